Background: an optimization exercise with open tools, aiming at a short achievable clock period and few clock cycles per item. Do not read the settings as production practice. The RTL was checked by simulation tests, not by an equivalence proof against the original design. Order is by start time. A run may have started before the one above it ended, and the first run may already hold edits. Some runs may be left out. An edit can pass the tests and still lose a function that they never use.

==> flow/design.v <==
module sf_rast (
    input  wire        clk,
    input  wire        rst,           
    input  wire        start,         
    input  wire [7:0]  bg_ctrl,       
    input  wire [9:0]  fb_w,          
    input  wire [8:0]  fb_h,          
    input  wire [9:0]  clip_min_x,
    input  wire [9:0]  clip_max_x,
    input  wire [8:0]  clip_min_y,
    input  wire [8:0]  clip_max_y,
    output reg         busy,
    output reg         done,          
    output reg  [7:0]  result,        
    output reg  [10:0] ram_addr,
    input  wire [7:0]  ram_rdata,
    output reg  [18:0] rom_addr,
    input  wire [7:0]  rom_rdata,
    output reg         fb_we,
    output reg  [8:0]  fb_x,
    output reg  [7:0]  fb_y,
    output reg  [7:0]  fb_data
);
    localparam [3:0] S_IDLE   = 4'd0,
                     S_CHECK  = 4'd1,
                     S_CLEAR  = 4'd2,
                     S_STAR   = 4'd3,    
                     S_ENTRY  = 4'd4,    
                     S_SETUP  = 4'd5,    
                     S_PX0    = 4'd6,    
                     S_PX1    = 4'd7,    
                     S_DONE   = 4'd8;
    localparam [18:0] BG_ROM_BASE = 19'h60000;
    reg [3:0]  state;
    reg [2:0]  step;
    reg [9:0]  cx;
    reg [8:0]  cy;
    reg [11:0] star;         
    reg [7:0]  star_a, star_b, star_pen;
    reg [7:0]  entry;        
    reg [7:0]  e_y, e_x, e_lo, e_hi;
    reg [1:0]  n_m1;         
    reg        flip_x, flip_y;
    reg signed [10:0] spr_x, spr_y;
    reg [12:0] code;
    reg [1:0]  row, col;
    reg        clone;        
    reg [2:0]  tx, ty;
    wire fb_bad   = (fb_w == 10'd0) || (fb_w > 10'd512) ||
                    (fb_h == 9'd0)  || (fb_h > 9'd256);
    wire clip_bad = !(clip_min_x < clip_max_x && clip_max_x <= fb_w &&
                      clip_min_y < clip_max_y && clip_max_y <= fb_h);
    function in_clip(input signed [11:0] x, input signed [11:0] y);
        in_clip = (x >= $signed({2'b0, clip_min_x})) && (x < $signed({2'b0, clip_max_x})) &&
                  (y >= $signed({3'b0, clip_min_y})) && (y < $signed({3'b0, clip_max_y}));
    endfunction
    wire [1:0]  pattern    = bg_ctrl[2:1];
    wire        blinking   = bg_ctrl[3];
    wire [1:0]  blink_mask = bg_ctrl[5:4];
    wire [4:0]  slot_addr  = {star[3:0], 1'b0};                    
    wire [14:0] star_offs  = {pattern, star[11:0], 1'b0};          
    wire [9:0]  star_pos   = {star_b, star_a[7]};                  
    wire [10:0] star_x     = {2'b0, rom_rdata, 1'b0} + {1'b0, star_pos} + 11'h5B;
    wire [7:0]  star_row   = star[11:4] + 8'd1;                    
    wire        star_shown = !(blinking && blink_mask == star_pen[1:0]);
    wire [15:0] code16    = {e_hi, e_lo};
    wire [1:0]  size_cls  = {code16[7], code16[3]};
    wire [2:0]  n_dec     = (size_cls == 2'b11) ? 3'd4 : (size_cls == 2'b01) ? 3'd2 : 3'd1;
    wire [3:0]  low_code  = (size_cls == 2'b11) ? 4'd0 :
                            (size_cls == 2'b01) ? {code16[5], 1'b0, code16[4], 1'b0} :
                                                  code16[7:4];
    wire [12:0] high_code = {2'b0, code16[14:8], 4'b0} +
                            (code16[15] ? (bg_ctrl[7] ? 13'h1000 : 13'h0800) : 13'h0000);
    wire signed [10:0] raw_x = $signed({2'b0, e_x, code16[0]});
    wire signed [10:0] raw_y = $signed({3'b0, e_y});
    wire signed [10:0] n8    = $signed({5'b0, n_dec, 3'b0});
    wire [1:0]  dx = flip_x ? (n_m1 - col) : col;
    wire [1:0]  dy = flip_y ? (n_m1 - row) : row;
    wire [2:0]  sx = flip_x ? (3'd7 - tx) : tx;
    wire [2:0]  sy = flip_y ? (3'd7 - ty) : ty;
    wire [18:0] spr_byte = {code[12:4], 10'b0} + {9'b0, code[3:2], sy, 5'b0} + {14'b0, code[1:0], sx};
    wire signed [11:0] pix_x = spr_x + $signed({7'b0, dx, 3'b0}) + $signed({9'b0, tx});
    wire signed [11:0] pix_y = spr_y + $signed({7'b0, dy, 3'b0}) + $signed({9'b0, ty})
                             - (clone ? 12'sd256 : 12'sd0);
    always @(*) begin
        ram_addr = 11'd0;
        rom_addr = 19'd0;
        case (state)
            S_STAR: begin
                case (step)
                    3'd0:    ram_addr = {3'b100, 3'b111, slot_addr};           
                    3'd1:    ram_addr = {3'b100, 3'b111, slot_addr} + 11'd1;
                    3'd2:    rom_addr = BG_ROM_BASE + {4'b0, star_offs};
                    default: rom_addr = BG_ROM_BASE + {4'b0, star_offs} + 19'd1;
                endcase
            end
            S_ENTRY: ram_addr = {1'b0, entry, step[1:0]};
            S_PX0:   rom_addr = spr_byte;
            default: ;
        endcase
    end
    always @(posedge clk) begin
        if (rst) begin
            state    <= S_IDLE;
            busy     <= 1'b0;
            done     <= 1'b0;
            result   <= 8'd0;
            fb_we    <= 1'b0;
            fb_x     <= 9'd0;
            fb_y     <= 8'd0;
            fb_data  <= 8'd0;
            step     <= 3'd0;
            cx       <= 10'd0;
            cy       <= 9'd0;
            star     <= 12'd0;
            star_a   <= 8'd0;
            star_b   <= 8'd0;
            star_pen <= 8'd0;
            entry    <= 8'd0;
            e_y      <= 8'd0;
            e_x      <= 8'd0;
            e_lo     <= 8'd0;
            e_hi     <= 8'd0;
            n_m1     <= 2'd0;
            flip_x   <= 1'b0;
            flip_y   <= 1'b0;
            spr_x    <= 11'sd0;
            spr_y    <= 11'sd0;
            code     <= 13'd0;
            row      <= 2'd0;
            col      <= 2'd0;
            clone    <= 1'b0;
            tx       <= 3'd0;
            ty       <= 3'd0;
        end else begin
            done  <= 1'b0;
            fb_we <= 1'b0;
            case (state)
                S_IDLE: begin
                    if (start) begin
                        busy  <= 1'b1;
                        state <= S_CHECK;
                    end
                end
                S_CHECK: begin
                    if (fb_bad) begin
                        result <= 8'h02;
                        state  <= S_DONE;
                    end else if (clip_bad) begin
                        result <= 8'h03;
                        state  <= S_DONE;
                    end else begin
                        result <= 8'h00;
                        cx     <= clip_min_x;
                        cy     <= clip_min_y;
                        state  <= S_CLEAR;
                    end
                end
                S_CLEAR: begin
                    fb_we   <= 1'b1;
                    fb_x    <= cx[8:0];
                    fb_y    <= cy[7:0];
                    fb_data <= 8'hFF;
                    if (cx + 10'd1 == clip_max_x) begin
                        cx <= clip_min_x;
                        if (cy + 9'd1 == clip_max_y) begin
                            star  <= 12'd0;
                            step  <= 3'd0;
                            state <= S_STAR;
                        end else begin
                            cy <= cy + 9'd1;
                        end
                    end else begin
                        cx <= cx + 10'd1;
                    end
                end
                S_STAR: begin
                    case (step)
                        3'd0: step <= 3'd1;
                        3'd1: begin
                            star_a <= ram_rdata;
                            step   <= 3'd2;
                        end
                        3'd2: begin
                            star_b <= ram_rdata;
                            step   <= 3'd3;
                        end
                        3'd3: begin
                            star_pen <= rom_rdata;
                            step     <= 3'd4;
                        end
                        default: begin
                            if (star_shown && in_clip($signed({3'b0, star_x[8:0]}), $signed({4'b0, star_row}))) begin
                                fb_we   <= 1'b1;
                                fb_x    <= star_x[8:0];
                                fb_y    <= star_row;
                                fb_data <= star_pen;
                            end
                            step <= 3'd0;
                            star <= star + 12'd1;
                            if (star == 12'hFFF) begin
                                entry <= 8'd0;
                                state <= S_ENTRY;
                            end
                        end
                    endcase
                end
                S_ENTRY: begin
                    case (step)
                        3'd0: step <= 3'd1;
                        3'd1: begin
                            e_y  <= ram_rdata;
                            step <= 3'd2;
                        end
                        3'd2: begin
                            e_x  <= ram_rdata;
                            step <= 3'd3;
                        end
                        3'd3: begin
                            e_lo <= ram_rdata;
                            step <= 3'd4;
                        end
                        default: begin
                            e_hi  <= ram_rdata;
                            step  <= 3'd0;
                            state <= S_SETUP;
                        end
                    endcase
                end
                S_SETUP: begin
                    n_m1 <= n_dec[1:0] - 2'd1;
                    code <= high_code + {9'b0, low_code};
                    if (bg_ctrl[0]) begin
                        spr_x  <= 11'sd512 - raw_x - n8;
                        spr_y  <= 11'sd256 - raw_y - n8;
                        flip_x <= !code16[1];
                        flip_y <= !code16[2];
                    end else begin
                        spr_x  <= raw_x;
                        spr_y  <= raw_y;
                        flip_x <= code16[1];
                        flip_y <= code16[2];
                    end
                    row   <= 2'd0;
                    col   <= 2'd0;
                    clone <= 1'b0;
                    tx    <= 3'd0;
                    ty    <= 3'd0;
                    state <= S_PX0;
                end
                S_PX0: state <= S_PX1;
                S_PX1: begin
                    if (rom_rdata != 8'hFF && in_clip(pix_x, pix_y)) begin
                        fb_we   <= 1'b1;
                        fb_x    <= pix_x[8:0];
                        fb_y    <= pix_y[7:0];
                        fb_data <= rom_rdata;
                    end
                    state <= S_PX0;
                    tx    <= tx + 3'd1;
                    if (tx == 3'd7) begin
                        ty <= ty + 3'd1;
                        if (ty == 3'd7) begin
                            clone <= !clone;
                            if (clone) begin
                                code <= code + 13'd1;
                                col  <= col + 2'd1;
                                if (col == n_m1) begin
                                    col <= 2'd0;
                                    row <= row + 2'd1;
                                    if (n_m1 == 2'd1) code <= code + 13'd3;
                                    if (row == n_m1) begin
                                        entry <= entry + 8'd1;
                                        state <= (entry == 8'd255) ? S_DONE : S_ENTRY;
                                    end
                                end
                            end
                        end
                    end
                end
                S_DONE: begin
                    done  <= 1'b1;
                    busy  <= 1'b0;
                    state <= S_IDLE;
                end
                default: state <= S_IDLE;
            endcase
        end
    end
endmodule
==> flow/run.sh <==
#!/bin/bash
# synth_recipe.tcl (not shown) runs the flow's synth.tcl, then flattens the netlist and writes it again
# the make line also repeats each setting of config.mk as NAME=value (left out here)
make -C /OpenROAD-flow-scripts/flow DESIGN_CONFIG=/design/flow/config.mk WORK_HOME=/design/flow/orfs CLKGATE_MAP_FILE= SYNTH_SCRIPT=/design/flow/synth_recipe.tcl finish
==> flow/config.mk <==
export PLATFORM = sky130hd
export DESIGN_NAME = sf_rast
export DESIGN_NICKNAME = sf_rast
export VERILOG_FILES = /design/flow/design.v
export SDC_FILE = /design/flow/constraint.sdc
export NUM_CORES = 4
export LEC_CHECK = 0
export CAP_MARGIN = 20
export CORE_MARGIN = 2
export CORE_UTILIZATION = 40
export SLEW_MARGIN = 20
==> flow/constraint.sdc <==
create_clock -name core_clock -period 7.0 [get_ports {clk}]
set_input_delay 1.4000 -clock core_clock [delete_from_list [all_inputs] [get_ports {clk}]]
set_output_delay 1.4000 -clock core_clock [all_outputs]
set_load 0.01 [all_outputs]
==> impl_metrics.tcl, run 1 <==
set metrics [dict create \
    wl_per_cell_um 18.08 \
    num_rows 67 \
    avgSynthCellArea_um2 7.978 \
    worstMarginPinSlew_ns 1.046 \
    core-area_um2 33620 \
    synthCells 1714 \
    hpwlAfterDp_um 31740 \
    max_slew_margin 0.3002 \
    cts_tree "built" \
    postCtsHoldBufs 0 \
    ios 150 \
    area_delta_synth_final_pct 17.51 \
    arrival_ns 6.14 \
    post-route-drc-count 0 \
    cts_resized 0 \
    nets 2068 \
    path_cells "clkdlybuf4s50_1 -> inv_1 -> ha_1 -> inv_1 -> ha_1 -> fa_1 -> a21o_1 -> a21oi_1 -> o21bai_1 -> a21oi_1 -> xnor2_1 -> ha_1 -> nand2_1 -> a32oi_1 -> a41oi_1 -> nand4b_1 -> nor4_1 -> o21ai_2 -> buf_4 -> mux2i_1" \
    cap_violations 0 \
    skew_ns 0.01016 \
    die_h_um 188.9 \
    grt_usage 0.2286 \
    synth_warnings 1 \
    grt_pass1_vias 12020 \
    antenna_found_initial 0 \
    pre_cts_slack_ns 0.8082 \
    die_x_um 188.9 \
    status "finished clean" \
    synth_area_leaders "dfxtp_1, ha_1, nor2_1" \
    viasPerCell 5.547 \
    min_from "e_lo[5]" \
    dieArea_um2 35680 \
    ys_seq_area_frac 0.2562 \
    async_flop_share 0 \
    required_ns 7.37 \
    critPathTopFamily "compound AO/OA/AOI/OAI gates" \
    path_clk_slew_ns 0.08 \
    yosysTopAreaCellShare 0.2562 \
    crit_top_cell "ha_1" \
    finalCritPeriodShare 0.8236 \
    setup.worst_path.end_class "register" \
    cts.sinks 175 \
    drt_iter0_markers 938 \
    rsz0062_at_grt "false" \
    fillers 3329 \
    setup_violations 0 \
    r2r_start "n_m1[0]" \
    htreeDepth 4 \
    grt.overflow.total 0 \
    crit_start "rom_rdata[0]" \
    drive_above_1_share 0.04934 \
    critPathMaxStageDelay_ns 0.80 \
    portBuffers 142 \
    setup_slack_ns 1.235 \
    drv_slew 0 \
    finalSetupTns_ns 0 \
    cts_buffers 17 \
    num_vias 12600 \
    clock_latency_ns 0.44 \
    wl_um 41070 \
    ys.flop_type "dfxtp_1" \
    hold_viol_final 0 \
    hold_class "register to register" \
    post-cts-setup-buffers 0 \
    globalplace.congestion 0.9153 \
    synth_area_leader_cell "dfxtp_1" \
    cp_slowest_cell "o21ai_2" \
    crit_fanout 16 \
    cts-root-buf "clkbuf_16" \
    synth_edf_count 0 \
    diodes 0 \
    ant_nets 0 \
    clock_path_buffers 2 \
    syn_area_um2 13670 \
    fmax_mhz 173.5 \
    synth_cell_type_count 81 \
    grt_pass1_wl_um 64960 \
    grt_max_degree 86 \
    fin_crit_ns 5.765 \
    start_kind "input port" \
    reg2reg_slack_ns 1.82 \
    path_class "input port to register" \
    synth-seq-cells 175 \
    drt_first_pass_iters 5 \
    initial_core_util 0.4068 \
    crit_buf_inv 4 \
]
==> worst paths after layout <==
kind,endpoint,cells after the start
worst min-delay path,e_lo[5],2
worst min register to register,e_lo[5],2
worst max-delay path,fb_x[6],20
worst max register to register,fb_x[0],24
==> through the flow <==
| stage | utilization | cells | cell area [um^2] | hold WS (ns) |
|---|---|---|---|---|
| 3_3_place_gp | 0.4592 | 2240 | 15440 | 0.4416 |
| 5_1_grt | 0.4780 | 2272 | 16070 | 0.4827 |
| 3_5_place_dp | 0.4592 | 2240 | 15440 | 0.4485 |
| 4_1_cts | 0.4780 | 2272 | 16070 | 0.4598 |
| 6_report | 0.4780 | 2272 | 16070 | 0.4610 |
| 2_1_floorplan | - | 1719 | 13690 | 0.4319 |
==> final cells by class <==
type                       instances  area (um^2)  area share
multi-input combinational       1326         9339      0.5812
sequential                       175         3503      0.2180
timing repair buffer             157         1531     0.09530
tap                              448        560.5     0.03488
inverter                         134        503.0     0.03130
clock buffer                      18        439.2     0.02733
clock inverter                    14        192.7     0.01199
==> cells by family (layout without fill, tap and decap cells) <==
| kind of cell | count (synthesis) | after routing | synth area share |
|---|---|---|---|
| flops | 175 | 175 | 0.2562 |
| fa+ha+maj | 173 | 173 | 0.1599 |
| other cells | 1 | 6 | 0.0002742 |
| compound gates | 402 | 402 | 0.1982 |
| mux | 86 | 86 | 0.06460 |
| buf+inv | 218 | 323 | 0.06286 |
| simple gates | 558 | 558 | 0.1932 |
| xor+xnor | 101 | 101 | 0.06469 |
==> routing by layer <==
layer / GRT usage / vias up / part of all wire
li1: - / 6284 / -
met1: 0.3149 / 5957 / 0.48
met2: 0.3743 / 311 / 0.45
met3: 0.02799 / 51 / 0.045
met4: 0.06761 / 0 / 0.023
met5: 0 / - / 0
==> cells in the final DEF, fill, tap and decap left out, types with 6 or more instances in the layout <==
| cell type | instances |
|---|---|
| a22oi_1 | 21 |
| o211ai_1 | 18 |
| xnor2_1 | 62 |
| inv_1 | 133 |
| buf_4 | 16 |
| dfxtp_1 | 175 |
| clkdlybuf4s50_1 | 141 |
| nor2b_1 | 32 |
| a22o_1 | 20 |
| a21o_1 | 26 |
| a41oi_1 | 6 |
| conb_1 | 6 |
| o21a_1 | 12 |
| nor4_1 | 9 |
| nand2_1 | 153 |
| a211o_1 | 6 |
| a211oi_1 | 27 |
| xor2_1 | 39 |
| mux2i_1 | 68 |
| and2_1 | 7 |
| and3_1 | 19 |
| and4_1 | 6 |
| nand2b_1 | 14 |
| mux2_2 | 18 |
| nand4_1 | 24 |
| a21oi_1 | 112 |
| clkbuf_16 | 17 |
| nand3_1 | 49 |
| nor3_1 | 28 |
| nor2_1 | 185 |
| o31a_1 | 6 |
| o22ai_1 | 6 |
| o21bai_1 | 7 |
| ha_1 | 170 |
| o32ai_1 | 8 |
| a31oi_1 | 13 |
| o21ai_0 | 56 |
==> tightest hold or removal path, delay by kind of cell, from the launching register on <==
kind | cells | cell delay, ns
simple gates | 1 | 0.05
flops | 1 | 0.32
compound gates | 1 | 0.05
==> cells in the mapped netlist, types with 19 or more instances <==
cell type,count
a211oi_1,27
a21o_1,26
a21oi_1,112
a22o_1,20
a22oi_1,21
and3_1,19
clkbuf_1,60
dfxtp_1,175
ha_1,170
inv_1,133
mux2i_1,68
nand2_1,153
nand3_1,49
nand4_1,24
nor2_1,187
nor2b_1,32
nor3_1,28
o21ai_0,56
xnor2_1,62
xor2_1,39
==> state kept, by name, indices dropped and copies added, names as in the netlist, 9 cells and up <==
signal	flops
code	13
cx	10
cy	9
fb_x	9
spr_x	11
spr_y	11
star	12
Testbench counts, summed over its fixed seeds: cycles 9,386,550, frames 18.
Power of run 1 is not shown: the default activity estimate is doubtful for this run.
==> run 2: changes to the inputs <==
==> flow/design.v (replaced) <==
module sf_rast (
    input  wire        clk,
    input  wire        rst,           
    input  wire        start,         
    input  wire [7:0]  bg_ctrl,       
    input  wire [9:0]  fb_w,          
    input  wire [8:0]  fb_h,          
    input  wire [9:0]  clip_min_x,
    input  wire [9:0]  clip_max_x,
    input  wire [8:0]  clip_min_y,
    input  wire [8:0]  clip_max_y,
    output reg         busy,
    output reg         done,          
    output reg  [7:0]  result,        
    output reg  [10:0] ram_addr,
    input  wire [7:0]  ram_rdata,
    output reg  [18:0] rom_addr,
    input  wire [7:0]  rom_rdata,
    output reg         fb_we,
    output reg  [8:0]  fb_x,
    output reg  [7:0]  fb_y,
    output reg  [7:0]  fb_data
);
    reg [7:0]  bg_q;
    reg [9:0]  fbw_q, cminx, cmaxx;
    reg [8:0]  fbh_q, cminy, cmaxy;
    reg [7:0]  ram_q, rom_q;
    always @(posedge clk) begin
        bg_q  <= bg_ctrl;
        fbw_q <= fb_w;
        fbh_q <= fb_h;
        cminx <= clip_min_x;
        cmaxx <= clip_max_x;
        cminy <= clip_min_y;
        cmaxy <= clip_max_y;
        ram_q <= ram_rdata;
        rom_q <= rom_rdata;
    end
    wire fb_bad   = (fbw_q == 10'd0) || (fbw_q > 10'd512) ||
                    (fbh_q == 9'd0)  || (fbh_q > 9'd256);
    wire clip_bad = !(cminx < cmaxx && cmaxx <= fbw_q &&
                      cminy < cmaxy && cmaxy <= fbh_q);
    localparam [1:0] T_IDLE = 2'd0, T_CHK = 2'd1, T_RUN = 2'd2;
    reg [1:0] tst;
    reg       init;             
    wire      run = (tst == T_RUN);
    reg [9:0] out_rem;          
    reg       out_last;         
    reg       out_nz, out_one, out_le2;    
    wire      fin_now = run && out_last && out_one;
    always @(posedge clk) begin
        if (rst) begin
            tst    <= T_IDLE;
            busy   <= 1'b0;
            done   <= 1'b0;
            init   <= 1'b0;
        end else begin
            done <= 1'b0;
            init <= 1'b0;
            case (tst)
                T_IDLE: if (start) begin
                    busy <= 1'b1;
                    init <= 1'b1;
                    tst  <= T_CHK;
                end
                T_CHK: begin
                    if (fb_bad) begin
                        result <= 8'h02;
                        done   <= 1'b1;
                        busy   <= 1'b0;
                        tst    <= T_IDLE;
                    end else if (clip_bad) begin
                        result <= 8'h03;
                        done   <= 1'b1;
                        busy   <= 1'b0;
                        tst    <= T_IDLE;
                    end else begin
                        result <= 8'h00;
                        tst    <= T_RUN;
                    end
                end
                T_RUN: if (fin_now) begin
                    done <= 1'b1;
                    busy <= 1'b0;
                    tst  <= T_IDLE;
                end
                default: tst <= T_IDLE;
            endcase
        end
    end
    reg [9:0] width;            
    reg [7:0] last_line;        
    reg       w_is1, w_le2;     
    always @(posedge clk) begin
        w_is1 <= (width == 10'd1);
        w_le2 <= (width <= 10'd2);
        if (init) begin
            width     <= cmaxx - cminx;
            last_line <= cmaxy[7:0] - 8'd1;
        end
    end
    reg        l_on, l_spr;
    reg        r1_v, r1_spr, r2_v, r2_spr;
    reg [4:0]  bg_cnt;
    reg        bg_ready;
    reg [7:0]  a_h;
    reg [8:0]  posp [0:15];     
    reg        yb;              
    reg [7:0]  y_h;
    reg        ne_v;
    reg [10:0] ne;              
    reg [8:0]  ring_cnt;
    wire       ring_full = ring_cnt[8];
    reg [7:0]  hq_k_c;          
    reg        hf_on;           
    reg [1:0]  hf_ph;           
    wire       hf_pop;
    wire [17:0] hq_head;
    always @(posedge clk) begin
        if (init) begin
            l_on     <= 1'b1;
            l_spr    <= 1'b0;
            ram_addr <= 11'h4E0;
        end else if (l_on) begin
            if (!l_spr) begin
                ram_addr <= ram_addr + 11'd1;
                if (ram_addr[4:0] == 5'h1F) begin
                    ram_addr <= 11'h000;
                    l_spr    <= 1'b1;
                end
            end else begin
                ram_addr <= ram_addr + 11'd2;           
                if (ram_addr[9:0] == 10'h3FE)
                    l_on <= 1'b0;
            end
        end else if (hf_pop) begin
            ram_addr <= {1'b0, hq_head[17:10], 2'b01};
        end else if (hf_on) begin
            ram_addr <= ram_addr + 11'd1;
        end
    end
    always @(posedge clk) begin
        r1_v   <= l_on && !init;
        r1_spr <= l_spr;
        r2_v   <= r1_v && !init;
        r2_spr <= r1_spr;
    end
    integer pi;
    always @(posedge clk) begin
        if (init) begin
            bg_cnt   <= 5'd0;
            bg_ready <= 1'b0;
        end else if (r2_v && !r2_spr) begin
            bg_cnt <= bg_cnt + 5'd1;
            if (!bg_cnt[0]) begin
                a_h <= ram_q;
            end else begin
                for (pi = 0; pi < 15; pi = pi + 1) posp[pi] <= posp[pi+1];
                posp[15] <= {ram_q, a_h[7]} + 9'h05B;
                if (bg_cnt == 5'd31) bg_ready <= 1'b1;
            end
        end
    end
    wire [1:0]  l_nsel = (ram_q[7] & ram_q[3]) ? 2'b11 : ram_q[3] ? 2'b01 : 2'b00;
    wire [8:0]  l_sy   = bg_q[0] ? (9'd248 - {1'b0, y_h} - {4'b0, l_nsel, 3'b0})
                                 : {1'b0, y_h};
    always @(posedge clk) begin
        ne_v <= 1'b0;
        if (init) begin
            yb <= 1'b0;
        end else if (r2_v && r2_spr) begin
            yb <= !yb;
            if (!yb) begin
                y_h <= ram_q;
            end else begin
                ne_v <= 1'b1;
                ne   <= {l_sy, l_nsel};
            end
        end
    end
    reg  [11*256-1:0] ring;
    reg        scan_on, scan_go, ring_sh;
    reg [7:0]  scan_k, scan_l;
    reg        hq_ok;           
    wire [10:0] head = ring[10:0];
    always @(posedge clk) begin
        if (ring_sh)
            ring <= {(ring_full ? head : ne), ring[11*256-1:11]};
    end
    wire scan_end = scan_go && scan_k == 8'd255 && scan_l == last_line;
    always @(posedge clk) begin
        if (init) begin
            ring_cnt <= 9'd0;
            scan_on  <= 1'b0;
            scan_go  <= 1'b0;
            ring_sh  <= 1'b0;
        end else begin
            if (ne_v) begin
                ring_cnt <= ring_cnt + 9'd1;
                if (ring_cnt == 9'd255) begin
                    scan_on <= 1'b1;
                    scan_k  <= 8'd0;
                    scan_l  <= cminy[7:0];
                end
            end
            if (scan_go) begin
                scan_k <= scan_k + 8'd1;
                if (scan_k == 8'd255) begin
                    scan_l <= scan_l + 8'd1;
                    if (scan_l == last_line) scan_on <= 1'b0;
                end
            end
            scan_go <= scan_on && !scan_end && hq_ok;
            ring_sh <= (r2_v && r2_spr && yb) || (scan_on && !scan_end && hq_ok);
        end
    end
    reg        s1_v, s1_eol;
    reg [9:0]  s1_d;
    reg [1:0]  s1_n;
    reg [7:0]  s1_k;
    wire [8:0] h_y = head[10:2];
    always @(posedge clk) begin
        s1_v   <= scan_go && !init;
        s1_eol <= scan_k == 8'd255;
        s1_d   <= {2'b0, scan_l} - {h_y[8], h_y};
        s1_n   <= head[1:0];
        s1_k   <= scan_k;
    end
    wire row_in = (s1_d[9:5] == 5'b00000 || s1_d[9:5] == 5'b11000) &&
                  ((s1_d[4:3] & ~s1_n) == 2'b00);
    wire hq_push = s1_v && (row_in || s1_eol);
    reg [17:0] hq [0:7];
    reg [2:0]  hq_wp, hq_rp;
    reg [3:0]  hq_cnt;
    reg        hq_ne;
    assign hq_head = hq[hq_rp];
    always @(posedge clk) begin
        if (hq_push) hq[hq_wp] <= {s1_k, row_in, s1_eol, 1'b0, s1_d[4:0], s1_n};
    end
    always @(posedge clk) begin
        if (init) begin
            hq_wp  <= 3'd0;
            hq_rp  <= 3'd0;
            hq_cnt <= 4'd0;
            hq_ne  <= 1'b0;
            hq_ok  <= 1'b1;
        end else begin
            if (hq_push) hq_wp <= hq_wp + 3'd1;
            if (hf_pop)  hq_rp <= hq_rp + 3'd1;
            if (hq_push && !hf_pop) begin
                hq_cnt <= hq_cnt + 4'd1;
                hq_ne  <= 1'b1;
                hq_ok  <= (hq_cnt <= 4'd2);
            end else if (hf_pop && !hq_push) begin
                hq_cnt <= hq_cnt - 4'd1;
                hq_ne  <= (hq_cnt != 4'd1);
                hq_ok  <= (hq_cnt <= 4'd4);
            end
        end
    end
    reg        dq_ok;           
    reg        hf_hit, hf_eol;
    reg [4:0]  hf_r;
    reg [1:0]  hf_n;
    assign hf_pop = !init && run && ring_full && !l_on && hq_ne && dq_ok &&
                    (!hf_on || hf_ph == 2'd3);
    reg [1:0]  h0_ph, h1_ph, h2_ph;    
    reg        h0_hit, h1_hit, h2_hit, h0_eol, h1_eol, h2_eol;
    reg [4:0]  h0_r, h1_r, h2_r;
    reg [1:0]  h0_n, h1_n, h2_n;
    always @(posedge clk) begin
        h0_ph <= 2'd0;
        if (init) begin
            hf_on <= 1'b0;
        end else begin
            if (hf_pop) begin
                hf_hit <= hq_head[9];
                hf_eol <= hq_head[8];
                hf_r   <= hq_head[6:2];
                hf_n   <= hq_head[1:0];
                if (hq_head[9]) begin
                    hf_on <= 1'b1;
                    hf_ph <= 2'd1;
                    h0_ph <= 2'd1;
                end else begin
                    hf_on <= 1'b0;
                    h0_ph <= 2'd3;        
                end
                h0_hit <= hq_head[9];
                h0_eol <= hq_head[8];
                h0_r   <= hq_head[6:2];
                h0_n   <= hq_head[1:0];
            end else if (hf_on) begin
                hf_ph <= hf_ph + 2'd1;
                h0_ph <= hf_ph + 2'd1;
                if (hf_ph == 2'd3) hf_on <= 1'b0;
                if (hf_ph == 2'd3) h0_ph <= 2'd0;
            end
        end
    end
    always @(posedge clk) begin
        h1_ph  <= init ? 2'd0 : h0_ph;
        h1_hit <= h0_hit;
        h1_eol <= h0_eol;
        h1_r   <= h0_r;
        h1_n   <= h0_n;
        h2_ph  <= init ? 2'd0 : h1_ph;
        h2_hit <= h1_hit;
        h2_eol <= h1_eol;
        h2_r   <= h1_r;
        h2_n   <= h1_n;
    end
    reg [7:0]  x_h, lo_h;
    reg        d1_v, d1_hit, d1_eol, d1_fx;
    reg [9:0]  d1_x9;
    reg [1:0]  d1_n;
    reg [4:0]  d1_v5;
    reg [8:0]  d1_h;
    reg [3:0]  d1_low;
    wire [4:0] h2_mask = {h2_n, 3'b111};
    wire       h2_fy   = lo_h[2] ^ bg_q[0];
    always @(posedge clk) begin
        if (h2_ph == 2'd1) x_h  <= ram_q;
        if (h2_ph == 2'd2) lo_h <= ram_q;
        d1_v   <= !init && (h2_ph == 2'd3);
        d1_hit <= h2_hit;
        d1_eol <= h2_eol;
        d1_fx  <= lo_h[1] ^ bg_q[0];
        d1_x9  <= {1'b0, x_h, lo_h[0]};
        d1_n   <= h2_n;
        d1_v5  <= h2_fy ? (~h2_r & h2_mask) : h2_r;
        d1_h   <= {2'b0, ram_q[6:0]} + (ram_q[7] ? (bg_q[7] ? 9'h100 : 9'h080) : 9'h000);
        d1_low <= (h2_n == 2'b11) ? 4'd0 :
                  (h2_n == 2'b01) ? {lo_h[5], 1'b0, lo_h[4], 1'b0} : lo_h[7:4];
    end
    reg        d2_v, d2_hit, d2_eol, d2_fx;
    reg [9:0]  d2_sx;
    reg [1:0]  d2_n;
    reg [4:0]  d2_v5;
    reg [8:0]  d2_h;
    reg [3:0]  d2_low;
    always @(posedge clk) begin
        d2_v   <= d1_v && !init;
        d2_hit <= d1_hit;
        d2_eol <= d1_eol;
        d2_fx  <= d1_fx;
        d2_sx  <= bg_q[0] ? (10'd504 - d1_x9 - {5'b0, d1_n, 3'b0}) : d1_x9;
        d2_n   <= d1_n;
        d2_v5  <= d1_v5;
        d2_h   <= d1_h;
        d2_low <= d1_low;
    end
    reg        d3_v, d3_hit, d3_eol, d3_fx;
    reg [10:0] d3_a, d3_b;
    reg [1:0]  d3_n;
    reg [4:0]  d3_v5;
    reg [8:0]  d3_h;
    reg [3:0]  d3_low;
    always @(posedge clk) begin
        d3_v   <= d2_v && !init;
        d3_hit <= d2_hit;
        d3_eol <= d2_eol;
        d3_fx  <= d2_fx;
        d3_a   <= {1'b0, cminx} - {d2_sx[9], d2_sx};
        d3_b   <= {1'b0, cmaxx} - {d2_sx[9], d2_sx};
        d3_n   <= d2_n;
        d3_v5  <= d2_v5;
        d3_h   <= d2_h;
        d3_low <= d2_low;
    end
    reg        d4_v, d4_eol, d4_hit, d4_fx;
    reg [4:0]  d4_v5, d4_ps, d4_mask;
    reg [5:0]  d4_pe;
    reg [8:0]  d4_widx;
    reg [8:0]  d4_h;
    reg [3:0]  d4_low;
    wire [4:0] d3_mask  = {d3_n, 3'b111};
    wire [5:0] d3_n8    = {1'b0, d3_mask} + 6'd1;
    wire       a_neg    = d3_a[10];
    wire       a_lt     = a_neg || (d3_a[10:5] == 6'd0 && (d3_a[4:3] & ~d3_n) == 2'b00);
    wire       b_pos    = !d3_b[10] && (d3_b != 11'd0);
    wire       b_lt     = !d3_b[10] && d3_b[10:5] == 6'd0 && (d3_b[4:3] & ~d3_n) == 2'b00;
    wire [10:0] a_abs   = 11'd0 - d3_a;
    always @(posedge clk) begin
        d4_v    <= d3_v && !init;
        d4_eol  <= d3_eol;
        d4_hit  <= d3_hit && a_lt && b_pos;
        d4_fx   <= d3_fx;
        d4_v5   <= d3_v5;
        d4_ps   <= a_neg ? 5'd0 : d3_a[4:0];
        d4_pe   <= b_lt ? d3_b[5:0] : d3_n8;
        d4_mask <= d3_mask;
        d4_widx <= a_neg ? a_abs[8:0] : 9'd0;
        d4_h    <= d3_h;
        d4_low  <= d3_low;
    end
    wire [5:0]  d4_len = d4_pe - {1'b0, d4_ps};
    wire [4:0]  d4_u0  = d4_fx ? (~d4_ps & d4_mask) : d4_ps;
    wire [13:0] d4_ahi = {d4_h, d4_low[3:2] | d4_v5[4:3], d4_v5[2:0]};
    wire [4:0]  d4_alo = {d4_low[1:0] | d4_u0[4:3], d4_u0[2:0]};
    wire        push   = d4_v && (d4_hit || d4_eol);
    wire [36:0] push_d = {d4_hit, d4_eol, d4_ahi, d4_alo, d4_fx, d4_len, d4_widx};
    reg [36:0] fifo [0:15];
    reg [3:0]  fifo_wp, fifo_rp;
    reg [4:0]  fifo_cnt;
    reg        fifo_ne;
    wire [36:0] fhead = fifo[fifo_rp];
    wire        pop;
    always @(posedge clk) begin
        if (push) fifo[fifo_wp] <= push_d;
    end
    always @(posedge clk) begin
        if (init) begin
            fifo_wp  <= 4'd0;
            fifo_rp  <= 4'd0;
            fifo_cnt <= 5'd0;
            fifo_ne  <= 1'b0;
            dq_ok    <= 1'b1;
        end else begin
            if (push) fifo_wp <= fifo_wp + 4'd1;
            if (pop)  fifo_rp <= fifo_rp + 4'd1;
            if (push && !pop) begin
                fifo_cnt <= fifo_cnt + 5'd1;
                fifo_ne  <= 1'b1;
                dq_ok    <= (fifo_cnt <= 5'd7);
            end else if (pop && !push) begin
                fifo_cnt <= fifo_cnt - 5'd1;
                fifo_ne  <= (fifo_cnt != 5'd1);
                dq_ok    <= (fifo_cnt <= 5'd9);
            end
        end
    end
    localparam [2:0] F_WAIT = 3'd0, F_STAR = 3'd1, F_SPR = 3'd2, F_TOK = 3'd3, F_END = 3'd4;
    reg [2:0]  fst;
    reg [7:0]  lf, lfm1;         
    reg [4:0]  sidx;             
    reg [13:0] cur_hi;
    reg [4:0]  cur_lo;
    reg        cur_dir, cur_eol;
    reg [5:0]  cur_rem;
    reg [8:0]  cur_widx;
    reg        bsel;             
    reg [1:0]  full;             
    reg [7:0]  line_b0, line_b1;
    reg        last_b0, last_b1;
    reg        t0_pen, t0_sx, t0_spr, t0_tok;
    reg [8:0]  t0_f;
    reg        t1_pen, t1_sx, t1_spr, t1_tok;
    reg [8:0]  t1_f;
    reg        t2_pen, t2_sx, t2_spr, t2_tok;
    reg [8:0]  t2_f;
    wire in_spr   = (fst == F_SPR);
    wire cur_fin  = (cur_rem[5:1] == 5'd0);
    wire spr_iss  = in_spr && (cur_rem != 6'd0);
    wire line_end = in_spr && cur_fin && cur_eol;
    assign pop    = in_spr && cur_fin && !cur_eol && fifo_ne;
    wire tok_iss  = (fst == F_TOK);
    always @(posedge clk) begin
        t0_pen <= 1'b0;
        t0_sx  <= 1'b0;
        t0_spr <= 1'b0;
        t0_tok <= 1'b0;
        if (init) begin
            fst     <= F_WAIT;
            lf      <= cminy[7:0];
            lfm1    <= cminy[7:0] - 8'd1;
            sidx    <= 5'd0;
            cur_rem <= 6'd0;
            cur_eol <= 1'b0;
            bsel    <= 1'b0;
        end else begin
            case (fst)
                F_WAIT: if (bg_ready && !full[bsel]) fst <= F_STAR;
                F_STAR: begin
                    rom_addr <= {4'b1100, bg_q[2:1], lfm1, sidx};
                    t0_pen   <= !sidx[0];
                    t0_sx    <= sidx[0];
                    t0_f     <= posp[sidx[4:1]];
                    sidx     <= sidx + 5'd1;
                    if (sidx == 5'd31) fst <= F_SPR;
                end
                F_SPR: begin
                    if (spr_iss) begin
                        rom_addr <= {cur_hi, cur_lo};
                        t0_spr   <= 1'b1;
                        t0_f     <= cur_widx;
                        cur_lo   <= cur_dir ? cur_lo - 5'd1 : cur_lo + 5'd1;
                        cur_widx <= cur_widx + 9'd1;
                        cur_rem  <= cur_rem - 6'd1;
                    end
                    if (pop) begin
                        {cur_hi, cur_lo, cur_dir} <= fhead[34:15];
                        cur_eol  <= fhead[35];
                        cur_rem  <= fhead[36] ? fhead[14:9] : 6'd0;
                        cur_widx <= fhead[8:0];
                    end
                    if (line_end) begin
                        cur_eol <= 1'b0;
                        fst     <= F_TOK;
                    end
                end
                F_TOK: begin
                    t0_tok   <= 1'b1;
                    if (bsel) begin
                        line_b1 <= lf;
                        last_b1 <= (lf == last_line);
                    end else begin
                        line_b0 <= lf;
                        last_b0 <= (lf == last_line);
                    end
                    bsel     <= !bsel;
                    lf       <= lf + 8'd1;
                    lfm1     <= lfm1 + 8'd1;
                    sidx     <= 5'd0;
                    fst      <= (lf == last_line) ? F_END : F_WAIT;
                end
                default: ;
            endcase
        end
    end
    always @(posedge clk) begin
        t1_pen <= t0_pen && !init;
        t1_sx  <= t0_sx  && !init;
        t1_spr <= t0_spr && !init;
        t1_tok <= t0_tok && !init;
        t1_f   <= t0_f;
        t2_pen <= t1_pen && !init;
        t2_sx  <= t1_sx  && !init;
        t2_spr <= t1_spr && !init;
        t2_tok <= t1_tok && !init;
        t2_f   <= t1_f;
    end
    reg [7:0]  pen_h;
    reg        p1_star, p1_ok, p1_tok;
    reg [8:0]  p1_val;
    reg [7:0]  p1_data;
    reg        p2_we, p2_tok;
    reg [8:0]  p2_idx;
    reg [7:0]  p2_data;
    reg        p3_tok, p3_tb, b2;
    reg [7:0]  p3_hi0, p3_hi1, p3_mid, p3_lo;
    reg [7:0]  p3_data;
    wire star_show = !(bg_q[3] && bg_q[5:4] == pen_h[1:0]);
    always @(posedge clk) begin
        if (t2_pen) pen_h <= rom_q;
        if (init) b2 <= 1'b0;
        else if (p2_tok) b2 <= !b2;
        p1_star <= t2_sx;
        p1_tok  <= t2_tok && !init;
        p1_ok   <= !init && (t2_sx ? star_show : (t2_spr && rom_q != 8'hFF));
        p1_val  <= t2_sx ? ({rom_q, 1'b0} + t2_f) : t2_f;
        p1_data <= t2_sx ? pen_h : rom_q;
        p2_we   <= !init && p1_ok && (!p1_star ||
                   ({1'b0, p1_val} >= cminx && {1'b0, p1_val} < cmaxx));
        p2_tok  <= p1_tok && !init;
        p2_idx  <= p1_star ? (p1_val - cminx[8:0]) : p1_val;
        p2_data <= p1_data;
        p3_tok  <= p2_tok && !init;
        p3_tb   <= b2;
        p3_hi0  <= (p2_we && !init && !b2) ? (8'd1 << p2_idx[8:6]) : 8'd0;
        p3_hi1  <= (p2_we && !init &&  b2) ? (8'd1 << p2_idx[8:6]) : 8'd0;
        p3_mid  <= 8'd1 << p2_idx[5:3];
        p3_lo   <= 8'd1 << p2_idx[2:0];
        p3_data <= p2_data;
    end
    reg [4095:0] rb0, rb1;
    reg [1:0]    sh;             
    reg [1:0]    ready;          
    reg          obuf;           
    reg          cur_ob;         
    reg [1:0]    xfer_b;         
    wire [4095:0] rb0_nx = {8'hFF, rb0[4095:8]};
    wire [4095:0] rb1_nx = {8'hFF, rb1[4095:8]};
    genvar gi;
    generate
        for (gi = 0; gi < 512; gi = gi + 1) begin : g_row
            always @(posedge clk) begin
                if (init)
                    rb0[gi*8 +: 8] <= 8'hFF;
                else if (sh[0])
                    rb0[gi*8 +: 8] <= rb0_nx[gi*8 +: 8];
                else if (p3_hi0[gi/64] && p3_mid[(gi/8)%8] && p3_lo[gi%8])
                    rb0[gi*8 +: 8] <= p3_data;
                if (init)
                    rb1[gi*8 +: 8] <= 8'hFF;
                else if (sh[1])
                    rb1[gi*8 +: 8] <= rb1_nx[gi*8 +: 8];
                else if (p3_hi1[gi/64] && p3_mid[(gi/8)%8] && p3_lo[gi%8])
                    rb1[gi*8 +: 8] <= p3_data;
            end
        end
    endgenerate
    wire [1:0] ready_nx = (ready & ~xfer_b) | {p3_tok & p3_tb, p3_tok & !p3_tb};
    wire       xfer     = xfer_b[0] | xfer_b[1];
    wire       out_free = !out_nz || out_le2;    
    wire       out_end  = out_nz && out_one;     
    reg [8:0]  ox;
    reg [7:0]  oy;
    always @(posedge clk) begin
        if (init) begin
            ready  <= 2'b00;
            full   <= 2'b00;
            obuf   <= 1'b0;
            cur_ob <= 1'b0;
            xfer_b <= 2'b00;
            sh     <= 2'b00;
        end else begin
            ready  <= ready_nx;
            full   <= (full & ~{out_end & cur_ob, out_end & !cur_ob}) |
                      {tok_iss & bsel, tok_iss & !bsel};
            sh     <= (sh & ~{out_end & cur_ob, out_end & !cur_ob}) | xfer_b;
            if (xfer) begin
                obuf   <= !obuf;
                cur_ob <= obuf;
            end
            xfer_b[0] <= !xfer && out_free && !obuf && ready_nx[0];
            xfer_b[1] <= !xfer && out_free &&  obuf && ready_nx[1];
        end
    end
    always @(posedge clk) begin
        if (init) begin
            out_rem  <= 10'd0;
            out_last <= 1'b0;
            out_nz   <= 1'b0;
            out_one  <= 1'b0;
            out_le2  <= 1'b1;
        end else if (xfer) begin
            out_rem  <= width;
            out_nz   <= 1'b1;
            out_one  <= w_is1;
            out_le2  <= w_le2;
            out_last <= obuf ? last_b1 : last_b0;
            ox       <= cminx[8:0];
            oy       <= obuf ? line_b1 : line_b0;
        end else if (out_nz) begin
            out_rem <= out_rem - 10'd1;
            ox      <= ox + 9'd1;
            out_nz  <= !out_one;
            out_one <= (out_rem == 10'd2);
            out_le2 <= (out_rem <= 10'd3);
        end
    end
    always @(posedge clk) begin
        if (rst)
            fb_we <= 1'b0;
        else
            fb_we <= run && out_nz;
        fb_x    <= ox;
        fb_y    <= oy;
        fb_data <= cur_ob ? rb1[7:0] : rb0[7:0];
    end
endmodule
--- a/flow/config.mk
+++ b/flow/config.mk
@@ -7,5 +7,9 @@
 export LEC_CHECK = 0
+export ABC_CLOCK_PERIOD_IN_PS = 2800
 export CAP_MARGIN = 20
 export CORE_MARGIN = 2
-export CORE_UTILIZATION = 40
+export CORE_UTILIZATION = 50
+export PLACE_DENSITY = 0.62
+export SETUP_SLACK_MARGIN = 4.0
 export SLEW_MARGIN = 20
+export TNS_END_PERCENT = 5
==> impl_metrics.tcl, run 2 <==
set metrics [dict create \
    grt_pass1_wl_um 1836000 \
    final_common_cell "dfxtp_1" \
    whs_ns 0.3109 \
    htreeDepth 7 \
    rsz0062_at_grt "true" \
    post-route-drc-count 0 \
    path_class "register to output pin" \
    wl_per_cell_um 20.28 \
    ys.flop_type "dfxtp_1" \
    status "finished clean" \
    reg_top3 "rb0 x4096, rb1 x4096, ring x2816" \
    grt_usage 0.2318 \
    worstMarginPinSlew_ns 1.210 \
    yosysTopAreaCellShare 0.3720 \
    critPathMaxStageDelay_ns 0.65 \
    hpwlAfterDp_um 625000 \
    ant_nets 0 \
    drive_above_1_share 0.06478 \
    synth_area_leader_cell "dfxtp_1" \
    grt_pass1_vias 330000 \
    die_x_um 973.5 \
    drt_first_pass_iters 6 \
    grt.overflow.total 0 \
    crit_buf_inv 1 \
    num_rows 356 \
    num_vias 342000 \
    area_delta_synth_final_pct 11.42 \
    die_h_um 973.5 \
    synth_area_leaders "dfxtp_1, edfxtp_1, a211oi_1" \
    avgSynthCellArea_um2 10.41 \
    core-area_um2 938100 \
    fin_crit_ns 3.406 \
    crit_fanout 5 \
    hold_class "register to register" \
    path_cells "buf_2" \
    final_cell_mix "dfxtp_1, nor2_1, a211oi_1, o21ai_0, edfxtp_1" \
    setup.worst_path.end_class "output pin" \
    finalSetupTns_ns 0 \
    cts_tree "built" \
    setup_violations 0 \
    nets 43740 \
    syn_area_um2 470000 \
    finalCritPeriodShare 0.4866 \
    clock_path_buffers 5 \
    arrival_ns 2.01 \
    ios 150 \
    synth_most_common_cell "dfxtp_1" \
    final_core_util 0.5582 \
    synthCells 45140 \
    path_clk_slew_ns 0.06 \
    hold_viol_final 0 \
    wl_um 1159000 \
    drt_iter0_markers 30790 \
    critPathTopFamily "flip-flops" \
    synth-seq-cells 12620 \
    globalplace.congestion 0.8061 \
    required_ns 5.60 \
    grt_max_degree 301 \
    synth_cell_type_count 79 \
    antenna_found_initial 41 \
    cts.sinks 12620 \
    dieArea_um2 947700 \
    synthTopCellsByCount "dfxtp_1, nor2_1, a211oi_1, o21ai_0, edfxtp_1" \
    cts_buffers 1295 \
    viasPerCell 5.987 \
    portBuffers 142 \
    fmax_mhz 293.6 \
    cp_slowest_cell "edfxtp_1" \
    start_kind "register" \
    async_flop_share 0 \
    max_slew_margin 0.1931 \
    initial_core_util 0.5010 \
    skew_ns 0.1113 \
    synth_edf_count 3886 \
    cts-root-buf "clkbuf_16" \
    synth_warnings 2 \
    cap_violations 0 \
    ys_seq_area_frac 0.6203 \
    drv_slew 0 \
    clock_latency_ns 1.18 \
]
## run 2: final timing paths
check	from	end	slack, ns	cells past startpoint
setup / recovery	rom_addr[1]	rom_addr[1]	3.59	1
setup reg to reg	init	p3_hi1[0]	3.63	6
hold reg to reg	d3_low[2]	d4_low[2]	0.31	0
hold / removal	d3_low[2]	d4_low[2]	0.31	0
## run 2: worst reg2reg max path, delay by kind of cell, from the launching register on
kind / cells / cell delay (ns)
buffers and inverters: 2 / 0.89
flip-flops: 1 / 0.39
AND/OR/NAND/NOR: 4 / 1.84
## run 2: timing repair
action / 4_1_cts / 5_1_grt
setup endpoints to repair: 7415 / 7137
gates cloned: 16 / 13
hold endpoints to repair: 0 / 0
hold buffers: 0 / 0
pin swaps: 0 / 1
setup buffers: 33 / 11
gates resized for setup: 180 / 84
## run 2: area by class of cell
type | instances | area [um^2]
Antenna cell | 74 | 185.2
Clock buffer | 1811 | 36900
Clock inverter | 517 | 5958
Fill cell | 79990 | 414500
Inverter | 177 | 671.9
Multi-Input combinational cell | 28760 | 164200
Sequential cell | 12620 | 291600
Tap cell | 12530 | 15680
Timing Repair Buffer | 639 | 8392
## run 2: cell families after synthesis
group,Yosys count,share of synthesized area
AO/OA/AOI/OAI,18860,0.2511
flip-flops,12620,0.6203
AND/OR/NAND/NOR,9214,0.07630
buffers and inverters,3770,0.03133
multiplexers,332,0.01312
XOR/XNOR,174,0.003243
adder cells (fa/ha/maj),168,0.004600
other,1,0.000007979
## run 2: routing by layer
layer | global-route usage | vias to the layer above | wire length [um]
li1 | - | 163900 | -
met1 | 0.3385 | 167500 | 547000
met2 | 0.3644 | 8644 | 523500
met3 | 0.02752 | 1909 | 57710
met4 | 0.06851 | 4 | 30390
met5 | 0 | - | 23
## run 2: through the flow
stage               instances  setup slack [ns]  instance area, um^2
CTS                     57020             3.476               522500
floorplan               45140            -13.11               470000
global placement        54640             3.238               478500
finish                  57120             3.594               523600
global route            57090             3.530               523500
detailed placement      54640             3.153               478500
Testbench counts for the RTL of run 2, summed over its fixed seeds: cycles 2,306,733, frames 18.
Power of run 2 is not shown: the default activity estimate is doubtful for this run.
==> run 3: changes to the inputs <==
--- a/flow/design.v
+++ b/flow/design.v
@@ -51,38 +51,33 @@
     always @(posedge clk) begin
+        result <= fb_bad ? 8'h02 : clip_bad ? 8'h03 : 8'h00;
+    end
+    always @(posedge clk) begin
         if (rst) begin
-            tst    <= T_IDLE;
-            busy   <= 1'b0;
-            done   <= 1'b0;
-            init   <= 1'b0;
-        end else begin
+            tst  <= T_IDLE;
+            busy <= 1'b0;
             done <= 1'b0;
             init <= 1'b0;
+        end else begin
+            init <= (tst == T_IDLE) && start;
             case (tst)
-                T_IDLE: if (start) begin
-                    busy <= 1'b1;
-                    init <= 1'b1;
-                    tst  <= T_CHK;
+                T_IDLE: begin
+                    busy <= start;
+                    done <= 1'b0;
+                    tst  <= start ? T_CHK : T_IDLE;
                 end
                 T_CHK: begin
-                    if (fb_bad) begin
-                        result <= 8'h02;
-                        done   <= 1'b1;
-                        busy   <= 1'b0;
-                        tst    <= T_IDLE;
-                    end else if (clip_bad) begin
-                        result <= 8'h03;
-                        done   <= 1'b1;
-                        busy   <= 1'b0;
-                        tst    <= T_IDLE;
-                    end else begin
-                        result <= 8'h00;
-                        tst    <= T_RUN;
-                    end
+                    busy <= !(fb_bad || clip_bad);
+                    done <= fb_bad || clip_bad;
+                    tst  <= (fb_bad || clip_bad) ? T_IDLE : T_RUN;
+                end
+                T_RUN: begin
+                    busy <= !fin_now;
+                    done <= fin_now;
+                    tst  <= fin_now ? T_IDLE : T_RUN;
                 end
-                T_RUN: if (fin_now) begin
-                    done <= 1'b1;
+                default: begin
                     busy <= 1'b0;
+                    done <= 1'b0;
                     tst  <= T_IDLE;
                 end
-                default: tst <= T_IDLE;
             endcase
@@ -102,3 +97,3 @@
     reg        l_on, l_spr;
-    reg        r1_v, r1_spr, r2_v, r2_spr;
+    reg        r0_v, r0_spr, r1_v, r1_spr, r2_v, r2_spr;
     reg [4:0]  bg_cnt;
@@ -110,3 +105,3 @@
     reg        ne_v;
-    reg [10:0] ne;              
+    reg [9:0]  ne;              
     reg [8:0]  ring_cnt;
@@ -115,2 +110,3 @@
     reg        hf_on;           
+    reg        hq_ok;           
     reg [1:0]  hf_ph;           
@@ -118,2 +114,6 @@
     wire [17:0] hq_head;
+    reg  [10:0] l_addr;
+    wire        hf_use = hf_pop || (hf_on && hf_ph != 2'd3);
+    wire        l_iss  = l_on && hq_ok && !hf_use;
+    wire        sc_iss;          
     always @(posedge clk) begin
@@ -122,19 +122,26 @@
             l_spr    <= 1'b0;
+            l_addr   <= 11'h4E0;
             ram_addr <= 11'h4E0;
-        end else if (l_on) begin
-            if (!l_spr) begin
-                ram_addr <= ram_addr + 11'd1;
-                if (ram_addr[4:0] == 5'h1F) begin
-                    ram_addr <= 11'h000;
-                    l_spr    <= 1'b1;
+        end else begin
+            if (hf_pop)
+                ram_addr <= {1'b0, hq_head[17:10], 2'b01};
+            else if (l_iss)
+                ram_addr <= l_addr;
+            else if (sc_iss)
+                ram_addr <= {1'b0, scan_k, 2'b00};
+            else
+                ram_addr <= ram_addr + 11'd1;            
+            if (l_iss) begin
+                if (!l_spr) begin
+                    l_addr <= l_addr + 11'd1;
+                    if (l_addr[4:0] == 5'h1F) begin
+                        l_addr <= 11'h000;
+                        l_spr  <= 1'b1;
+                    end
+                end else begin
+                    l_addr <= l_addr + 11'd2;           
+                    if (l_addr[9:0] == 10'h3FE)
+                        l_on <= 1'b0;
                 end
-            end else begin
-                ram_addr <= ram_addr + 11'd2;           
-                if (ram_addr[9:0] == 10'h3FE)
-                    l_on <= 1'b0;
             end
-        end else if (hf_pop) begin
-            ram_addr <= {1'b0, hq_head[17:10], 2'b01};
-        end else if (hf_on) begin
-            ram_addr <= ram_addr + 11'd1;
         end
@@ -142,4 +149,6 @@
     always @(posedge clk) begin
-        r1_v   <= l_on && !init;
-        r1_spr <= l_spr;
+        r0_v   <= l_iss && !init;            
+        r0_spr <= l_spr;
+        r1_v   <= r0_v && !init;
+        r1_spr <= r0_spr;
         r2_v   <= r1_v && !init;
@@ -147,3 +156,3 @@
     end
-    integer pi;
+    wire bg_slot = r2_v && !r2_spr && bg_cnt[0];    
     always @(posedge clk) begin
@@ -154,9 +163,6 @@
             bg_cnt <= bg_cnt + 5'd1;
-            if (!bg_cnt[0]) begin
+            if (!bg_cnt[0])
                 a_h <= ram_q;
-            end else begin
-                for (pi = 0; pi < 15; pi = pi + 1) posp[pi] <= posp[pi+1];
-                posp[15] <= {ram_q, a_h[7]} + 9'h05B;
-                if (bg_cnt == 5'd31) bg_ready <= 1'b1;
-            end
+            else if (bg_cnt == 5'd31)
+                bg_ready <= 1'b1;
         end
@@ -164,4 +170,2 @@
     wire [1:0]  l_nsel = (ram_q[7] & ram_q[3]) ? 2'b11 : ram_q[3] ? 2'b01 : 2'b00;
-    wire [8:0]  l_sy   = bg_q[0] ? (9'd248 - {1'b0, y_h} - {4'b0, l_nsel, 3'b0})
-                                 : {1'b0, y_h};
     always @(posedge clk) begin
@@ -176,3 +180,3 @@
                 ne_v <= 1'b1;
-                ne   <= {l_sy, l_nsel};
+                ne   <= {y_h, l_nsel};
             end
@@ -180,12 +184,13 @@
     end
-    reg  [11*256-1:0] ring;
-    reg        scan_on, scan_go, ring_sh;
+    reg  [2*256-1:0] ring;
+    reg        scan_on;
     reg [7:0]  scan_k, scan_l;
-    reg        hq_ok;           
-    wire [10:0] head = ring[10:0];
+    reg        sy0_v, sy1_v, sy2_v, sy0_eol, sy1_eol, sy2_eol;
+    reg [7:0]  sy0_k, sy1_k, sy2_k, sy0_l, sy1_l, sy2_l;
+    wire [1:0] head = ring[1:0];
+    wire       ring_sh = ne_v || sy2_v;
     always @(posedge clk) begin
         if (ring_sh)
-            ring <= {(ring_full ? head : ne), ring[11*256-1:11]};
+            ring <= {(ring_full ? head : ne[1:0]), ring[2*256-1:2]};
     end
-    wire scan_end = scan_go && scan_k == 8'd255 && scan_l == last_line;
     always @(posedge clk) begin
@@ -194,4 +199,2 @@
             scan_on  <= 1'b0;
-            scan_go  <= 1'b0;
-            ring_sh  <= 1'b0;
         end else begin
@@ -200,8 +203,8 @@
                 if (ring_cnt == 9'd255) begin
-                    scan_on <= 1'b1;
+                    scan_on <= (cminy[7:0] != last_line);
                     scan_k  <= 8'd0;
-                    scan_l  <= cminy[7:0];
+                    scan_l  <= cminy[7:0] + 8'd1;
                 end
             end
-            if (scan_go) begin
+            if (sc_iss) begin
                 scan_k <= scan_k + 8'd1;
@@ -212,6 +215,32 @@
             end
-            scan_go <= scan_on && !scan_end && hq_ok;
-            ring_sh <= (r2_v && r2_spr && yb) || (scan_on && !scan_end && hq_ok);
         end
     end
+    always @(posedge clk) begin
+        sy0_v   <= sc_iss && !init;
+        sy0_eol <= scan_k == 8'd255;
+        sy0_k   <= scan_k;
+        sy0_l   <= scan_l;
+        sy1_v   <= sy0_v && !init;
+        sy1_eol <= sy0_eol;
+        sy1_k   <= sy0_k;
+        sy1_l   <= sy0_l;
+        sy2_v   <= sy1_v && !init;
+        sy2_eol <= sy1_eol;
+        sy2_k   <= sy1_k;
+        sy2_l   <= sy1_l;
+    end
+    reg        c0_v, c0_eol;
+    reg [8:0]  c0_y;
+    reg [1:0]  c0_n;
+    reg [7:0]  c0_k, c0_l;
+    wire [7:0] y_src = ring_full ? ram_q : ne[9:2];
+    wire [1:0] n_src = ring_full ? head : ne[1:0];
+    always @(posedge clk) begin
+        c0_v   <= !init && (ring_full ? sy2_v : ne_v);
+        c0_eol <= ring_full ? sy2_eol : (ring_cnt[7:0] == 8'd255);
+        c0_k   <= ring_full ? sy2_k : ring_cnt[7:0];
+        c0_l   <= ring_full ? sy2_l : cminy[7:0];
+        c0_n   <= n_src;
+        c0_y   <= bg_q[0] ? (9'd248 - {1'b0, y_src} - {4'b0, n_src, 3'b0}) : {1'b0, y_src};
+    end
     reg        s1_v, s1_eol;
@@ -220,9 +249,8 @@
     reg [7:0]  s1_k;
-    wire [8:0] h_y = head[10:2];
     always @(posedge clk) begin
-        s1_v   <= scan_go && !init;
-        s1_eol <= scan_k == 8'd255;
-        s1_d   <= {2'b0, scan_l} - {h_y[8], h_y};
-        s1_n   <= head[1:0];
-        s1_k   <= scan_k;
+        s1_v   <= c0_v && !init;
+        s1_eol <= c0_eol;
+        s1_d   <= {2'b0, c0_l} - {c0_y[8], c0_y};
+        s1_n   <= c0_n;
+        s1_k   <= c0_k;
     end
@@ -231,9 +259,19 @@
     wire hq_push = s1_v && (row_in || s1_eol);
-    reg [17:0] hq [0:7];
-    reg [2:0]  hq_wp, hq_rp;
-    reg [3:0]  hq_cnt;
+    reg [17:0] hq [0:15];        
+    reg [4:0]  hq_cnt;
     reg        hq_ne;
-    assign hq_head = hq[hq_rp];
+    assign hq_head = hq[0];
+    assign sc_iss  = scan_on && !l_on && hq_ok && !hf_use;
+    integer hi;
     always @(posedge clk) begin
-        if (hq_push) hq[hq_wp] <= {s1_k, row_in, s1_eol, 1'b0, s1_d[4:0], s1_n};
+        for (hi = 0; hi < 16; hi = hi + 1) begin
+            if (hf_pop) begin
+                if (hq_push && hi == hq_cnt - 5'd1)
+                    hq[hi] <= {s1_k, row_in, s1_eol, 1'b0, s1_d[4:0], s1_n};
+                else if (hi < 15)
+                    hq[hi] <= hq[hi+1];
+            end else if (hq_push && hi == hq_cnt) begin
+                hq[hi] <= {s1_k, row_in, s1_eol, 1'b0, s1_d[4:0], s1_n};
+            end
+        end
     end
@@ -241,5 +279,3 @@
         if (init) begin
-            hq_wp  <= 3'd0;
-            hq_rp  <= 3'd0;
-            hq_cnt <= 4'd0;
+            hq_cnt <= 5'd0;
             hq_ne  <= 1'b0;
@@ -247,12 +283,10 @@
         end else begin
-            if (hq_push) hq_wp <= hq_wp + 3'd1;
-            if (hf_pop)  hq_rp <= hq_rp + 3'd1;
             if (hq_push && !hf_pop) begin
-                hq_cnt <= hq_cnt + 4'd1;
+                hq_cnt <= hq_cnt + 5'd1;
                 hq_ne  <= 1'b1;
-                hq_ok  <= (hq_cnt <= 4'd2);
+                hq_ok  <= (hq_cnt <= 5'd7);
             end else if (hf_pop && !hq_push) begin
-                hq_cnt <= hq_cnt - 4'd1;
-                hq_ne  <= (hq_cnt != 4'd1);
-                hq_ok  <= (hq_cnt <= 4'd4);
+                hq_cnt <= hq_cnt - 5'd1;
+                hq_ne  <= (hq_cnt != 5'd1);
+                hq_ok  <= (hq_cnt <= 5'd9);
             end
@@ -264,3 +298,3 @@
     reg [1:0]  hf_n;
-    assign hf_pop = !init && run && ring_full && !l_on && hq_ne && dq_ok &&
+    assign hf_pop = !init && run && hq_ne && dq_ok &&
                     (!hf_on || hf_ph == 2'd3);
@@ -402,10 +436,19 @@
     wire [36:0] push_d = {d4_hit, d4_eol, d4_ahi, d4_alo, d4_fx, d4_len, d4_widx};
-    reg [36:0] fifo [0:15];
-    reg [3:0]  fifo_wp, fifo_rp;
+    reg [36:0] fifo [0:15];      
     reg [4:0]  fifo_cnt;
     reg        fifo_ne;
-    wire [36:0] fhead = fifo[fifo_rp];
+    wire [36:0] fhead = fifo[0];
     wire        pop;
+    integer fi;
     always @(posedge clk) begin
-        if (push) fifo[fifo_wp] <= push_d;
+        for (fi = 0; fi < 16; fi = fi + 1) begin
+            if (pop) begin
+                if (push && fi == fifo_cnt - 5'd1)
+                    fifo[fi] <= push_d;
+                else if (fi < 15)
+                    fifo[fi] <= fifo[fi+1];
+            end else if (push && fi == fifo_cnt) begin
+                fifo[fi] <= push_d;
+            end
+        end
     end
@@ -413,4 +456,2 @@
         if (init) begin
-            fifo_wp  <= 4'd0;
-            fifo_rp  <= 4'd0;
             fifo_cnt <= 5'd0;
@@ -419,4 +460,2 @@
         end else begin
-            if (push) fifo_wp <= fifo_wp + 4'd1;
-            if (pop)  fifo_rp <= fifo_rp + 4'd1;
             if (push && !pop) begin
@@ -474,6 +513,5 @@
                 F_STAR: begin
-                    rom_addr <= {4'b1100, bg_q[2:1], lfm1, sidx};
                     t0_pen   <= !sidx[0];
                     t0_sx    <= sidx[0];
-                    t0_f     <= posp[sidx[4:1]];
+                    t0_f     <= posp[0];
                     sidx     <= sidx + 5'd1;
@@ -483,3 +521,2 @@
                     if (spr_iss) begin
-                        rom_addr <= {cur_hi, cur_lo};
                         t0_spr   <= 1'b1;
@@ -521,2 +558,16 @@
     always @(posedge clk) begin
+        rom_addr <= (fst == F_STAR) ? {4'b1100, bg_q[2:1], lfm1, sidx} : {cur_hi, cur_lo};
+    end
+    integer pi;
+    wire star_rot = (fst == F_STAR) && sidx[0] && !init;
+    always @(posedge clk) begin
+        if (bg_slot && !init) begin
+            for (pi = 0; pi < 15; pi = pi + 1) posp[pi] <= posp[pi+1];
+            posp[15] <= {ram_q, a_h[7]} + 9'h05B;
+        end else if (star_rot) begin
+            for (pi = 0; pi < 15; pi = pi + 1) posp[pi] <= posp[pi+1];
+            posp[15] <= posp[0];
+        end
+    end
+    always @(posedge clk) begin
         t1_pen <= t0_pen && !init;
@@ -540,5 +591,8 @@
     reg        p3_tok, p3_tb, b2;
-    reg [7:0]  p3_hi0, p3_hi1, p3_mid, p3_lo;
-    reg [7:0]  p3_data;
+    reg [7:0]  p3_hi0, p3_hi1;
+    reg [7:0]  p3_mid [0:7];     
+    reg [7:0]  p3_lo  [0:7];
+    reg [7:0]  p3_d   [0:7];
     wire star_show = !(bg_q[3] && bg_q[5:4] == pen_h[1:0]);
+    integer qi;
     always @(posedge clk) begin
@@ -561,5 +615,13 @@
         p3_hi1  <= (p2_we && !init &&  b2) ? (8'd1 << p2_idx[8:6]) : 8'd0;
-        p3_mid  <= 8'd1 << p2_idx[5:3];
-        p3_lo   <= 8'd1 << p2_idx[2:0];
-        p3_data <= p2_data;
+        for (qi = 0; qi < 8; qi = qi + 1) begin
+            if ({b2, p2_idx[8:7]} == qi[2:0]) begin
+                p3_mid[qi] <= 8'd1 << p2_idx[5:3];
+                p3_lo[qi]  <= 8'd1 << p2_idx[2:0];
+                p3_d[qi]   <= p2_data;
+            end else begin
+                p3_mid[qi] <= 8'd0;
+                p3_lo[qi]  <= 8'd0;
+                p3_d[qi]   <= 8'd0;
+            end
+        end
     end
@@ -567,2 +629,4 @@
     reg [1:0]    sh;             
+    reg [7:0]    shg0, shg1;     
+    reg [7:0]    grp_act;        
     reg [1:0]    ready;          
@@ -579,12 +643,12 @@
                     rb0[gi*8 +: 8] <= 8'hFF;
-                else if (sh[0])
+                else if (shg0[gi/64])
                     rb0[gi*8 +: 8] <= rb0_nx[gi*8 +: 8];
-                else if (p3_hi0[gi/64] && p3_mid[(gi/8)%8] && p3_lo[gi%8])
-                    rb0[gi*8 +: 8] <= p3_data;
+                else if (p3_hi0[gi/64] && p3_mid[gi/128][(gi/8)%8] && p3_lo[gi/128][gi%8])
+                    rb0[gi*8 +: 8] <= p3_d[gi/128];
                 if (init)
                     rb1[gi*8 +: 8] <= 8'hFF;
-                else if (sh[1])
+                else if (shg1[gi/64])
                     rb1[gi*8 +: 8] <= rb1_nx[gi*8 +: 8];
-                else if (p3_hi1[gi/64] && p3_mid[(gi/8)%8] && p3_lo[gi%8])
-                    rb1[gi*8 +: 8] <= p3_data;
+                else if (p3_hi1[gi/64] && p3_mid[4 + gi/128][(gi/8)%8] && p3_lo[4 + gi/128][gi%8])
+                    rb1[gi*8 +: 8] <= p3_d[4 + gi/128];
             end
@@ -596,2 +660,8 @@
     wire       out_end  = out_nz && out_one;     
+    wire [1:0] sh_nx    = (sh & ~{out_end & cur_ob, out_end & !cur_ob}) | xfer_b;
+    integer gk;
+    always @(posedge clk) begin
+        for (gk = 0; gk < 8; gk = gk + 1)
+            grp_act[gk] <= ({22'd0, width} > gk * 64);
+    end
     reg [8:0]  ox;
@@ -606,3 +676,7 @@
             sh     <= 2'b00;
+            shg0   <= 8'd0;
+            shg1   <= 8'd0;
         end else begin
+            shg0   <= sh_nx[0] ? grp_act : 8'd0;
+            shg1   <= sh_nx[1] ? grp_act : 8'd0;
             ready  <= ready_nx;
@@ -610,3 +684,3 @@
                       {tok_iss & bsel, tok_iss & !bsel};
-            sh     <= (sh & ~{out_end & cur_ob, out_end & !cur_ob}) | xfer_b;
+            sh     <= sh_nx;
             if (xfer) begin
--- a/flow/config.mk
+++ b/flow/config.mk
@@ -10,4 +10,4 @@
 export CORE_MARGIN = 2
-export CORE_UTILIZATION = 50
-export PLACE_DENSITY = 0.62
+export CORE_UTILIZATION = 55
+export PLACE_DENSITY = 0.66
 export SETUP_SLACK_MARGIN = 4.0
==> impl_metrics.tcl, run 3 <==
set metrics [dict create \
    path_cells "inv_12 -> buf_12 -> buf_4 -> buf_16 -> o21ai_0" \
    synth-seq-cells 10720 \
    grt.overflow.total 0 \
    rr_worst_depth 5 \
    ios 150 \
    reg_top3 "rb0 x4096, rb1 x4096, fifo x592" \
    viasPerCell 5.980 \
    finalSetupTns_ns 0 \
    synth_area_leaders "dfxtp_1, edfxtp_1, a211oi_1" \
    hpwlAfterDp_um 606400 \
    path_clk_slew_ns 0.06 \
    busiest_layer "met2" \
    synth_area_leader_cell "dfxtp_1" \
    skew_ns 0.04953 \
    path_class "register to register" \
    drt_first_pass_iters 6 \
    antenna_found_initial 54 \
    use_met1 0.3566 \
    die_h_um 890.2 \
    max_slew_margin 0.1576 \
    setup.worst_path.end_class "register" \
    post-route-drc-count 0 \
    fin_crit_ns 3.241 \
    grt_pass1_vias 311000 \
    gr-usage-met2 0.4174 \
    pre_cts_slack_ns 2.780 \
    drive_above_1_share 0.1144 \
    arrival_ns 4.28 \
    grt_usage 0.2583 \
    portBuffers 142 \
    wl_um 1073000 \
    final_cell_mix "dfxtp_1, nor2_1, o21ai_0, a211oi_1, nand2_1" \
    drt_iter0_markers 27010 \
    final_cells 54180 \
    num_vias 324000 \
    htreeDepth 7 \
    cap_violations 0 \
    hold_class "register to register" \
    critPathMaxStageDelay_ns 0.44 \
    finalCritPeriodShare 0.4630 \
    final_common_cell "dfxtp_1" \
    async_flop_share 0 \
    yosysTopAreaCellShare 0.4180 \
    postCtsHoldBufs 0 \
    setup_slack_ns 3.759 \
    nets 43080 \
    rsz0062_at_grt "true" \
    cts.sinks 10720 \
    reg2reg_slack_ns 3.76 \
    die_x_um 890.2 \
    dieArea_um2 792400 \
    crit_buf_inv 4 \
    cts-root-buf "clkbuf_16" \
    status "finished clean" \
    worstMarginPinSlew_ns 1.264 \
    crit_fanout 281 \
    core-area_um2 782800 \
    ant_nets 0 \
    cts_buffers 1175 \
    avgSynthCellArea_um2 9.680 \
    grt_pass1_wl_um 1713000 \
    synthCells 44620 \
    critPathTopFamily "buffers and inverters" \
    num_rows 325 \
    placed_area_um2 437200 \
    globalplace.congestion 0.8268 \
    drv_slew 0 \
    clock_path_buffers 5 \
    synthTopCellsByCount "dfxtp_1, nor2_1, o21ai_0, a211oi_1, nand2_1" \
    hold_viol_final 0 \
    area_delta_synth_final_pct 10.10 \
    grt_max_degree 321 \
    synth_cell_type_count 96 \
    syn_area_um2 431900 \
    synth_warnings 7 \
    finish.instance_area_um2 475500 \
    fmax_mhz 308.5 \
    initial_core_util 0.5518 \
    ys.flop_type "dfxtp_1" \
    start_kind "register" \
    cts_tree "built" \
    cp.depth 5 \
    hold_path_depth 0 \
    place_inst 52060 \
    cp_slowest_cell "buf_4" \
    required_ns 8.04 \
    synth_edf_count 1696 \
    synth_most_common_cell "dfxtp_1" \
    ys_seq_area_frac 0.5359 \
    clock_latency_ns 1.24 \
    setup_violations 0 \
    wl_per_cell_um 19.81 \
    grt_use_met3 0.03915 \
]
==> run 3: changes by cell type after synthesis, moves of 287 or more <==
cell | before | now
nand2_1 | 255 | 3464
mux2_2 | 73 | 2304
edfxtp_1 | 3886 | 1696
a211oi_1 | 8203 | 6155
mux2i_1 | 39 | 2072
nor2_1 | 8426 | 6613
o21ai_0 | 7991 | 6316
clkbuf_1 | 3057 | 2670
dfxtp_1 | 8732 | 9019
o21ai_1 | 316 | 29
==> run 3: worst register-to-register path: stages, from the launching register on <==
cell and delay, ns:
dfxtp_4 0.38, inv_12 0.43, buf_12 0.58, buf_4 0.45
buf_16 0.43, o21ai_0 0.79
==> run 3: layout make-up <==
cell class,count,area (um^2)
Sequential cell,10720,231800
Inverter,189,734.5
Timing Repair inverter,1,5.005
Timing Repair Buffer,598,6025
Antenna cell,82,205.2
Tap cell,10460,13090
Fill cell,65010,307200
Clock buffer,1692,34330
Clock inverter,296,2865
Multi-Input combinational cell,30140,186500
==> run 3: cells by family (layout without fill, tap and decap cells) <==
group,after synthesis,in the layout,share of synthesized area
AOI/OAI and AO/OA,14450,14470,0.2093
and+or+nand+nor,10790,10790,0.09788
DFF,10720,10720,0.5359
muxes,4520,4520,0.1128
buffers and inverters,3785,2776,0.03504
xor gates and xnor gates,195,195,0.004015
adders and majority gates,170,170,0.005063
other,1,88,0.000008682
==> run 3: through the flow <==
stage	hold slack [ns]	utilization
floorplan	0.3096	-
global placement	0.3099	0.5584
detailed placement	0.3121	0.5585
CTS	0.3014	0.6065
global route	0.3094	0.6074
finish	0.3095	0.6075
==> run 3: final timing paths <==
check        startpoint         to
min reg2reg    sy1_k[7]   sy2_k[7]
max reg2reg        init  rb1[2321]
min            sy1_k[7]   sy2_k[7]
max                init  rb1[2321]
==> run 3: per-layer routing <==
metal  vias up  part of all wire
met5         -          0.000096
met4        16             0.028
met3      1864             0.052
met2      7687              0.46
met1    157300              0.46
li1     157100                 -
==> run 3: repair_timing <==
| action | 4_1_cts | 5_1_grt |
|---|---|---|
| gates cloned | 9 | 14 |
| setup buffers | 14 | 7 |
| setup endpoints to repair | 4314 | 4453 |
| pin swaps | 10 | 10 |
| resized for setup | 391 | 59 |
Testbench counts for the RTL of run 3, summed over its fixed seeds: cycles 2,301,118, frames 18.
Power of run 3 is not shown: the default activity estimate is doubtful for this run.
==> run 4: changes to the inputs <==
--- a/flow/design.v
+++ b/flow/design.v
@@ -591,8 +591,5 @@
     reg        p3_tok, p3_tb, b2;
-    reg [7:0]  p3_hi0, p3_hi1;
-    reg [7:0]  p3_mid [0:7];     
-    reg [7:0]  p3_lo  [0:7];
-    reg [7:0]  p3_d   [0:7];
+    reg [7:0]  p3_hi0, p3_hi1, p3_mid0, p3_mid1, p3_lo0, p3_lo1;
+    reg [7:0]  p3_d00, p3_d01, p3_d10, p3_d11;    
     wire star_show = !(bg_q[3] && bg_q[5:4] == pen_h[1:0]);
-    integer qi;
     always @(posedge clk) begin
@@ -615,13 +612,10 @@
         p3_hi1  <= (p2_we && !init &&  b2) ? (8'd1 << p2_idx[8:6]) : 8'd0;
-        for (qi = 0; qi < 8; qi = qi + 1) begin
-            if ({b2, p2_idx[8:7]} == qi[2:0]) begin
-                p3_mid[qi] <= 8'd1 << p2_idx[5:3];
-                p3_lo[qi]  <= 8'd1 << p2_idx[2:0];
-                p3_d[qi]   <= p2_data;
-            end else begin
-                p3_mid[qi] <= 8'd0;
-                p3_lo[qi]  <= 8'd0;
-                p3_d[qi]   <= 8'd0;
-            end
-        end
+        p3_mid0 <= b2 ? 8'd0 : (8'd1 << p2_idx[5:3]);
+        p3_mid1 <= b2 ? (8'd1 << p2_idx[5:3]) : 8'd0;
+        p3_lo0  <= b2 ? 8'd0 : (8'd1 << p2_idx[2:0]);
+        p3_lo1  <= b2 ? (8'd1 << p2_idx[2:0]) : 8'd0;
+        p3_d00  <= (!b2 && !p2_idx[8]) ? p2_data : 8'd0;
+        p3_d01  <= (!b2 &&  p2_idx[8]) ? p2_data : 8'd0;
+        p3_d10  <= ( b2 && !p2_idx[8]) ? p2_data : 8'd0;
+        p3_d11  <= ( b2 &&  p2_idx[8]) ? p2_data : 8'd0;
     end
@@ -645,4 +639,4 @@
                     rb0[gi*8 +: 8] <= rb0_nx[gi*8 +: 8];
-                else if (p3_hi0[gi/64] && p3_mid[gi/128][(gi/8)%8] && p3_lo[gi/128][gi%8])
-                    rb0[gi*8 +: 8] <= p3_d[gi/128];
+                else if (p3_hi0[gi/64] && p3_mid0[(gi/8)%8] && p3_lo0[gi%8])
+                    rb0[gi*8 +: 8] <= (gi < 256) ? p3_d00 : p3_d01;
                 if (init)
@@ -651,4 +645,4 @@
                     rb1[gi*8 +: 8] <= rb1_nx[gi*8 +: 8];
-                else if (p3_hi1[gi/64] && p3_mid[4 + gi/128][(gi/8)%8] && p3_lo[4 + gi/128][gi%8])
-                    rb1[gi*8 +: 8] <= p3_d[4 + gi/128];
+                else if (p3_hi1[gi/64] && p3_mid1[(gi/8)%8] && p3_lo1[gi%8])
+                    rb1[gi*8 +: 8] <= (gi < 256) ? p3_d10 : p3_d11;
             end
--- a/flow/config.mk
+++ b/flow/config.mk
@@ -10,4 +10,4 @@
 export CORE_MARGIN = 2
-export CORE_UTILIZATION = 55
-export PLACE_DENSITY = 0.66
+export CORE_UTILIZATION = 50
+export PLACE_DENSITY = 0.62
 export SETUP_SLACK_MARGIN = 4.0
==> impl_metrics.tcl, run 4 <==
set metrics [dict create \
    status "finished clean" \
    grt_pass1_wl_um 1689000 \
    grt_pass1_vias 304500 \
    avgSynthCellArea_um2 10.20 \
    arrival_ns 1.80 \
    hpwlAfterDp_um 596400 \
    drive_above_1_share 0.1661 \
    clock_path_buffers 5 \
    setup_slack_ns 3.797 \
    critPathMaxStageDelay_ns 0.37 \
    finalSetupTns_ns 0 \
    required_ns 5.60 \
    antenna_found_initial 45 \
    post-route-drc-count 0 \
    drt_iter0_markers 23340 \
    area_delta_synth_final_pct 10.47 \
    path_clk_slew_ns 0.06 \
    nets 41910 \
    drt_first_pass_iters 6 \
    die_h_um 944.0 \
    synth_area_leader_cell "dfxtp_1" \
    core-area_um2 881500 \
    skew_ns 0.1087 \
    crit_start "ram_addr[8]" \
    reg_top3 "rb0 x4096, rb1 x4096, fifo x592" \
    synth_warnings 4 \
    critPathTopFamily "flip-flops" \
    cts_tree "built" \
    path_class "register to output pin" \
    globalplace.congestion 0.8193 \
    synth_edf_count 1696 \
    dieArea_um2 891200 \
    cts.sinks 10590 \
    setup.worst_path.end_class "output pin" \
    die_x_um 944.0 \
    final_common_cell "dfxtp_1" \
    worstMarginPinSlew_ns 1.231 \
    cp_slowest_cell "dfxtp_2" \
    synth_area_leaders "dfxtp_1, mux2_2, edfxtp_1" \
    path_cells "buf_2" \
    async_flop_share 0 \
    num_rows 345 \
    crit_fanout 4 \
    crit_buf_inv 1 \
    start_kind "register" \
    finalCritPeriodShare 0.4576 \
    final_cell_mix "dfxtp_1, nand2_1, mux2_2, nor2_1, o21ai_0" \
    wl_per_cell_um 19.46 \
    portBuffers 142 \
    final_core_util 0.5538 \
    wl_um 1057000 \
    htreeDepth 7 \
    fin_crit_ns 3.203 \
    synth_cell_type_count 78 \
    pre_cts_slack_ns 2.974 \
    hold_viol_final 0 \
    syn_area_um2 441800 \
    synth_most_common_cell "dfxtp_1" \
    whs_ns 0.3176 \
    r2r_start "cminx[1]" \
    grt_usage 0.2279 \
    drv_slew 0 \
    ios 150 \
    synthTopCellsByCount "dfxtp_1, nand2_1, mux2_2, nor2_1, o21ai_0" \
    synth-seq-cells 10590 \
    cts-root-buf "clkbuf_16" \
    cts_buffers 1184 \
    clock_latency_ns 1.27 \
    num_vias 311300 \
    synthCells 43340 \
    grt_max_degree 293 \
    grt.overflow.total 0 \
    min_from "sy1_l[4]" \
    hold_class "register to register" \
    rsz0062_at_grt "true" \
    viasPerCell 5.730 \
    max_slew_margin 0.1791 \
    ys_seq_area_frac 0.5181 \
    initial_core_util 0.5013 \
    fmax_mhz 312.2 \
    setup_violations 0 \
    ant_nets 0 \
    fillers 76230 \
    yosysTopAreaCellShare 0.4028 \
    ys.flop_type "dfxtp_1" \
    cap_violations 0 \
]
run 4: cell types whose count changed in the layout (fill, tap and decap cells not counted), moves of 112 or more:
cell / before / now
mux2i_1: 2072 / 4043
a21o_1: 781 / 537
o21ai_0: 6301 / 4290
a211oi_1: 6155 / 4184
nor2_1: 6610 / 4515
a21oi_1: 1021 / 766
mux2_4: 112 / 0
mux2_2: 2304 / 4707
nand2_1: 3449 / 4812
run 4: worst paths after layout:
check                      to  slack (ns)  cells after the start
setup reg to reg     d3_a[10]        3.82                      8
hold / removal       sy2_l[4]        0.32                      0
setup / recovery  ram_addr[8]        3.80                      1
hold reg to reg      sy2_l[4]        0.32                      0
run 4: logic make-up after synthesis:
kind of cell / synth area share
adder cells (fa/ha/maj): 0.004922
AND/OR/NAND/NOR: 0.08896
XOR/XNOR: 0.003647
other: 0.000008487
AO/OA/AOI/OAI: 0.1408
flip-flops: 0.5181
multiplexers: 0.2125
buffers and inverters: 0.03104
run 4: cell type report:
type,instances,area (um^2),share of cell area
antenna,57,142.6,0.0002922
clock buffer,1718,34250,0.07017
clock inverter,281,2770,0.005675
inverter,177,698.2,0.001430
multi-input combinational,29130,200100,0.4099
sequential,10590,229200,0.4695
tap,11800,14760,0.03024
timing repair buffer,577,6228,0.01276
run 4: timing repair:
item                                    CTS  global route
resized for setup                       186            51
hold buffers                              0             0
setup buffers                            28             4
setup endpoints to repair              6185          5920
cloned                                    8             3
pin swaps                                17             4
endpoints found under the hold margin     0             0
run 4: per-layer routing:
metal,track usage,part of all wire,vias up
li1,-,-,151900
met1,0.3176,0.47,151400
met2,0.3677,0.46,6338
met3,0.03406,0.046,1722
met4,0.06866,0.026,6
met5,0,0.000034,-
run 4: stage by stage:
| stage | cell area [um^2] | std cells |
|---|---|---|
| detailed placement | 450000 | 52230 |
| floorplan | 441900 | 43340 |
| global route | 488000 | 54300 |
| CTS | 487600 | 54260 |
| global placement | 449900 | 52230 |
| finish | 488100 | 54330 |
Testbench counts for the RTL of run 4, summed over its fixed seeds: cycles 2,301,118, frames 18.
Power of run 4 is not shown: the default activity estimate is doubtful for this run.

## afterwards: timing with drivers on the ports
Ports are ideal in the flow. The routed layouts listed here were re-timed in OpenROAD. Step 1 assumes that a clkbuf_16 drives the clock port and a buf_2 every other input. Step 2 times the ports against the registers' clock, not the clock port: input delays grow and output delays shrink by t, the midpoint of the rising clock arrivals with the driver on. Three values: ideal, step 1, step 2; two values: the first two.
| run | t, ns | setup slack, ns | hold slack, ns |
|---|---|---|---|
| run 1 | 0.488 | 1.235 / 1.259 / 0.771 | 0.461 / 0.461 / 0.461 |
| run 2 | 1.278 | 3.594 / 3.431 / 3.633 | 0.311 / 0.311 / 0.311 |
| run 3 | 1.361 | 3.759 / 3.743 / 3.759 | 0.309 / 0.309 / 0.309 |
| run 4 | 1.359 | 3.797 / 3.655 / 3.823 | 0.318 / 0.318 / 0.318 |
After both steps every run listed still meets setup and hold. The setup slack of run 1, which loses most, moves by +0.024 ns with the drivers and by -0.464 ns with both steps.
